From an optimization exercise on the open Yosys and OpenROAD flow, aimed at a short achievable clock period and few clock cycles; shortcuts taken in it are not production practice.
Function was checked by simulation only, so behaviour that the tests miss may differ from the original.
The runs stand in the order in which they began. Some may have run side by side, so a run need not build on the results above it, and the first need not be the original design.
The series may have gaps, and a smaller design here may also do less where the tests do not look.
No activity file was given, so power comes from the tool's default toggle rates.

==> design.v <==
module emu16_core (
    input  wire        clk,
    input  wire        rst,
    input  wire [15:0] boot_offset,
    input  wire [15:0] boot_start,
    input  wire [16:0] boot_len,
    output wire [15:0] boot_addr,
    input  wire [7:0]  boot_data,
    output reg         mem_req,
    output reg         mem_we,
    output reg  [15:0] mem_addr,
    output reg  [7:0]  mem_wdata,
    input  wire        mem_gnt,
    input  wire        mem_rvalid,
    input  wire [7:0]  mem_rdata,
    output wire        bus_out_valid,
    output wire [1:0]  bus_out_chan,
    output wire [15:0] bus_out_data,
    input  wire        bus_out_ready,
    input  wire [2:0]  bus_in_valid,
    input  wire [15:0] bus_in_data0,
    input  wire [15:0] bus_in_data1,
    input  wire [15:0] bus_in_data2,
    output wire [2:0]  bus_in_ready,
    input  wire        irq,
    output wire        halted,
    output wire        boot_failed,
    output reg         fault_valid,
    output reg         fault_kind,       
    output reg         fault_has_op,
    output reg  [3:0]  fault_op,
    output reg  [15:0] fault_ip,
    output reg  [15:0] fault_base,
    output reg  [15:0] fault_offset,
    input  wire [3:0]  dbg_sel,
    output wire [15:0] dbg_data
);
    localparam [16:0] MEM_SIZE = 17'd16384;
    localparam [3:0] ST_BOOT = 4'd0,
                     ST_F0   = 4'd1,    
                     ST_F0W  = 4'd2,    
                     ST_F1   = 4'd3,    
                     ST_F1W  = 4'd4,    
                     ST_EXEC = 4'd5,
                     ST_MEM  = 4'd6,    
                     ST_MEMW = 4'd7,    
                     ST_BUSO = 4'd8,    
                     ST_BUSI = 4'd9,    
                     ST_HALT = 4'd10;
    localparam [3:0] OP_LOAD = 4'h0, OP_STORE = 4'h1, OP_SET = 4'h2,
                     OP_WBUS = 4'h3, OP_SBUS = 4'h4, OP_RBUS = 4'h5,
                     OP_LJUMP = 4'h6, OP_EJUMP = 4'h7,
                     OP_ADD = 4'h8, OP_SUB = 4'h9, OP_SHL = 4'hA, OP_SHR = 4'hB,
                     OP_AND = 4'hC, OP_OR = 4'hD, OP_NOT = 4'hE, OP_XOR = 4'hF;
    reg [3:0]  state;
    reg [15:0] x [0:15];
    reg [15:0] ir;
    reg        irq_pend;
    reg        boot_fail_r;
    reg [16:0] boot_idx;
    reg [15:0] mop_addr;
    reg        mop_two;
    reg        mop_we;
    reg        mop_cnt;
    reg [15:0] mop_wdata;
    reg [7:0]  mop_first;
    wire [15:0] pc = x[15];
    wire [3:0] op = ir[15:12];
    wire [3:0] fa = ir[11:8];
    wire [3:0] fb = ir[7:4];
    wire [3:0] fc = ir[3:0];
    wire [15:0] ra = x[fa];
    wire [15:0] rb = x[fb];
    wire [15:0] rc = x[fc];
    wire [7:0]  bus_chan8 = ra[15:8];
    wire [3:0]  bus_k     = ra[3:0];
    wire        chan_ok   = (bus_chan8 < 8'd3);
    wire [15:0] rk        = x[bus_k];
    wire [1:0] width = (op == OP_SET) ? 2'd3 :
                       (op == OP_WBUS || op == OP_SBUS || op == OP_RBUS) ? 2'd1 : 2'd2;
    reg [15:0] alu;
    always @* begin
        case (op)
            OP_ADD:  alu = rb + rc;
            OP_SUB:  alu = rb - rc;
            OP_SHL:  alu = (rc[15:4] != 12'd0) ? 16'd0 : (rb << rc[3:0]);
            OP_SHR:  alu = (rc[15:4] != 12'd0) ? 16'd0 : (rb >> rc[3:0]);
            OP_AND:  alu = rb & rc;
            OP_OR:   alu = rb | rc;
            OP_NOT:  alu = ~rb;
            OP_XOR:  alu = rb ^ rc;
            default: alu = rb ^ rc;
        endcase
    end
    wire byte_op     = (fc != 4'd0);
    wire ldst_oob    = byte_op ? ({1'b0, rb} >= MEM_SIZE) : ({1'b0, rb} >= MEM_SIZE - 17'd1);
    wire set_oob     = ({1'b0, pc} >= MEM_SIZE - 17'd2);
    wire fetch_oob   = ({1'b0, pc} >= MEM_SIZE - 17'd1);
    wire [15:0] wbus_val = bus_in_valid[0] ? 16'h0000 :
                           bus_in_valid[1] ? 16'h0001 :
                           bus_in_valid[2] ? 16'h0002 : 16'h0100;
    reg [15:0] bus_in_word;
    always @* begin
        case (bus_chan8[1:0])
            2'd0:    bus_in_word = bus_in_data0;
            2'd1:    bus_in_word = bus_in_data1;
            default: bus_in_word = bus_in_data2;
        endcase
    end
    wire [17:0] boot_ea   = {1'b0, boot_idx} + {2'b0, boot_offset};
    wire        boot_done = (boot_idx == boot_len);
    wire        boot_oob  = (boot_ea >= {1'b0, MEM_SIZE});
    assign boot_addr = boot_idx[15:0];
    assign bus_out_valid = (state == ST_BUSO);
    assign bus_out_chan  = bus_chan8[1:0];
    assign bus_out_data  = rk;
    assign bus_in_ready  = (state == ST_BUSI) ? (3'b001 << bus_chan8[1:0]) : 3'b000;
    assign halted      = (state == ST_HALT);
    assign boot_failed = boot_fail_r;
    assign dbg_data    = x[dbg_sel];
    always @* begin
        mem_req   = 1'b0;
        mem_we    = 1'b0;
        mem_addr  = 16'd0;
        mem_wdata = 8'd0;
        case (state)
            ST_BOOT: if (!boot_done && !boot_oob) begin
                mem_req   = 1'b1;
                mem_we    = 1'b1;
                mem_addr  = boot_ea[15:0];
                mem_wdata = boot_data;
            end
            ST_F0: if (!fetch_oob) begin
                mem_req  = 1'b1;
                mem_addr = pc;
            end
            ST_F1: begin
                mem_req  = 1'b1;
                mem_addr = pc + 16'd1;
            end
            ST_MEM: begin
                mem_req   = 1'b1;
                mem_we    = mop_we;
                mem_addr  = mop_addr + {15'd0, mop_cnt};
                mem_wdata = mop_cnt ? mop_wdata[7:0] : mop_wdata[15:8];
            end
            default: ;
        endcase
    end
    reg        fin;
    reg        fin_wb;
    reg [3:0]  fin_idx;
    reg [15:0] fin_data;
    reg        fin_jump;
    reg [1:0]  fin_w;
    reg        fin_fault;
    reg        fin_kind;
    reg        fin_has_op;
    reg [15:0] fin_base;
    reg [15:0] fin_off;
    always @* begin
        fin        = 1'b0;
        fin_wb     = 1'b0;
        fin_idx    = fa;
        fin_data   = alu;
        fin_jump   = 1'b0;
        fin_w      = width;
        fin_fault  = 1'b0;
        fin_kind   = 1'b0;
        fin_has_op = 1'b1;
        fin_base   = rb;
        fin_off    = 16'd0;
        case (state)
            ST_F0: if (fetch_oob) begin
                fin        = 1'b1;
                fin_w      = 2'd2;
                fin_fault  = 1'b1;
                fin_has_op = 1'b0;
                fin_base   = pc;
            end
            ST_EXEC: begin
                case (op)
                    OP_LOAD, OP_STORE: if (ldst_oob) begin
                        fin       = 1'b1;
                        fin_fault = 1'b1;
                    end
                    OP_SET: if (set_oob) begin
                        fin       = 1'b1;
                        fin_fault = 1'b1;
                        fin_base  = pc;
                        fin_off   = 16'd1;
                    end
                    OP_WBUS: begin
                        fin      = 1'b1;
                        fin_wb   = 1'b1;
                        fin_idx  = bus_k;
                        fin_data = wbus_val;
                    end
                    OP_SBUS, OP_RBUS: if (!chan_ok) begin
                        fin       = 1'b1;
                        fin_fault = 1'b1;
                        fin_kind  = 1'b1;
                        fin_base  = {8'd0, bus_chan8};
                    end
                    OP_LJUMP: begin
                        fin      = 1'b1;
                        fin_jump = (ra < rb);
                    end
                    OP_EJUMP: begin
                        fin      = 1'b1;
                        fin_jump = (ra == rb);
                    end
                    default: begin
                        fin    = 1'b1;
                        fin_wb = 1'b1;
                    end
                endcase
                if (fin_jump)
                    fin_w = 2'd0;
            end
            ST_MEM: if (mem_gnt && mop_we && !(mop_two && !mop_cnt))
                fin = 1'b1;
            ST_MEMW: if (mem_rvalid && !(mop_two && !mop_cnt)) begin
                fin      = 1'b1;
                fin_wb   = 1'b1;
                fin_data = mop_two ? {mop_first, mem_rdata} : {ra[15:8], mem_rdata};
            end
            ST_BUSO: if (bus_out_ready)
                fin = 1'b1;
            ST_BUSI: if (bus_in_valid[bus_chan8[1:0]]) begin
                fin      = 1'b1;
                fin_wb   = 1'b1;
                fin_idx  = bus_k;
                fin_data = bus_in_word;
            end
            default: ;
        endcase
    end
    wire [15:0] pc_base = fin_jump ? rc :
                          (fin_wb && fin_idx == 4'd15) ? fin_data : pc;
    integer i;
    always @(posedge clk) begin
        if (rst) begin
            state       <= ST_BOOT;
            for (i = 0; i < 16; i = i + 1)
                x[i] <= 16'd0;
            ir          <= 16'd0;
            irq_pend    <= 1'b0;
            boot_fail_r <= 1'b0;
            boot_idx    <= 17'd0;
            mop_addr    <= 16'd0;
            mop_two     <= 1'b0;
            mop_we      <= 1'b0;
            mop_cnt     <= 1'b0;
            mop_wdata   <= 16'd0;
            mop_first   <= 8'd0;
            fault_valid <= 1'b0;
            fault_kind  <= 1'b0;
            fault_has_op <= 1'b0;
            fault_op    <= 4'd0;
            fault_ip    <= 16'd0;
            fault_base  <= 16'd0;
            fault_offset <= 16'd0;
        end else begin
            if (irq)
                irq_pend <= 1'b1;
            fault_valid <= 1'b0;
            case (state)
                ST_BOOT: begin
                    if (boot_done) begin
                        x[15] <= boot_start;
                        state <= ST_F0;
                    end else if (boot_oob) begin
                        boot_fail_r <= 1'b1;
                        state       <= ST_HALT;
                    end else if (mem_gnt) begin
                        boot_idx <= boot_idx + 17'd1;
                    end
                end
                ST_F0: if (!fetch_oob && mem_gnt) state <= ST_F0W;
                ST_F0W: if (mem_rvalid) begin
                    ir[15:8] <= mem_rdata;
                    state    <= ST_F1;
                end
                ST_F1: if (mem_gnt) state <= ST_F1W;
                ST_F1W: if (mem_rvalid) begin
                    ir[7:0] <= mem_rdata;
                    state   <= ST_EXEC;
                end
                ST_EXEC: begin
                    mop_cnt <= 1'b0;
                    case (op)
                        OP_LOAD: if (!ldst_oob) begin
                            mop_addr <= rb;
                            mop_two  <= !byte_op;
                            mop_we   <= 1'b0;
                            state    <= ST_MEM;
                        end
                        OP_STORE: if (!ldst_oob) begin
                            mop_addr  <= rb;
                            mop_two   <= !byte_op;
                            mop_we    <= 1'b1;
                            mop_wdata <= byte_op ? {ra[7:0], ra[7:0]} : ra;
                            state     <= ST_MEM;
                        end
                        OP_SET: if (!set_oob) begin
                            mop_addr <= pc + 16'd1;
                            mop_two  <= 1'b1;
                            mop_we   <= 1'b0;
                            state    <= ST_MEM;
                        end
                        OP_SBUS: if (chan_ok) state <= ST_BUSO;
                        OP_RBUS: if (chan_ok) state <= ST_BUSI;
                        default: ;
                    endcase
                end
                ST_MEM: if (mem_gnt) begin
                    if (!mop_we)
                        state <= ST_MEMW;
                    else if (mop_two && !mop_cnt)
                        mop_cnt <= 1'b1;
                end
                ST_MEMW: if (mem_rvalid) begin
                    mop_first <= mem_rdata;
                    if (mop_two && !mop_cnt) begin
                        mop_cnt <= 1'b1;
                        state   <= ST_MEM;
                    end
                end
                default: ;
            endcase
            if (fin) begin
                if (fin_wb)
                    x[fin_idx] <= fin_data;
                x[15] <= pc_base + {14'd0, fin_w};
                if (fin_fault) begin
                    fault_valid  <= 1'b1;
                    fault_kind   <= fin_kind;
                    fault_has_op <= fin_has_op;
                    fault_op     <= fin_has_op ? op : 4'd0;
                    fault_ip     <= pc;
                    fault_base   <= fin_base;
                    fault_offset <= fin_off;
                end
                state <= (irq_pend || irq) ? ST_HALT : ST_F0;
            end
        end
    end
endmodule
==> run.sh <==
#!/bin/bash
# synth_recipe.tcl (not shown) runs the flow's synth.tcl, then flattens the netlist and writes it again
# the make line also repeats each setting of config.mk as NAME=value (left out here)
make -C /OpenROAD-flow-scripts/flow DESIGN_CONFIG=/design/flow/config.mk WORK_HOME=/design/flow/orfs CLKGATE_MAP_FILE= SYNTH_SCRIPT=/design/flow/synth_recipe.tcl finish
==> config.mk <==
export PLATFORM = sky130hd
export DESIGN_NAME = emu16_core
export DESIGN_NICKNAME = emu16_core
export VERILOG_FILES = /design/flow/design.v
export SDC_FILE = /design/flow/constraint.sdc
export NUM_CORES = 4
export LEC_CHECK = 0
export CAP_MARGIN = 20
export CORE_MARGIN = 2
export CORE_UTILIZATION = 40
export PLACE_DENSITY = 0.6
export SLEW_MARGIN = 20
==> constraint.sdc <==
create_clock -name core_clock -period 8.0 [get_ports {clk}]
set_input_delay 1.6000 -clock core_clock [delete_from_list [all_inputs] [get_ports {clk}]]
set_output_delay 1.6000 -clock core_clock [all_outputs]
set_load 0.01 [all_outputs]
==> run_results.csv, run 1 <==
group,metric,value,unit
cells_and_area,drive_gt1_share,21.0,%
floorplan,die_w,290,um
synth,yosysTopAreaCell,"mux4_2",
global_routing,grt_usage,34.3,%
hold_path,hold_path_class,"reg -> reg",
drt,drt_iter0_drc,5001,
drt,drtAntennaViolNets,0,
cts,postCtsHoldBufs,0,
timing,setup_slack,647,ps
drt,vias,30300,
power_and_ir_drop,ir_drop,0.206,mV
drt,dr.pass1.iters,7,
placement,dp_slack,738,ps
timing,setup_tns,0,ps
synth,ys_warn_count,1,
timing,clock.fmax,0.136,GHz
critical_path,cp.required,6400,ps
critical_path,worstSetupPathType,"in -> out",
global_routing,grt_max_degree,75,
synth,ys.flop_type,"edfxtp_1",
synth,avgSynthCellArea,10.6,sq um
critical_path,critPathMostFrequentCell,"a21oi_1",
global_routing,grt_pass1_wl,212000,um
floorplan,die_y,290,um
synth,ys_ff_latch,390,
critical_path,crit_fanout,6,
synth,synth_edf_count,256,
global_routing,grt-ovfl-total,0,
cts,cts.sinks,390,
timing,timing.slew.headroom,17.4,%
drt,drcViolationCount,0,
cts,cts_root_buffer,"clkbuf_16",
floorplan,io_pins,263,
critical_path,endpoint_kind,"primary output",
timing,rsz0062_at_grt,"no",
placement,place_hpwl,107000,um
floorplan,fp.coreArea,81700,sq um
drt,drt_wl_total,148000,um
cts,clock_path_buffers,3,
synth,netlist_area,32800,sq um
placement,place_congestion,1.04,
flow_run,cap_viol_max_count,0,
critical_path,critPathMaxStageDelay,600,ps
global_routing,antenna_found_initial,4,
floorplan,start_util,40.2,%
placement,port_buffers,247,
synth,ys_seq_area_share,31.6,%
cells_and_area,area_delta_synth_final,16.5,%
global_routing,grt_pass1_vias,28700,
timing,finalCritPeriodShare,91.9,%
run_status,outcome,"no timing/DRC/antenna violations",
synth,ys_top_cells_by_count,"nor2_1, mux4_2, edfxtp_1",
cts,h-tree-depth,2,
drt,wl_per_cell,33.7,um
synth,yosysTopAreaCellShare,25.5,%
critical_path,crit_slowest_cell,"clkdlybuf4s50_1",
synth,yosysMostFrequentCell,"nor2_1",
cells_and_area,fin_util,46.8,%
cts,cts_resized,0,
critical_path,arrival,5750,ps
synth,synthDistinctLibCells,101,
timing,setup_viol,0,
floorplan,die_area,84400,sq um
synth,synthArstFlopShare,0,%
floorplan,num_rows,105,
drt,via_per_inst,6.90,
synth,synth.area.top_cells,"mux4_2, edfxtp_1, dfxtp_1, nor2_1, ha_1",
power_and_ir_drop,powerDensity,200,nW/um^2
synth,synthCells,3098,
critical_path,cp-start-kind,"input pin",
timing,hold_viol_final,0,
timing,slew_violations,0,
cells_and_area,nets,3498,
cts,worstSkewPairLatency,660,ps
timing,period_needed,7350,ps
cts,cts_made_buffers,46,
critical_path,worstPathCellList,"clkdlybuf4s50_1 > ha_1 > fa_1 > a21o_1 > a21oi_1 > o21bai_1 > a21oi_1 > o21bai_1 > a21oi_1 > o21ai_0 > o211ai_1 > mux2i_1 > nor2_1 > buf_4 > nand2_1 > o21ai_0 > clkdlybuf4s50_1",
cts,cts_tree,"built",
timing,fin_skew,73.5,ps
cts,post_cts_buffers,0,
timing,hold_ws,458,ps
cts,cts.clk_slew.worst_paths,60,ps
timing,tightest_slew,1240,ps
power_and_ir_drop,power.leakage,0.0134,uW
## state kept, by name (all words and copies together), names as in the netlist, 4 cells and up, named ones only
| signal | cells |
|---|---|
| x | 256 |
| boot_idx | 17 |
| fault_base | 16 |
| fault_ip | 16 |
| ir | 16 |
| mop_addr | 16 |
| mop_wdata | 16 |
| mop_first | 8 |
| fault_op | 4 |
| state | 4 |
## per-layer routing
| layer | share of wire [%] | routed length (um) | GRT usage, % | vias up |
|---|---|---|---|---|
| li1 | - | - | - | 12400 |
| met1 | 39 | 57300 | 47.5 | 15000 |
| met2 | 41 | 61300 | 48.8 | 2521 |
| met3 | 15 | 21700 | 11.9 | 413 |
| met4 | 5.0 | 7450 | 14.2 | 4 |
| met5 | 0.079 | 117 | 0.851 | - |
## through the flow
| stage | std cells | power, uW | cell area [sq um] |
|---|---|---|---|
| detailed placement | 4301 | 5350 | 36700 |
| finish | 4388 | 7630 | 38200 |
| CTS | 4386 | 7540 | 38200 |
| global placement | 4301 | 5360 | 36700 |
| global route | 4388 | 7830 | 38200 |
| floorplan | 3112 | 4100 | 32900 |
## final cells by class
| type | count | area (sq um) |
|---|---|---|
| diodes | 2 | 5.00 |
| flip-flops and latches | 390 | 10400 |
| well taps | 1070 | 1340 |
| inverters | 64 | 240 |
| clock buffers | 58 | 1250 |
| multi-input cells | 2361 | 20900 |
| fillers | 7579 | 43500 |
| repair buffers | 416 | 3810 |
| clock inverters | 27 | 318 |
## path summary, 6_finish.rpt
check,start,end,slack [ps],depth (start not counted)
max,boot_offset[0],mem_wdata[5],650,17
min,fault_ip[6]$_SDFFE_PP0P_,fault_ip[6]$_SDFFE_PP0P_,460,2
max reg2reg,flop,x[15][13]$_DFFE_PP_,800,21
min reg2reg,fault_ip[6]$_SDFFE_PP0P_,fault_ip[6]$_SDFFE_PP0P_,460,2
## power by group
group          internal [uW]  leakage (uW)  switching (uW)
sequential              2250       0.00373             193
combinational           1170       0.00890            1800
clock                   1250      0.000768             962
total                   4670        0.0134            2960
## cells in the final DEF, fill, tap and decap left out, types with 26 or more instances in the layout
| cell | Yosys | routed |
|---|---|---|
| nand2b_1 | 39 | 33 |
| o22ai_1 | 26 | 26 |
| dfxtp_1 | 134 | 127 |
| a211oi_1 | 46 | 45 |
| clkdlybuf4s50_1 | 0 | 244 |
| buf_4 | 46 | 165 |
| xnor2_1 | 67 | 67 |
| a22oi_1 | 30 | 30 |
| mux2i_1 | 109 | 109 |
| nor3_1 | 53 | 51 |
| nor2_1 | 475 | 475 |
| xor2_1 | 34 | 34 |
| clkbuf_16 | 0 | 46 |
| inv_1 | 51 | 51 |
| o21ai_0 | 89 | 89 |
| a21oi_1 | 156 | 156 |
| nand3_1 | 64 | 64 |
| mux4_2 | 371 | 369 |
| nand2_1 | 243 | 243 |
| ha_1 | 90 | 90 |
| edfxtp_1 | 256 | 256 |
## cell families after synthesis
family | count (synthesis) | share of synthesized area, %
AOI/OAI and AO/OA | 623 | 13.3
xor gates and xnor gates | 101 | 2.70
adders and majority gates | 93 | 3.61
buffers and inverters | 361 | 5.12
DFF | 390 | 31.6
muxes | 500 | 29.6
other | 1 | 0.0114
and+or+nand+nor | 1029 | 14.1
## worst max-delay path: cells and delay by family
family | cells | cell delay, ps
AOI/OAI and AO/OA | 9 | 1600
buffers and inverters | 3 | 1260
adders and majority gates | 2 | 640
and+or+nand+nor | 2 | 520
muxes | 1 | 130
Testbench counts, summed over its fixed seeds: cycles 379,428.
==> run 2, diff against run 1 <==
==> design.v (replaced) <==
module emu16_core (
    input  wire        clk,
    input  wire        rst,
    input  wire [15:0] boot_offset,
    input  wire [15:0] boot_start,
    input  wire [16:0] boot_len,
    output wire [15:0] boot_addr,
    input  wire [7:0]  boot_data,
    output reg         mem_req,
    output reg         mem_we,
    output reg  [15:0] mem_addr,
    output reg  [7:0]  mem_wdata,
    input  wire        mem_gnt,
    input  wire        mem_rvalid,
    input  wire [7:0]  mem_rdata,
    output wire        bus_out_valid,
    output wire [1:0]  bus_out_chan,
    output wire [15:0] bus_out_data,
    input  wire        bus_out_ready,
    input  wire [2:0]  bus_in_valid,
    input  wire [15:0] bus_in_data0,
    input  wire [15:0] bus_in_data1,
    input  wire [15:0] bus_in_data2,
    output wire [2:0]  bus_in_ready,
    input  wire        irq,
    output wire        halted,
    output wire        boot_failed,
    output reg         fault_valid,
    output reg         fault_kind,       
    output reg         fault_has_op,
    output reg  [3:0]  fault_op,
    output reg  [15:0] fault_ip,
    output reg  [15:0] fault_base,
    output reg  [15:0] fault_offset,
    input  wire [3:0]  dbg_sel,
    output wire [15:0] dbg_data
);
    localparam QD = 8;                  
    localparam NB = 256;                
    localparam TD = 4;                  
    localparam [1:0] M_BOOT = 2'd0, M_RUN = 2'd1, M_FIX = 2'd2, M_HALT = 2'd3;
    localparam [3:0] OP_LOAD = 4'h0, OP_STORE = 4'h1, OP_SET = 4'h2,
                     OP_WBUS = 4'h3, OP_SBUS = 4'h4, OP_RBUS = 4'h5,
                     OP_LJUMP = 4'h6, OP_EJUMP = 4'h7;
    reg [1:0]  mode;
    reg [15:0] x [0:15];
    reg        irq_pend;
    reg        boot_fail_r;
    reg [16:0] boot_idx;
    reg [17:0] boot_ea;
    reg        bd_r;                    
    reg        bl_r;                    
    reg        bo_r;                    
    reg [7:0]    qd [0:QD-1];
    reg [QD-1:0] qv;                    
    reg [QD-1:0] qpm;                   
    reg [QD-1:0] qpi;                   
    reg [15:0]   fp;                    
    reg [15:0]   fpr;                   
    reg        mr_v, mr_we, mr_dat;     
    reg        mr_kill;                 
    reg [15:0] mr_addr;
    reg [7:0]  mr_wdata;
    reg [15:0] mr_rel;                  
    reg        ir_v;
    reg [15:0] ir_addr;
    reg [TD-1:0] tk;
    reg [TD-1:0] tdrop;
    reg [2:0]    tcnt;
    reg [1:0]  lsq;                     
    reg        lsg;                     
    reg        lrc;                     
    reg [7:0]  lhi;
    reg        ls_oob_r;                
    reg        ls_hit_r;                
    reg        bs_act;
    reg        bs_ok;
    reg        bo_v;
    reg [1:0]  bo_ch;
    reg [15:0] bo_data;
    reg [2:0]  bi_rdy;
    reg [1:0]  bi_ch;
    reg [3:0]  bi_k;
    reg [1:0]  fix_w;
    reg        fix_halt;
    reg [NB-1:0] dirty;
    reg [15:0]   off_r;
    reg [16:0]   len_r;
    wire [15:0] pc = x[15];
    wire [7:0] b0 = qd[0];
    wire [7:0] b1 = qd[1];
    wire [7:0] b2 = qd[2];
    wire [3:0] op = b0[7:4];
    wire [3:0] fa = b0[3:0];
    wire [3:0] fb = b1[7:4];
    wire [3:0] fc = b1[3:0];
    wire [15:0] ra = x[fa];
    wire [15:0] rb = x[fb];
    wire [15:0] rc = x[fc];
    wire is_bus1   = (op == OP_WBUS) || (op == OP_SBUS) || (op == OP_RBUS);
    wire fetch_oob = (pc[15:14] != 2'b00) || (pc[13:0] == 14'h3FFF);
    wire set_oob   = (pc[13:0] == 14'h3FFE);    
    wire ready = fetch_oob ||
                 (qv[0] && (is_bus1 ||
                            (qv[1] && (op != OP_SET || set_oob || qv[2]))));
    wire go     = (mode == M_RUN) && ready;
    wire normal = go && !fetch_oob;
    wire [7:0]  bus_chan8 = ra[15:8];
    wire [3:0]  bus_k     = ra[3:0];
    wire        chan_ok   = (bus_chan8[7:2] == 6'd0) && (bus_chan8[1:0] != 2'b11);
    wire [15:0] rk        = x[bus_k];
    reg [15:0] alu;
    always @* begin
        case (op[2:0])
            3'd0:    alu = rb + rc;
            3'd1:    alu = rb - rc;
            3'd2:    alu = (rc[15:4] != 12'd0) ? 16'd0 : (rb << rc[3:0]);
            3'd3:    alu = (rc[15:4] != 12'd0) ? 16'd0 : (rb >> rc[3:0]);
            3'd4:    alu = rb & rc;
            3'd5:    alu = rb | rc;
            3'd6:    alu = ~rb;
            default: alu = rb ^ rc;
        endcase
    end
    wire byte_op  = (fc != 4'd0);
    wire ldst_oob = (rb[15:14] != 2'b00) || (!byte_op && rb[13:0] == 14'h3FFF);
    wire [1:0] ls_need = byte_op ? 2'd1 : 2'd2;
    wire [15:0] st_d = rb - pc - 16'd1;
    wire [15:0] wbus_val = bus_in_valid[0] ? 16'h0000 :
                           bus_in_valid[1] ? 16'h0001 :
                           bus_in_valid[2] ? 16'h0002 : 16'h0100;
    reg [15:0] bus_in_word;
    always @* begin
        case (bi_ch)
            2'd0:    bus_in_word = bus_in_data0;
            2'd1:    bus_in_word = bus_in_data1;
            default: bus_in_word = bus_in_data2;
        endcase
    end
    wire run_port   = (mode != M_BOOT);
    wire mr_on      = mr_v && !mr_kill;
    wire resp       = mem_rvalid && (tcnt != 3'd0);
    wire resp_data  = resp && tk[0];
    wire resp_fetch = resp && !tk[0] && !tdrop[0];
    wire rd_acc     = run_port && mr_on && !mr_we && mem_gnt;
    wire st_acc     = run_port && mr_on && mr_we && mem_gnt;
    wire is_ls  = (op == OP_LOAD) || (op == OP_STORE);
    wire ls_act = normal && is_ls;
    wire ls_flt = ls_act && (lsq != 2'd0) && ls_oob_r;
    reg        done;
    reg        wb;
    reg [3:0]  wb_idx;
    reg [15:0] wb_data;
    reg        jump;
    reg [1:0]  wdt;
    reg        flt;
    reg        flt_kind;
    reg [15:0] flt_base;
    reg [15:0] flt_off;
    reg        st_hit;
    always @* begin
        done     = 1'b0;
        wb       = 1'b0;
        wb_idx   = fa;
        wb_data  = alu;
        jump     = 1'b0;
        wdt      = (op == OP_SET) ? 2'd3 : is_bus1 ? 2'd1 : 2'd2;
        flt      = 1'b0;
        flt_kind = 1'b0;
        flt_base = rb;
        flt_off  = 16'd0;
        st_hit   = 1'b0;
        if (go) begin
            if (fetch_oob) begin
                done     = 1'b1;
                wdt      = 2'd2;
                flt      = 1'b1;
                flt_base = pc;
            end else begin
                case (op)
                    OP_LOAD: if (ls_flt) begin
                        done = 1'b1;
                        flt  = 1'b1;
                    end else if (resp_data && (byte_op || lrc)) begin
                        done    = 1'b1;
                        wb      = 1'b1;
                        wb_data = byte_op ? {ra[15:8], mem_rdata} : {lhi, mem_rdata};
                    end
                    OP_STORE: if (ls_flt) begin
                        done = 1'b1;
                        flt  = 1'b1;
                    end else if (st_acc && (byte_op || lsg)) begin
                        done   = 1'b1;
                        st_hit = ls_hit_r;
                    end
                    OP_SET: begin
                        done = 1'b1;
                        if (set_oob) begin
                            flt      = 1'b1;
                            flt_base = pc;
                            flt_off  = 16'd1;
                        end else begin
                            wb      = 1'b1;
                            wb_data = {b1, b2};
                        end
                    end
                    OP_WBUS: begin
                        done    = 1'b1;
                        wb      = 1'b1;
                        wb_idx  = bus_k;
                        wb_data = wbus_val;
                    end
                    OP_SBUS, OP_RBUS: if (bs_act) begin
                        if (!bs_ok) begin
                            done     = 1'b1;
                            flt      = 1'b1;
                            flt_kind = 1'b1;
                            flt_base = {8'd0, bus_chan8};
                        end else if (op == OP_SBUS) begin
                            done = bus_out_ready;
                        end else if ((bus_in_valid & bi_rdy) != 3'b000) begin
                            done    = 1'b1;
                            wb      = 1'b1;
                            wb_idx  = bi_k;
                            wb_data = bus_in_word;
                        end
                    end
                    OP_LJUMP: begin
                        done = 1'b1;
                        jump = (ra < rb);
                    end
                    OP_EJUMP: begin
                        done = 1'b1;
                        jump = (ra == rb);
                    end
                    default: begin
                        done = 1'b1;
                        wb   = 1'b1;
                    end
                endcase
            end
        end
    end
    wire wr15     = wb && (wb_idx == 4'd15);
    wire flush_j  = done && jump;
    wire flush_o  = done && (wr15 || fetch_oob || (flt && op == OP_SET) || st_hit);
    wire flush    = flush_j || flush_o;
    wire halt_now = irq_pend || irq;
    wire [1:0] w_cons = done ? wdt : 2'd0;
    wire [15:0] pc_seq = pc + {14'd0, wdt};
    wire boot_fin = (mode == M_BOOT) && (bd_r || (bl_r && !bo_r && mem_gnt));
    wire hold = (mode == M_RUN) && mr_on && !mem_gnt && !flush && !(done && halt_now);
    wire tcnt_ok = (tcnt - {2'd0, resp} + {2'd0, rd_acc}) != TD;
    wire want_data = ls_act && (lsq != ls_need) && !(lsq != 2'd0 && ls_oob_r) &&
                     (op == OP_STORE || tcnt_ok);
    function img_ok;
        input [15:0] r;
        begin
            img_ok = (r[15:12] == 4'd0) && ({1'b0, r} < len_r) && !dirty[r[11:4]];
        end
    endfunction
    wire [QD-1:0] am  = qv | qpm | qpi;
    wire [QD-1:0] ams = am >> w_cons;
    wire [QD-1:0] ff1 = ~ams & {ams[QD-2:0], 1'b1};      
    wire [QD-1:0] ff2 = {ff1[QD-2:0], 1'b0};             
    wire en_nf   = boot_fin || ((mode == M_RUN) && !(done && halt_now));
    wire [15:0] fp1 = fp + 16'd1;
    wire [15:0] fp2 = fp + 16'd2;
    wire img_nf  = en_nf && img_ok(fpr) && !st_acc && !ams[QD-1];
    wire mem_nf  = en_nf && !hold && !want_data && tcnt_ok &&
                   (img_nf ? (!ams[QD-2] && fp1[15:14] == 2'b00)
                           : (!ams[QD-1] && fp[15:14] == 2'b00));
    wire en_f    = (mode == M_RUN) && !halt_now;
    wire [15:0] rcr  = rc - off_r;
    wire [15:0] rc1  = rc + 16'd1;
    wire mem_j   = en_f && tcnt_ok && (rc[15:14] == 2'b00);
    wire [15:0] pcr  = pc_seq - off_r;
    wire [15:0] pc1  = pc_seq + 16'd1;
    wire mem_t   = en_f && !wr15 && tcnt_ok && (pc_seq[15:14] == 2'b00);
    wire img_alloc = !flush && img_nf;
    wire mem_alloc = flush_j ? mem_j : flush_o ? mem_t : mem_nf;
    reg [15:0] fp_nx, fpr_nx, mf_addr, ir_nx;
    always @* begin
        if (flush_j) begin
            ir_nx   = rcr;
            mf_addr = rc;
            fp_nx   = mem_j ? rc1 : rc;
            fpr_nx  = mem_j ? (rcr + 16'd1) : rcr;
        end else if (flush_o) begin
            ir_nx   = pcr;
            mf_addr = pc_seq;
            fp_nx   = mem_t ? pc1 : pc_seq;
            fpr_nx  = mem_t ? (pcr + 16'd1) : pcr;
        end else begin
            ir_nx   = fpr;
            mf_addr = img_nf ? fp1 : fp;
            case ({img_nf, mem_nf})
                2'b00:   begin fp_nx = fp;  fpr_nx = fpr; end
                2'b11:   begin fp_nx = fp2; fpr_nx = fpr + 16'd2; end
                default: begin fp_nx = fp1; fpr_nx = fpr + 16'd1; end
            endcase
        end
    end
    always @* begin
        if (mode == M_BOOT) begin
            mem_req   = !bd_r && !bo_r;
            mem_we    = 1'b1;
            mem_addr  = boot_ea[15:0];
            mem_wdata = boot_data;
        end else begin
            mem_req   = mr_on;
            mem_we    = mr_we;
            mem_addr  = mr_addr;
            mem_wdata = mr_wdata;
        end
    end
    assign boot_addr = (mode == M_BOOT) ? boot_idx[15:0] : ir_addr;
    assign bus_out_valid = bo_v;
    assign bus_out_chan  = bo_ch;
    assign bus_out_data  = bo_data;
    assign bus_in_ready  = bi_rdy;
    assign halted      = (mode == M_HALT);
    assign boot_failed = boot_fail_r;
    assign dbg_data    = x[dbg_sel];
    reg [7:0]    nd [0:QD-1];
    reg [QD-1:0] nv, npm, npi;
    reg          fm, fi;
    integer      i;
    always @* begin
        for (i = 0; i < QD; i = i + 1) begin
            if (i + w_cons < QD) begin
                nd[i]  = qd[i + w_cons];
                nv[i]  = qv[i + w_cons];
                npm[i] = qpm[i + w_cons];
                npi[i] = qpi[i + w_cons];
            end else begin
                nd[i]  = qd[i];
                nv[i]  = 1'b0;
                npm[i] = 1'b0;
                npi[i] = 1'b0;
            end
        end
        fm = 1'b0;
        fi = 1'b0;
        for (i = 0; i < QD; i = i + 1) begin
            if (resp_fetch && !fm && npm[i]) begin
                fm     = 1'b1;
                nv[i]  = 1'b1;
                npm[i] = 1'b0;
                nd[i]  = mem_rdata;
            end
            if (ir_v && !fi && npi[i]) begin
                fi     = 1'b1;
                nv[i]  = 1'b1;
                npi[i] = 1'b0;
                nd[i]  = boot_data;
            end
        end
        if (flush || mode != M_RUN) begin
            nv  = {QD{1'b0}};
            npm = {QD{1'b0}};
            npi = {QD{1'b0}};
            npi[0] = img_alloc;
            npm[0] = mem_alloc && !img_alloc;
            npm[1] = mem_alloc && img_alloc;
        end else begin
            npi = npi | (img_alloc ? ff1 : {QD{1'b0}});
            npm = npm | (mem_alloc ? (img_alloc ? ff2 : ff1) : {QD{1'b0}});
        end
    end
    always @(posedge clk) begin
        off_r <= boot_offset;
        len_r <= boot_len;
    end
    wire [16:0] bidx1 = boot_idx + 17'd1;
    wire [17:0] bea1  = boot_ea + 18'd1;
    integer j;
    always @(posedge clk) begin
        if (rst) begin
            mode        <= M_BOOT;
            for (j = 0; j < 16; j = j + 1)
                x[j] <= 16'd0;
            irq_pend    <= 1'b0;
            boot_fail_r <= 1'b0;
            boot_idx    <= 17'd0;
            boot_ea     <= {2'b0, boot_offset};
            bd_r        <= (boot_len == 17'd0);
            bl_r        <= (boot_len == 17'd1);
            bo_r        <= (boot_offset[15:14] != 2'b00);
            qv          <= {QD{1'b0}};
            qpm         <= {QD{1'b0}};
            qpi         <= {QD{1'b0}};
            fp          <= boot_start;
            fpr         <= boot_start - boot_offset;
            mr_v        <= 1'b0;
            mr_we       <= 1'b0;
            mr_dat      <= 1'b0;
            mr_kill     <= 1'b0;
            mr_addr     <= 16'd0;
            mr_wdata    <= 8'd0;
            mr_rel      <= 16'd0;
            ir_v        <= 1'b0;
            ir_addr     <= 16'd0;
            tk          <= {TD{1'b0}};
            tdrop       <= {TD{1'b0}};
            tcnt        <= 3'd0;
            lsq         <= 2'd0;
            lsg         <= 1'b0;
            lrc         <= 1'b0;
            lhi         <= 8'd0;
            ls_oob_r    <= 1'b0;
            ls_hit_r    <= 1'b0;
            bs_act      <= 1'b0;
            bs_ok       <= 1'b0;
            bo_v        <= 1'b0;
            bo_ch       <= 2'd0;
            bo_data     <= 16'd0;
            bi_rdy      <= 3'd0;
            bi_ch       <= 2'd0;
            bi_k        <= 4'd0;
            fix_w       <= 2'd0;
            fix_halt    <= 1'b0;
            dirty       <= {NB{1'b0}};
            fault_valid <= 1'b0;
            fault_kind  <= 1'b0;
            fault_has_op <= 1'b0;
            fault_op    <= 4'd0;
            fault_ip    <= 16'd0;
            fault_base  <= 16'd0;
            fault_offset <= 16'd0;
        end else begin
            if (irq)
                irq_pend <= 1'b1;
            fault_valid <= 1'b0;
            begin : tags
                reg [TD-1:0] k2, d2;
                reg [2:0] c2;
                k2 = tk; d2 = tdrop; c2 = tcnt;
                if (resp) begin
                    k2 = k2 >> 1;
                    d2 = d2 >> 1;
                    c2 = c2 - 3'd1;
                end
                if (flush)
                    d2 = d2 | ~k2;
                if (rd_acc) begin
                    k2[c2] = mr_dat;
                    d2[c2] = flush && !mr_dat;
                    c2 = c2 + 3'd1;
                end
                tk <= k2; tdrop <= d2; tcnt <= c2;
            end
            qv  <= nv;
            qpm <= npm;
            qpi <= npi;
            for (j = 0; j < QD; j = j + 1)
                qd[j] <= nd[j];
            ir_v    <= img_alloc;
            ir_addr <= ir_nx;
            if (!hold) begin
                if (want_data) begin
                    mr_v     <= 1'b1;
                    mr_we    <= (op == OP_STORE);
                    mr_dat   <= 1'b1;
                    mr_kill  <= (lsq == 2'd0) && ldst_oob;
                    mr_addr  <= (lsq == 2'd0) ? rb : (rb + 16'd1);
                    mr_rel   <= ((lsq == 2'd0) ? rb : (rb + 16'd1)) - off_r;
                    mr_wdata <= (!byte_op && lsq == 2'd0) ? ra[15:8] : ra[7:0];
                end else begin
                    mr_v     <= mem_alloc;
                    mr_we    <= 1'b0;
                    mr_dat   <= 1'b0;
                    mr_kill  <= 1'b0;
                    mr_addr  <= mf_addr;
                end
            end
            if (st_acc && mr_rel[15:12] == 4'd0)
                dirty[mr_rel[11:4]] <= 1'b1;
            if (mode == M_RUN || boot_fin) begin
                fp  <= fp_nx;
                fpr <= fpr_nx;
            end
            case (mode)
                M_BOOT: begin
                    if (boot_fin) begin
                        x[15] <= boot_start;
                        mode  <= M_RUN;
                    end else if (bo_r) begin
                        boot_fail_r <= 1'b1;
                        mode        <= M_HALT;
                    end
                    if (mem_gnt && !bd_r && !bo_r) begin
                        boot_idx <= bidx1;
                        boot_ea  <= bea1;
                        bd_r     <= (bidx1 == boot_len);
                        bl_r     <= (bidx1 + 17'd1 == boot_len);
                        bo_r     <= (bea1[17:14] != 4'd0);
                    end
                end
                M_FIX: begin
                    x[15] <= pc + {14'd0, fix_w};
                    fp    <= pc + {14'd0, fix_w};
                    fpr   <= pc + {14'd0, fix_w} - off_r;
                    mode  <= fix_halt ? M_HALT : M_RUN;
                end
                M_RUN: begin
                    if (done) begin
                        lsq <= 2'd0;
                        lsg <= 1'b0;
                        lrc <= 1'b0;
                    end else begin
                        if (want_data && !hold) begin
                            lsq <= lsq + 2'd1;
                            if (lsq == 2'd0) begin
                                ls_oob_r <= ldst_oob;
                                ls_hit_r <= (st_d < QD + 3);
                            end
                        end
                        if (st_acc || (rd_acc && mr_dat))
                            lsg <= 1'b1;
                        if (resp_data) begin
                            lrc <= 1'b1;
                            lhi <= mem_rdata;
                        end
                    end
                    if (normal && (op == OP_SBUS || op == OP_RBUS) && !bs_act) begin
                        bs_act  <= 1'b1;
                        bs_ok   <= chan_ok;
                        bo_v    <= chan_ok && (op == OP_SBUS);
                        bo_ch   <= bus_chan8[1:0];
                        bo_data <= rk;
                        bi_rdy  <= (chan_ok && op == OP_RBUS) ? (3'b001 << bus_chan8[1:0]) : 3'b000;
                        bi_ch   <= bus_chan8[1:0];
                        bi_k    <= bus_k;
                    end
                    if (done) begin
                        bs_act <= 1'b0;
                        bo_v   <= 1'b0;
                        bi_rdy <= 3'd0;
                    end
                    if (done) begin
                        if (wb)
                            x[wb_idx] <= wb_data;
                        if (flt) begin
                            fault_valid  <= 1'b1;
                            fault_kind   <= flt_kind;
                            fault_has_op <= !fetch_oob;
                            fault_op     <= fetch_oob ? 4'd0 : op;
                            fault_ip     <= pc;
                            fault_base   <= flt_base;
                            fault_offset <= flt_off;
                        end
                        if (wr15) begin
                            fix_w    <= wdt;
                            fix_halt <= halt_now;
                            mode     <= M_FIX;
                        end else begin
                            x[15] <= jump ? rc : pc_seq;
                            if (halt_now)
                                mode <= M_HALT;
                        end
                    end
                end
                default: ;
            endcase
        end
    end
endmodule
--- a/config.mk
+++ b/config.mk
@@ -5,8 +5,10 @@
 export SDC_FILE = /design/flow/constraint.sdc
 export NUM_CORES = 4
 export LEC_CHECK = 0
+export ABC_CLOCK_PERIOD_IN_PS = 4500
 export CAP_MARGIN = 20
 export CORE_MARGIN = 2
-export CORE_UTILIZATION = 40
-export PLACE_DENSITY = 0.6
+export CORE_UTILIZATION = 35
+export PLACE_DENSITY = 0.55
+export SETUP_SLACK_MARGIN = 3
 export SLEW_MARGIN = 20
==> run_results.csv, run 2 <==
group,metric,value,unit
drt,wl_per_cell,31.9,um
floorplan,fp.coreArea,179000,sq um
cts,clock_path_buffers,3,
global_routing,antenna_found_initial,19,
cells_and_area,nFillCells,16800,
critical_path,critPathMostFrequentCell,"nor4_4",
cts,worstSkewPairLatency,800,ps
power_and_ir_drop,power_frac_comb,64.1,%
flow_run,cap_viol_max_count,0,
placement,place_congestion,1.02,
cts,cts_made_buffers,105,
critical_path,r2r_cells,21,
placement,place_hpwl,213000,um
floorplan,num_rows,155,
synth,avgSynthCellArea,9.09,sq um
timing,setup_tns,0,ps
timing,setup_viol,0,
synth,synthDistinctLibCells,110,
cts,cts.sinks,872,
power_and_ir_drop,powerDensity,374,nW/um^2
timing,period_needed,5610,ps
critical_path,cp-start-kind,"flop",
placement,dp_cells,9220,
critical_path,startpoint,"x[15][0]$_DFFE_PP_",
power_and_ir_drop,p_int,16200,uW
hold_path,hold_path_class,"reg -> reg",
global_routing,grt_usage,32.2,%
power_and_ir_drop,switching_share,47.6,%
cts,h-tree-depth,3,
drt,drtAntennaViolNets,0,
timing,tightest_slew,1240,ps
critical_path,cp.required,8510,ps
synth,netlist_area,63200,sq um
critical_path,arrival,6120,ps
drt,vias,64200,
power_and_ir_drop,p_seq_share,18.9,%
cells_and_area,layout_commonest_cell,"nor2_1",
global_routing,grt_max_degree,123,
timing,timing.slew.headroom,17.3,%
drt,via_per_inst,6.46,
global_routing,grt_pass1_wl,434000,um
critical_path,crit_slowest_cell,"or4_4",
timing,rsz0062_at_grt,"yes",
timing,fin_skew,48.4,ps
cts,cts_root_buffer,"clkbuf_16",
synth,ys_top_cells_by_count,"nor2_1, a21oi_1, nand2_1",
power_and_ir_drop,pwr-share-clk,16.9,%
critical_path,regToRegStartpoint,"x[15][0]$_DFFE_PP_",
global_routing,grt-ovfl-total,0,
critical_path,crit_fanout,8,
floorplan,die_w,429,um
critical_path,worst_r2r_endpoint,"fpr[12]$_DFFE_PP_",
placement,port_buffers,247,
drt,dr.pass1.iters,9,
synth,synthArstFlopShare,0,%
synth,synth_edf_count,371,
timing,hold_viol_final,0,
critical_path,critPathCapture,"fpr[12]$_DFFE_PP_",
floorplan,start_util,35.3,%
synth,ys_ff_latch,872,
synth,synth.area.top_cells,"edfxtp_1, dfxtp_1, mux4_2, nor2_1, a21oi_1",
global_routing,grt_pass1_vias,58500,
cts,cts_tree,"built",
floorplan,io_pins,263,
synth,ys_warn_count,3,
synth,yosysTopAreaCell,"edfxtp_1",
cells_and_area,fin_cells,9931,
power_and_ir_drop,ir_drop,0.199,mV
critical_path,regToRegSetupSlack,2390,ps
floorplan,die_y,429,um
synth,yosysTopAreaCellShare,17.6,%
power_and_ir_drop,p_switching,14700,uW
run_status,outcome,"no timing/DRC/antenna violations",
drt,drcViolationCount,0,
drt,drt_wl_total,317000,um
cells_and_area,drive_gt1_share,27.5,%
timing,hold_ws,457,ps
cells_and_area,layout_common_cells,"nor2_1, nand2_1, a21oi_1",
critical_path,endpoint_kind,"flop",
cts,cts.clk_slew.worst_paths,60,ps
critical_path,worstPathCellList,"buf_6 > nand4_1 > nor4_4 > o21ai_2 > a21boi_4 > buf_12 > fa_2 > or3_4 > xnor2_4 > inv_2 > ha_4 > or4_4 > o22ai_4 > xor2_2 > nor4_4 > nand3_4 > nor4_4 > xnor2_1 > a221oi_2 > o41a_1 > a21oi_1",
synth,yosysMostFrequentCell,"nor2_1",
timing,slew_violations,0,
synth,ys_seq_area_share,33.5,%
cells_and_area,area_delta_synth_final,30.4,%
power_and_ir_drop,power.leakage,0.0298,uW
cells_and_area,fin_util,46.0,%
timing,clock.fmax,0.178,GHz
synth,synthCells,6956,
critical_path,worstSetupPathType,"reg -> reg",
critical_path,critPathMaxStageDelay,500,ps
synth,ys.flop_type,"dfxtp_1",
cts,postCtsHoldBufs,0,
timing,finalCritPeriodShare,70.1,%
drt,drt_iter0_drc,9612,
cells_and_area,nets,7822,
cells_and_area,reg_top3,"dirty: 256 flops, x: 256 flops, qd: 64 flops",
floorplan,die_area,184000,sq um
run 2: cell count changes in the layout (fill, tap and decap cells not counted), sizes merged, moves of 124 or more:
cell   previous run  this run
dfxtp           134       501
buf             172       711
o21ai           103       266
a21oi           157       657
nor2            476       941
xnor2            67       216
inv              61       185
nand2           243       638
run 2: through the flow:
stage	power, uW	cell area (sq um)	setup slack, ps
after CTS	28200	77600	2530
after floorplan	15100	64300	2770
after global placement	20300	68800	1160
after global routing	31700	82400	2400
after detailed placement	20400	68900	979
final	30800	82400	2390
run 2: critical path: cells and delay by family (launching register included):
family	cells	cell delay, ps
AND/OR/NAND/NOR	7	2350
adder cells (fa/ha/maj)	2	620
AO/OA/AOI/OAI	6	1010
buffers and inverters	3	360
flip-flops	1	480
XOR/XNOR	3	500
run 2: what timing repair did:
| item | 4_1_cts | 5_1_grt |
|---|---|---|
| gates resized for setup | 519 | 576 |
| setup buffers | 245 | 215 |
| pin swaps | 172 | 247 |
| setup endpoints to repair | 790 | 583 |
| gates cloned | 18 | 23 |
run 2: layout make-up:
class	instances	area, sq um	area share (%)
Antenna cell	10	25.0	0.0304
Clock buffer	150	3160	3.84
Clock inverter	48	633	0.768
Inverter	200	853	1.04
Multi-Input combinational cell	5320	43300	52.6
Sequential cell	872	21200	25.7
Tap cell	2355	2950	3.58
Timing Repair Buffer	974	10200	12.4
Timing Repair inverter	2	17.5	0.0213
run 2: metal layers:
metal  part of all wire, %  global-route usage, %  vias up  routed length (um)
li1                      -                      -    27000                   -
met1                    39                   43.7    31500              123000
met2                    42                   47.0     4629              133000
met3                    12                   7.84     1055               38700
met4                   6.8                   17.6       14               21600
met5                 0.033                  0.104        -                 103
run 2: cells by family after synthesis:
kind of cell	synth area share [%]
simple gates	16.7
compound gates	18.3
flops	33.5
buf+inv	4.90
mux	17.9
xor+xnor	4.31
fa+ha+maj	4.47
other cells	0.00593
run 2: worst min-delay path by stage:
stage                       startpoint                 endpoint  slack, ps  depth (start not counted)
6_report       dirty[202]$_SDFFE_PP0P_  dirty[202]$_SDFFE_PP0P_        460                          2
3_5_place_dp          lrc$_SDFFE_PP0P_         lrc$_SDFFE_PP0P_        450                          2
3_3_place_gp          lrc$_SDFFE_PP0P_         lrc$_SDFFE_PP0P_        440                          2
4_1_cts        mr_rel[12]$_SDFFE_PP0P_  mr_rel[12]$_SDFFE_PP0P_        460                          2
2_1_floorplan    fix_halt$_SDFFE_PP0P_    fix_halt$_SDFFE_PP0P_        430                          2
5_1_grt        dirty[245]$_SDFFE_PP0P_  dirty[245]$_SDFFE_PP0P_        480                          2
run 2: power groups by stage:
| stage | Sequential (uW) | Combinational (uW) | Clock, uW |
|---|---|---|---|
| 2_1_floorplan | 5480 | 9670 | 0 |
| 3_3_place_gp | 5990 | 14300 | 0 |
| 3_5_place_dp | 5990 | 14400 | 0 |
| 4_1_cts | 5790 | 17100 | 5290 |
| 5_1_grt | 5860 | 20400 | 5460 |
| 6_report | 5840 | 19800 | 5220 |
Testbench counts for the RTL of run 2, summed over its fixed seeds: cycles 147,997.
==> run 3, diff against run 2 <==
--- a/design.v
+++ b/design.v
@@ -38,11 +38,11 @@
     localparam QD = 8;                  
     localparam NB = 256;                
     localparam TD = 4;                  
-    localparam [1:0] M_BOOT = 2'd0, M_RUN = 2'd1, M_FIX = 2'd2, M_HALT = 2'd3;
+    localparam [2:0] M_BOOT = 3'd0, M_RUN = 3'd1, M_FIX = 3'd2, M_HALT = 3'd3, M_HWAIT = 3'd4;
     localparam [3:0] OP_LOAD = 4'h0, OP_STORE = 4'h1, OP_SET = 4'h2,
                      OP_WBUS = 4'h3, OP_SBUS = 4'h4, OP_RBUS = 4'h5,
                      OP_LJUMP = 4'h6, OP_EJUMP = 4'h7;
-    reg [1:0]  mode;
+    reg [2:0]  mode;
     reg [15:0] x [0:15];
     reg        irq_pend;
     reg        boot_fail_r;
@@ -56,23 +56,30 @@
     reg [QD-1:0] qpm;                   
     reg [QD-1:0] qpi;                   
     reg [15:0]   fp;                    
-    reg [15:0]   fpr;                   
     reg        mr_v, mr_we, mr_dat;     
     reg        mr_kill;                 
     reg [15:0] mr_addr;
     reg [7:0]  mr_wdata;
-    reg [15:0] mr_rel;                  
     reg        ir_v;
     reg [15:0] ir_addr;
     reg [TD-1:0] tk;
     reg [TD-1:0] tdrop;
     reg [2:0]    tcnt;
     reg [1:0]  lsq;                     
-    reg        lsg;                     
     reg        lrc;                     
     reg [7:0]  lhi;
     reg        ls_oob_r;                
-    reg        ls_hit_r;                
+    reg        pu_busy;
+    reg        pu_st;                   
+    reg        pu_sec;                  
+    reg        pu_bad;                  
+    reg        pu_hit;                  
+    reg        pu_kind;
+    reg [15:0] pu_a1;
+    reg [7:0]  pu_d1;
+    reg [15:0] pu_base;
+    reg [15:0] pu_ip;
+    reg [3:0]  pu_op;
     reg        bs_act;
     reg        bs_ok;
     reg        bo_v;
@@ -84,9 +91,28 @@
     reg [1:0]  fix_w;
     reg        fix_halt;
     reg [NB-1:0] dirty;
-    reg [15:0]   off_r;
-    reg [16:0]   len_r;
+    reg [15:0]   off_r;                 
+    reg [17:0]   lim_r;                 
     wire [15:0] pc = x[15];
+    function [16:0] add16;
+        input [15:0] a;
+        input [15:0] b;
+        input        ci;
+        reg   [15:0] g, p, c;
+        integer      k, d;
+        begin
+            p = a ^ b;
+            g = a & b;
+            g[0] = g[0] | (p[0] & ci);
+            c = p;
+            for (d = 1; d < 16; d = d * 2)
+                for (k = 15; k >= d; k = k - 1) begin
+                    g[k] = g[k] | (c[k] & g[k - d]);
+                    c[k] = c[k] & c[k - d];
+                end
+            add16 = {g[15], p ^ {g[14:0], ci}};
+        end
+    endfunction
     wire [7:0] b0 = qd[0];
     wire [7:0] b1 = qd[1];
     wire [7:0] b2 = qd[2];
@@ -103,17 +129,19 @@
     wire ready = fetch_oob ||
                  (qv[0] && (is_bus1 ||
                             (qv[1] && (op != OP_SET || set_oob || qv[2]))));
-    wire go     = (mode == M_RUN) && ready;
+    wire blk    = pu_busy && (pu_bad || pu_hit);
+    wire go     = (mode == M_RUN) && ready && !blk;
     wire normal = go && !fetch_oob;
     wire [7:0]  bus_chan8 = ra[15:8];
     wire [3:0]  bus_k     = ra[3:0];
     wire        chan_ok   = (bus_chan8[7:2] == 6'd0) && (bus_chan8[1:0] != 2'b11);
     wire [15:0] rk        = x[bus_k];
+    wire [16:0] addsub = add16(rb, op[0] ? ~rc : rc, op[0]);
     reg [15:0] alu;
     always @* begin
         case (op[2:0])
-            3'd0:    alu = rb + rc;
-            3'd1:    alu = rb - rc;
+            3'd0:    alu = addsub[15:0];
+            3'd1:    alu = addsub[15:0];
             3'd2:    alu = (rc[15:4] != 12'd0) ? 16'd0 : (rb << rc[3:0]);
             3'd3:    alu = (rc[15:4] != 12'd0) ? 16'd0 : (rb >> rc[3:0]);
             3'd4:    alu = rb & rc;
@@ -125,7 +153,9 @@
     wire byte_op  = (fc != 4'd0);
     wire ldst_oob = (rb[15:14] != 2'b00) || (!byte_op && rb[13:0] == 14'h3FFF);
     wire [1:0] ls_need = byte_op ? 2'd1 : 2'd2;
-    wire [15:0] st_d = rb - pc - 16'd1;
+    wire [16:0] st_d  = add16(rb, ~pc, 1'b0);              
+    wire [16:0] rb1   = add16(rb, 16'd0, 1'b1);
+    wire [16:0] ltsub = add16(ra, ~rb, 1'b1);              
     wire [15:0] wbus_val = bus_in_valid[0] ? 16'h0000 :
                            bus_in_valid[1] ? 16'h0001 :
                            bus_in_valid[2] ? 16'h0002 : 16'h0100;
@@ -157,7 +187,6 @@
     reg        flt_kind;
     reg [15:0] flt_base;
     reg [15:0] flt_off;
-    reg        st_hit;
     always @* begin
         done     = 1'b0;
         wb       = 1'b0;
@@ -169,7 +198,6 @@
         flt_kind = 1'b0;
         flt_base = rb;
         flt_off  = 16'd0;
-        st_hit   = 1'b0;
         if (go) begin
             if (fetch_oob) begin
                 done     = 1'b1;
@@ -186,12 +214,8 @@
                         wb      = 1'b1;
                         wb_data = byte_op ? {ra[15:8], mem_rdata} : {lhi, mem_rdata};
                     end
-                    OP_STORE: if (ls_flt) begin
-                        done = 1'b1;
-                        flt  = 1'b1;
-                    end else if (st_acc && (byte_op || lsg)) begin
-                        done   = 1'b1;
-                        st_hit = ls_hit_r;
+                    OP_STORE: begin
+                        done = st_post;
                     end
                     OP_SET: begin
                         done = 1'b1;
@@ -210,14 +234,15 @@
                         wb_idx  = bus_k;
                         wb_data = wbus_val;
                     end
-                    OP_SBUS, OP_RBUS: if (bs_act) begin
+                    OP_SBUS: begin
+                        done = !pu_busy;
+                    end
+                    OP_RBUS: if (bs_act) begin
                         if (!bs_ok) begin
                             done     = 1'b1;
                             flt      = 1'b1;
                             flt_kind = 1'b1;
                             flt_base = {8'd0, bus_chan8};
-                        end else if (op == OP_SBUS) begin
-                            done = bus_out_ready;
                         end else if ((bus_in_valid & bi_rdy) != 3'b000) begin
                             done    = 1'b1;
                             wb      = 1'b1;
@@ -227,7 +252,7 @@
                     end
                     OP_LJUMP: begin
                         done = 1'b1;
-                        jump = (ra < rb);
+                        jump = !ltsub[16];
                     end
                     OP_EJUMP: begin
                         done = 1'b1;
@@ -243,20 +268,31 @@
     end
     wire wr15     = wb && (wb_idx == 4'd15);
     wire flush_j  = done && jump;
-    wire flush_o  = done && (wr15 || fetch_oob || (flt && op == OP_SET) || st_hit);
+    wire flush_u  = pu_busy && pu_st && !pu_bad && pu_hit && pu_sec && st_acc;
+    wire flush_o  = (done && (wr15 || fetch_oob || (flt && op == OP_SET))) || flush_u;
     wire flush    = flush_j || flush_o;
     wire halt_now = irq_pend || irq;
     wire [1:0] w_cons = done ? wdt : 2'd0;
-    wire [15:0] pc_seq = pc + {14'd0, wdt};
+    wire [16:0] pc_seq_s  = add16(pc, {14'd0, wdt}, 1'b0);
+    wire [16:0] pc_seq1_s = add16(pc, {14'd0, wdt}, 1'b1);
+    wire [16:0] pc_1_s    = add16(pc, 16'd0, 1'b1);
+    wire [15:0] pc_seq = pc_seq_s[15:0];
     wire boot_fin = (mode == M_BOOT) && (bd_r || (bl_r && !bo_r && mem_gnt));
-    wire hold = (mode == M_RUN) && mr_on && !mem_gnt && !flush && !(done && halt_now);
+    wire hold_d = mr_on && !mem_gnt && mr_dat;       
+    wire hold = hold_d ||
+                (mr_on && !mem_gnt && (mode == M_RUN) && !flush && !(done && halt_now));
     wire tcnt_ok = (tcnt - {2'd0, resp} + {2'd0, rd_acc}) != TD;
-    wire want_data = ls_act && (lsq != ls_need) && !(lsq != 2'd0 && ls_oob_r) &&
-                     (op == OP_STORE || tcnt_ok);
+    wire ld_want = ls_act && (op == OP_LOAD) && !pu_busy && (lsq != ls_need) &&
+                   !(lsq != 2'd0 && ls_oob_r) && tcnt_ok;
+    wire st_want = normal && (op == OP_STORE) && !pu_busy;
+    wire hold_s  = mr_on && !mem_gnt && (mr_dat || (mode == M_RUN));
+    wire st_post = st_want && !hold_s;
+    wire u_want  = pu_busy && pu_st && !pu_sec && st_acc;      
+    wire want_data = ld_want || st_want || u_want;
     function img_ok;
-        input [15:0] r;
+        input [15:0] a;
         begin
-            img_ok = (r[15:12] == 4'd0) && ({1'b0, r} < len_r) && !dirty[r[11:4]];
+            img_ok = (a >= off_r) && ({2'b0, a} < lim_r) && !dirty[a[11:4]];
         end
     endfunction
     wire [QD-1:0] am  = qv | qpm | qpi;
@@ -264,40 +300,39 @@
     wire [QD-1:0] ff1 = ~ams & {ams[QD-2:0], 1'b1};      
     wire [QD-1:0] ff2 = {ff1[QD-2:0], 1'b0};             
     wire en_nf   = boot_fin || ((mode == M_RUN) && !(done && halt_now));
-    wire [15:0] fp1 = fp + 16'd1;
-    wire [15:0] fp2 = fp + 16'd2;
-    wire img_nf  = en_nf && img_ok(fpr) && !st_acc && !ams[QD-1];
+    wire [16:0] fp1_s = add16(fp, 16'd0, 1'b1);
+    wire [16:0] fp2_s = add16(fp, 16'd1, 1'b1);
+    wire [15:0] fp1 = fp1_s[15:0];
+    wire [15:0] fp2 = fp2_s[15:0];
+    wire img_nf  = en_nf && img_ok(fp) && !(pu_busy && pu_st) && !ams[QD-1];
     wire mem_nf  = en_nf && !hold && !want_data && tcnt_ok &&
                    (img_nf ? (!ams[QD-2] && fp1[15:14] == 2'b00)
                            : (!ams[QD-1] && fp[15:14] == 2'b00));
     wire en_f    = (mode == M_RUN) && !halt_now;
-    wire [15:0] rcr  = rc - off_r;
-    wire [15:0] rc1  = rc + 16'd1;
-    wire mem_j   = en_f && tcnt_ok && (rc[15:14] == 2'b00);
-    wire [15:0] pcr  = pc_seq - off_r;
-    wire [15:0] pc1  = pc_seq + 16'd1;
-    wire mem_t   = en_f && !wr15 && tcnt_ok && (pc_seq[15:14] == 2'b00);
+    wire [16:0] rc1_s = add16(rc, 16'd0, 1'b1);
+    wire [15:0] rc1  = rc1_s[15:0];
+    wire mem_j   = en_f && !hold_d && !u_want && tcnt_ok && (rc[15:14] == 2'b00);
+    wire [15:0] pc_t = done ? pc_seq : pc;
+    wire [15:0] pc1  = done ? pc_seq1_s[15:0] : pc_1_s[15:0];
+    wire mem_t   = en_f && !wr15 && !hold_d && !u_want && tcnt_ok && (pc_t[15:14] == 2'b00);
     wire img_alloc = !flush && img_nf;
     wire mem_alloc = flush_j ? mem_j : flush_o ? mem_t : mem_nf;
-    reg [15:0] fp_nx, fpr_nx, mf_addr, ir_nx;
+    wire [16:0] ir_s  = add16(fp, ~off_r, 1'b1);
+    wire [15:0] ir_nx = ir_s[15:0];
+    reg [15:0] fp_nx, mf_addr;
     always @* begin
         if (flush_j) begin
-            ir_nx   = rcr;
             mf_addr = rc;
             fp_nx   = mem_j ? rc1 : rc;
-            fpr_nx  = mem_j ? (rcr + 16'd1) : rcr;
         end else if (flush_o) begin
-            ir_nx   = pcr;
-            mf_addr = pc_seq;
-            fp_nx   = mem_t ? pc1 : pc_seq;
-            fpr_nx  = mem_t ? (pcr + 16'd1) : pcr;
+            mf_addr = pc_t;
+            fp_nx   = mem_t ? pc1 : pc_t;
         end else begin
-            ir_nx   = fpr;
             mf_addr = img_nf ? fp1 : fp;
             case ({img_nf, mem_nf})
-                2'b00:   begin fp_nx = fp;  fpr_nx = fpr; end
-                2'b11:   begin fp_nx = fp2; fpr_nx = fpr + 16'd2; end
-                default: begin fp_nx = fp1; fpr_nx = fpr + 16'd1; end
+                2'b00:   fp_nx = fp;
+                2'b11:   fp_nx = fp2;
+                default: fp_nx = fp1;
             endcase
         end
     end
@@ -370,7 +405,7 @@
     end
     always @(posedge clk) begin
         off_r <= boot_offset;
-        len_r <= boot_len;
+        lim_r <= {2'b0, boot_offset} + ((boot_len > 17'd4096) ? 18'd4096 : {1'b0, boot_len});
     end
     wire [16:0] bidx1 = boot_idx + 17'd1;
     wire [17:0] bea1  = boot_ea + 18'd1;
@@ -391,25 +426,32 @@
             qpm         <= {QD{1'b0}};
             qpi         <= {QD{1'b0}};
             fp          <= boot_start;
-            fpr         <= boot_start - boot_offset;
             mr_v        <= 1'b0;
             mr_we       <= 1'b0;
             mr_dat      <= 1'b0;
             mr_kill     <= 1'b0;
             mr_addr     <= 16'd0;
             mr_wdata    <= 8'd0;
-            mr_rel      <= 16'd0;
             ir_v        <= 1'b0;
             ir_addr     <= 16'd0;
             tk          <= {TD{1'b0}};
             tdrop       <= {TD{1'b0}};
             tcnt        <= 3'd0;
             lsq         <= 2'd0;
-            lsg         <= 1'b0;
             lrc         <= 1'b0;
             lhi         <= 8'd0;
             ls_oob_r    <= 1'b0;
-            ls_hit_r    <= 1'b0;
+            pu_busy     <= 1'b0;
+            pu_st       <= 1'b0;
+            pu_sec      <= 1'b0;
+            pu_bad      <= 1'b0;
+            pu_hit      <= 1'b0;
+            pu_kind     <= 1'b0;
+            pu_a1       <= 16'd0;
+            pu_d1       <= 8'd0;
+            pu_base     <= 16'd0;
+            pu_ip       <= 16'd0;
+            pu_op       <= 4'd0;
             bs_act      <= 1'b0;
             bs_ok       <= 1'b0;
             bo_v        <= 1'b0;
@@ -458,13 +500,19 @@
             ir_v    <= img_alloc;
             ir_addr <= ir_nx;
             if (!hold) begin
-                if (want_data) begin
+                if (u_want) begin
+                    mr_v     <= 1'b1;
+                    mr_we    <= 1'b1;
+                    mr_dat   <= 1'b1;
+                    mr_kill  <= 1'b0;
+                    mr_addr  <= pu_a1;
+                    mr_wdata <= pu_d1;
+                end else if (want_data) begin
                     mr_v     <= 1'b1;
                     mr_we    <= (op == OP_STORE);
                     mr_dat   <= 1'b1;
                     mr_kill  <= (lsq == 2'd0) && ldst_oob;
-                    mr_addr  <= (lsq == 2'd0) ? rb : (rb + 16'd1);
-                    mr_rel   <= ((lsq == 2'd0) ? rb : (rb + 16'd1)) - off_r;
+                    mr_addr  <= (lsq == 2'd0) ? rb : rb1[15:0];
                     mr_wdata <= (!byte_op && lsq == 2'd0) ? ra[15:8] : ra[7:0];
                 end else begin
                     mr_v     <= mem_alloc;
@@ -474,11 +522,48 @@
                     mr_addr  <= mf_addr;
                 end
             end
-            if (st_acc && mr_rel[15:12] == 4'd0)
-                dirty[mr_rel[11:4]] <= 1'b1;
+            if (st_acc && (mr_addr >= off_r) && ({2'b0, mr_addr} < lim_r))
+                dirty[mr_addr[11:4]] <= 1'b1;
+            if (pu_busy) begin
+                if (pu_bad) begin
+                    fault_valid  <= 1'b1;
+                    fault_kind   <= pu_kind;
+                    fault_has_op <= 1'b1;
+                    fault_op     <= pu_op;
+                    fault_ip     <= pu_ip;
+                    fault_base   <= pu_base;
+                    fault_offset <= 16'd0;
+                    pu_busy      <= 1'b0;
+                    bo_v         <= 1'b0;
+                end else if (pu_st) begin
+                    if (st_acc) begin
+                        pu_sec <= 1'b1;
+                        if (pu_sec)
+                            pu_busy <= 1'b0;
+                    end
+                end else if (bus_out_ready) begin
+                    bo_v    <= 1'b0;
+                    pu_busy <= 1'b0;
+                end
+            end
+            if (done && (op == OP_STORE || op == OP_SBUS) && !fetch_oob) begin
+                pu_busy <= 1'b1;
+                pu_st   <= (op == OP_STORE);
+                pu_sec  <= byte_op || (op == OP_SBUS);
+                pu_bad  <= (op == OP_STORE) ? ldst_oob : !chan_ok;
+                pu_hit  <= (op == OP_STORE) && (st_d[15:4] == 12'd0) && (st_d[3:0] < QD + 3);
+                pu_kind <= (op == OP_SBUS);
+                pu_a1   <= rb1[15:0];
+                pu_d1   <= ra[7:0];
+                pu_base <= (op == OP_STORE) ? rb : {8'd0, bus_chan8};
+                pu_ip   <= pc;
+                pu_op   <= op;
+                bo_v    <= (op == OP_SBUS) && chan_ok;
+                bo_ch   <= bus_chan8[1:0];
+                bo_data <= rk;
+            end
             if (mode == M_RUN || boot_fin) begin
                 fp  <= fp_nx;
-                fpr <= fpr_nx;
             end
             case (mode)
                 M_BOOT: begin
@@ -500,42 +585,32 @@
                 M_FIX: begin
                     x[15] <= pc + {14'd0, fix_w};
                     fp    <= pc + {14'd0, fix_w};
-                    fpr   <= pc + {14'd0, fix_w} - off_r;
-                    mode  <= fix_halt ? M_HALT : M_RUN;
+                    mode  <= fix_halt ? M_HWAIT : M_RUN;
                 end
                 M_RUN: begin
                     if (done) begin
                         lsq <= 2'd0;
-                        lsg <= 1'b0;
                         lrc <= 1'b0;
                     end else begin
-                        if (want_data && !hold) begin
+                        if (ld_want && !hold) begin
                             lsq <= lsq + 2'd1;
-                            if (lsq == 2'd0) begin
+                            if (lsq == 2'd0)
                                 ls_oob_r <= ldst_oob;
-                                ls_hit_r <= (st_d < QD + 3);
-                            end
                         end
-                        if (st_acc || (rd_acc && mr_dat))
-                            lsg <= 1'b1;
                         if (resp_data) begin
                             lrc <= 1'b1;
                             lhi <= mem_rdata;
                         end
                     end
-                    if (normal && (op == OP_SBUS || op == OP_RBUS) && !bs_act) begin
+                    if (normal && (op == OP_RBUS) && !bs_act && !pu_busy) begin
                         bs_act  <= 1'b1;
                         bs_ok   <= chan_ok;
-                        bo_v    <= chan_ok && (op == OP_SBUS);
-                        bo_ch   <= bus_chan8[1:0];
-                        bo_data <= rk;
-                        bi_rdy  <= (chan_ok && op == OP_RBUS) ? (3'b001 << bus_chan8[1:0]) : 3'b000;
+                        bi_rdy  <= chan_ok ? (3'b001 << bus_chan8[1:0]) : 3'b000;
                         bi_ch   <= bus_chan8[1:0];
                         bi_k    <= bus_k;
                     end
                     if (done) begin
                         bs_act <= 1'b0;
-                        bo_v   <= 1'b0;
                         bi_rdy <= 3'd0;
                     end
                     if (done) begin
@@ -557,10 +632,11 @@
                         end else begin
                             x[15] <= jump ? rc : pc_seq;
                             if (halt_now)
-                                mode <= M_HALT;
+                                mode <= M_HWAIT;
                         end
                     end
                 end
+                M_HWAIT: if (!pu_busy) mode <= M_HALT;
                 default: ;
             endcase
         end
==> run_results.csv, run 3 <==
group,metric,value,unit
cts,cts_tree,"built",
synth,synthAdderAreaFrac,4.05,%
drt,dr.pass1.iters,7,
timing,finalCritPeriodShare,62.7,%
synth,synth-xor-area-share,3.62,%
cts,h-tree-depth,3,
global_routing,antenna_found_initial,9,
cts,clock_path_buffers,3,
cells_and_area,nets,7170,
hold_path,worstHoldStart,"pu_ip[10]$_SDFFE_PP0P_",
critical_path,critPathMaxStageDelay,420,ps
critical_path,cp.required,8520,ps
floorplan,die_w,429,um
drt,drt_iter0_drc,8728,
synth,ys_seq_area_share,35.1,%
critical_path,critPathTopFamily,"simple AND/OR/NAND/NOR gates",
timing,period_needed,5010,ps
critical_path,critPathMostFrequentCell,"buf_4",
synth,synthArstFlopShare,0,%
cells_and_area,reg_top3,"dirty: 256 flops, x: 256 flops, qd: 64 flops",
placement,place_congestion,1.01,
cts,cts.clk_slew.worst_paths,60,ps
global_routing,grt_pass1_wl,405000,um
drt,drcViolationCount,0,
timing,setup_tns,0,ps
floorplan,fp.coreArea,179000,sq um
floorplan,start_util,35.3,%
power_and_ir_drop,powerDensity,357,nW/um^2
timing,tightest_slew,1150,ps
drt,wl_met3,32900,um
timing,hold_viol_final,0,
synth,ys_warn_count,3,
floorplan,num_rows,155,
drt,routed.top_layer,"met5",
drt,wl_met1,109000,um
power_and_ir_drop,power.leakage,0.0268,uW
drt,route.met2.wl,123000,um
timing,fin_skew,86.3,ps
global_routing,grt_max_degree,185,
synth,yosys.area_share.simple,15.6,%
cts,cts_root_buffer,"clkbuf_16",
critical_path,crit_buf_inv,3,
cells_and_area,nFillCells,17300,
synth,ys_ff_latch,927,
synth,avgSynthCellArea,9.53,sq um
synth,yosysMostFrequentCell,"nand2_1",
synth,ys.flop_type,"dfxtp_1",
synth,synthCells,6621,
synth,synth_comb_area_leader,"multiplexers",
critical_path,worstPathCellList,"buf_4 > ha_4 > nand3_1 > nor4_4 > buf_4 > o21a_1 > buf_8 > nor2_4 > ha_1 > a21o_1 > nand2_2 > nor2_1 > a21boi_2 > xnor2_2 > and4_4 > mux2i_4 > nand2_1 > xnor2_1 > a221oi_1 > a222oi_1",
power_and_ir_drop,power,27000,uW
flow_run,cap_viol_max_count,0,
synth,yosysTopAreaCellShare,18.2,%
critical_path,crit_fanout,18,
global_routing,grt-ovfl-total,0,
floorplan,io_pins,263,
run_status,outcome,"no timing/DRC/antenna violations",
synth,ys_top_cells_by_count,"nand2_1, nor2_1, dfxtp_1",
synth,netlist_area,63100,sq um
placement,place_hpwl,192000,um
drt,drtAntennaViolNets,0,
critical_path,cp-start-kind,"flop",
drt,via_per_inst,6.41,
synth,synth_compound_area_share,17.8,%
hold_path,hold_path_class,"reg -> reg",
floorplan,die_y,429,um
placement,port_buffers,262,
cells_and_area,area_delta_synth_final,19.9,%
synth,yosysTopAreaCell,"dfxtp_1",
power_and_ir_drop,ir_drop,0.219,mV
critical_path,worstSetupPathType,"reg -> reg",
cells_and_area,layout_commonest_cell,"nand2_1",
global_routing,grt_usage,29.6,%
drt,vias,59500,
critical_path,regToRegStartpoint,"x[15][0]$_DFFE_PP_",
timing,clock.fmax,0.200,GHz
cells_and_area,layout_common_cells,"nand2_1, nor2_1, dfxtp_1",
synth,synthDistinctLibCells,101,
drt,wl_per_cell,30.5,um
cts,worstSkewPairLatency,820,ps
timing,rsz0062_at_grt,"yes",
floorplan,die_area,184000,sq um
synth,synth_edf_count,355,
critical_path,startpoint,"x[15][0]$_DFFE_PP_",
drt,drt_wl_total,283000,um
critical_path,crit_slowest_cell,"edfxtp_1",
timing,timing.slew.headroom,23.2,%
synth,synth.area.top_cells,"dfxtp_1, edfxtp_1, mux4_2, nand2_1, nor2_1",
critical_path,arrival,5530,ps
synth,muxShareOfSynthArea,19.2,%
cells_and_area,drive_gt1_share,19.4,%
critical_path,endpoint_kind,"flop",
cts,postCtsHoldBufs,0,
timing,setup_viol,0,
cts,cts.sinks,927,
global_routing,grt_pass1_vias,56500,
cts,cts_made_buffers,111,
timing,slew_violations,0,
-- run 3: final cells by class --
cell class | count | area [sq um] | share of cell area [%]
timing repair buffer | 678 | 6640 | 8.78
inverter | 172 | 713 | 0.943
clock buffer | 155 | 3170 | 4.19
multi-input combinational | 4954 | 39300 | 52.0
sequential | 927 | 22100 | 29.3
clock inverter | 52 | 728 | 0.962
tap | 2355 | 2950 | 3.89
antenna | 2 | 5.00 | 0.00661
-- run 3: power breakdown --
| part | total, uW | internal (uW) | switching (uW) |
|---|---|---|---|
| sequential | 6030 | 5390 | 636 |
| clock | 5430 | 3150 | 2290 |
| combinational | 15600 | 5910 | 9670 |
-- run 3: timing repair --
| action | in CTS | in global routing |
|---|---|---|
| gates cloned | 5 | 7 |
| gates resized for setup | 166 | 131 |
| setup endpoints to repair | 522 | 349 |
| pin swaps | 30 | 53 |
| setup buffers | 107 | 93 |
-- run 3: worst min-delay path, stage by stage (launching register included) --
cell and delay [ps]:
dfxtp_1 310, nand2_1 50, a21oi_1 50
-- run 3: routing by layer --
| metal | track usage, % | vias to the layer above |
|---|---|---|
| met1 | 39.1 | 29300 |
| met2 | 44.5 | 4052 |
| met4 | 17.1 | 6 |
| li1 | - | 25400 |
| met5 | 0 | - |
| met3 | 6.77 | 837 |
-- run 3: per-stage QoR --
step | area (sq um) | hold slack (ps) | worst slack [ps] | cells | utilization, %
6_report | 75700 | 456 | 2990 | 9295 | 42.3
5_1_grt | 75700 | 473 | 2910 | 9293 | 42.3
4_1_cts | 74200 | 451 | 2900 | 9193 | 41.5
3_5_place_dp | 68600 | 441 | 1330 | 8874 | 38.4
3_3_place_gp | 68600 | 440 | 1410 | 8874 | 38.4
2_1_floorplan | 63700 | 425 | 2580 | 6624 | -
-- run 3: cells by family after synthesis --
kind of cell | after synthesis
multiplexers | 657
buffers and inverters | 745
XOR/XNOR | 261
AO/OA/AOI/OAI | 1613
other | 1
AND/OR/NAND/NOR | 2217
flip-flops | 927
adder cells (fa/ha/maj) | 200
-- run 3: path summary, 6_finish.rpt --
| check | slack, ps | end | cells past startpoint |
|---|---|---|---|
| worst min register to register | 460 | pu_ip[10]$_SDFFE_PP0P_ | 2 |
| worst max-delay path | 2990 | fp[9]$_DFFE_PP_ | 20 |
| worst max register to register | 2990 | fp[9]$_DFFE_PP_ | 20 |
| worst min-delay path | 460 | pu_ip[10]$_SDFFE_PP0P_ | 2 |
Testbench counts for the RTL of run 3, summed over its fixed seeds: cycles 145,575.
==> run 4, diff against run 3 <==
--- a/design.v
+++ b/design.v
@@ -94,6 +94,7 @@
     reg [15:0]   off_r;                 
     reg [17:0]   lim_r;                 
     wire [15:0] pc = x[15];
+    reg [15:0] xr [0:15];
     function [16:0] add16;
         input [15:0] a;
         input [15:0] b;
@@ -356,7 +357,7 @@
     assign bus_in_ready  = bi_rdy;
     assign halted      = (mode == M_HALT);
     assign boot_failed = boot_fail_r;
-    assign dbg_data    = x[dbg_sel];
+    assign dbg_data    = xr[dbg_sel];
     reg [7:0]    nd [0:QD-1];
     reg [QD-1:0] nv, npm, npi;
     reg          fm, fi;
@@ -411,6 +412,10 @@
     wire [17:0] bea1  = boot_ea + 18'd1;
     integer j;
     always @(posedge clk) begin
+        for (j = 0; j < 16; j = j + 1)
+            xr[j] <= rst ? 16'd0 : x[j];
+    end
+    always @(posedge clk) begin
         if (rst) begin
             mode        <= M_BOOT;
             for (j = 0; j < 16; j = j + 1)
--- a/config.mk
+++ b/config.mk
@@ -5,10 +5,10 @@
 export SDC_FILE = /design/flow/constraint.sdc
 export NUM_CORES = 4
 export LEC_CHECK = 0
-export ABC_CLOCK_PERIOD_IN_PS = 4500
+export ABC_CLOCK_PERIOD_IN_PS = 3800
 export CAP_MARGIN = 20
 export CORE_MARGIN = 2
 export CORE_UTILIZATION = 35
 export PLACE_DENSITY = 0.55
-export SETUP_SLACK_MARGIN = 3
+export SETUP_SLACK_MARGIN = 3.6
 export SLEW_MARGIN = 20
==> run_results.csv, run 4 <==
group,metric,value,unit
power_and_ir_drop,power,29500,uW
synth,avgSynthCellArea,9.60,sq um
global_routing,antenna_found_initial,9,
critical_path,critPathMaxStageDelay,540,ps
drt,drcViolationCount,0,
floorplan,io_pins,263,
critical_path,worstSetupPathType,"reg -> reg",
cts,cts_root_buffer,"clkbuf_16",
power_and_ir_drop,power.leakage,0.0330,uW
synth,synth.area.top_cells,"dfxtp_1, edfxtp_1, mux4_2, nand2_1, nor2_1",
floorplan,start_util,35.2,%
floorplan,die_y,447,um
cells_and_area,nFillCells,18000,
critical_path,arrival,5530,ps
cells_and_area,layout_common_cells,"dfxtp_1, nand2_1, nor2_1",
critical_path,crit_slowest_cell,"mux4_2",
synth,muxShareOfSynthArea,15.2,%
cts,clock_path_buffers,3,
synth,yosysTopAreaCell,"dfxtp_1",
power_and_ir_drop,powerDensity,326,nW/um^2
synth,yosys.area_share.simple,16.5,%
synth,ys_ff_latch,1183,
timing,slew_violations,0,
synth,synth_comb_area_leader,"compound AO/OA/AOI/OAI gates",
timing,setup_viol,0,
global_routing,grt-ovfl-total,0,
cts,cts_tree,"built",
cells_and_area,reg_top3,"dirty: 256 flops, x: 256 flops, xr: 256 flops",
cells_and_area,nets,8118,
drt,drt_iter0_drc,9051,
timing,clock.fmax,0.201,GHz
synth,ys_seq_area_share,39.7,%
synth,ys_warn_count,4,
placement,place_hpwl,207000,um
timing,period_needed,4980,ps
synth,synth_compound_area_share,17.4,%
cts,worstSkewPairLatency,840,ps
flow_run,cap_viol_max_count,0,
cells_and_area,area_delta_synth_final,32.2,%
floorplan,die_area,200000,sq um
placement,port_buffers,262,
synth,synthDistinctLibCells,100,
timing,setup_tns,0,ps
synth,ys_top_cells_by_count,"dfxtp_1, nand2_1, nor2_1",
global_routing,grt_max_degree,259,
critical_path,critPathMostFrequentCell,"buf_6",
synth,yosysMostFrequentCell,"dfxtp_1",
critical_path,r2r_cells,21,
critical_path,cp.required,8550,ps
critical_path,cp-start-kind,"flop",
cts,cts.sinks,1183,
critical_path,crit_fanout,7,
floorplan,die_w,447,um
power_and_ir_drop,ir_drop,0.202,mV
drt,wl_per_cell,31.2,um
timing,tightest_slew,1150,ps
drt,drtAntennaViolNets,0,
synth,ys.flop_type,"dfxtp_1",
cells_and_area,layout_commonest_cell,"dfxtp_1",
drt,drt_wl_total,329000,um
cts,cts.clk_slew.worst_paths,60,ps
critical_path,regToRegSetupSlack,3020,ps
drt,dr.pass1.iters,8,
cts,h-tree-depth,4,
critical_path,worstPathCellList,"buf_6 > buf_16 > buf_8 > mux4_2 > mux4_2 > xor2_1 > ha_1 > nor2b_1 > o21ai_1 > nand2b_1 > a211oi_4 > o311ai_4 > a41oi_2 > xor2_1 > nor2_2 > buf_6 > nor3_4 > o22a_4 > buf_6 > clkbuf_16 > nor2_1",
cts,cts_made_buffers,140,
global_routing,grt_pass1_wl,456000,um
hold_path,hold_end,"bo_data[13]$_SDFFE_PP0P_",
hold_path,worstHoldStart,"bo_data[13]$_SDFFE_PP0P_",
critical_path,endpoint_kind,"flop",
synth,synthArstFlopShare,0,%
critical_path,worst_r2r_endpoint,"x[3][14]$_SDFFCE_PN0P_",
hold_path,hold_path_class,"reg -> reg",
run_status,outcome,"no timing/DRC/antenna violations",
floorplan,fp.coreArea,195000,sq um
placement,place_congestion,0.991,
synth,synthCells,7151,
timing,finalCritPeriodShare,62.3,%
drt,vias,66000,
timing,fin_skew,42.4,ps
hold_path,hold_depth,2,
timing,rsz0062_at_grt,"yes",
synth,synth-xor-area-share,3.36,%
floorplan,num_rows,162,
global_routing,grt_pass1_vias,62200,
synth,synth_edf_count,355,
drt,via_per_inst,6.26,
synth,synthAdderAreaFrac,3.72,%
synth,yosysTopAreaCellShare,24.1,%
global_routing,grt_usage,31.5,%
synth,netlist_area,68700,sq um
timing,hold_viol_final,0,
timing,timing.slew.headroom,23.1,%
cells_and_area,drive_gt1_share,27.5,%
run 4: routing by layer:
| metal | track usage [%] | vias to the layer above | routed length [um] |
|---|---|---|---|
| met5 | 0 | - | 40 |
| met1 | 39.3 | 32500 | 121000 |
| li1 | - | 27900 | - |
| met3 | 8.27 | 1230 | 36700 |
| met4 | 20.9 | 6 | 27000 |
| met2 | 47.9 | 4435 | 144000 |
run 4: kinds of logic (layout without fill, tap and decap cells):
kind of cell    Yosys count  count (layout)
buf+inv                 739            1484
flops                  1183            1183
other cells               1              15
compound gates         1699            1702
mux                     595             598
simple gates           2471            2474
fa+ha+maj               200             200
xor+xnor                263             263
run 4: power breakdown:
group / switching [uW] / internal, uW
logic: 9240 / 6530
registers: 616 / 6650
clock network: 2780 / 3740
run 4: per-stage QoR:
stage	worst slack (ps)	cells	hold slack [ps]	cell area, sq um	utilization (%)
2_1_floorplan	3010	7154	427	70600	-
3_3_place_gp	1160	9642	438	74900	38.4
3_5_place_dp	1190	9642	441	74900	38.4
4_1_cts	3150	10400	451	87100	44.7
5_1_grt	2980	10500	464	90700	46.5
6_report	3020	10500	447	90700	46.5
run 4: worst max-delay path, delay by kind of cell, from the launching register on:
family	cells	cell delay, ps
xor+xnor	2	390
fa+ha+maj	1	320
flops	1	430
mux	2	1040
buf+inv	6	810
compound gates	5	1110
simple gates	5	580
run 4: layout make-up:
class	count	area (sq um)	area share, %
timing repair buffer	1066	11600	12.7
clock buffer	208	4050	4.47
inverter	154	729	0.804
timing repair inverter	6	80.1	0.0883
tap	2624	3280	3.62
multi-input combinational	5241	43200	47.6
clock inverter	50	537	0.592
sequential	1183	27300	30.1
antenna	11	27.5	0.0303
run 4: worst max-delay path by stage:
stage | start | to | slack (ps) | cells past startpoint
2_1_floorplan | mem_rvalid | fp[12]$_DFFE_PP_ | 3010 | 18
3_3_place_gp | x[15][13]$_DFFE_PP_ | fp[13]$_DFFE_PP_ | 1160 | 18
3_5_place_dp | mem_gnt | fp[11]$_DFFE_PP_ | 1190 | 17
4_1_cts | flop | fp[12]$_DFFE_PP_ | 3150 | 18
5_1_grt | flop | x[14][14]$_SDFFCE_PN0P_ | 2980 | 21
6_report | flop | x[3][14]$_SDFFCE_PN0P_ | 3020 | 21
run 4: what timing repair did:
| item | in CTS | in global routing |
|---|---|---|
| pin swaps | 285 | 291 |
| hold buffers | 0 | 0 |
| setup buffers | 412 | 173 |
| setup endpoints to repair | 904 | 721 |
| resized for setup | 824 | 507 |
| gates cloned | 38 | 6 |
Testbench counts for the RTL of run 4, summed over its fixed seeds: cycles 145,575.
==> run 5, diff against run 4 <==
--- a/design.v
+++ b/design.v
@@ -36,7 +36,7 @@
     output wire [15:0] dbg_data
 );
     localparam QD = 8;                  
-    localparam NB = 256;                
+    localparam NB = 512;                
     localparam TD = 4;                  
     localparam [2:0] M_BOOT = 3'd0, M_RUN = 3'd1, M_FIX = 3'd2, M_HALT = 3'd3, M_HWAIT = 3'd4;
     localparam [3:0] OP_LOAD = 4'h0, OP_STORE = 4'h1, OP_SET = 4'h2,
@@ -125,8 +125,21 @@
     wire [15:0] rb = x[fb];
     wire [15:0] rc = x[fc];
     wire is_bus1   = (op == OP_WBUS) || (op == OP_SBUS) || (op == OP_RBUS);
-    wire fetch_oob = (pc[15:14] != 2'b00) || (pc[13:0] == 14'h3FFF);
-    wire set_oob   = (pc[13:0] == 14'h3FFE);    
+    function fo_of;
+        input [15:0] a;
+        begin
+            fo_of = (a[15:14] != 2'b00) || (a[13:0] == 14'h3FFF);
+        end
+    endfunction
+    function so_of;
+        input [15:0] a;
+        begin
+            so_of = (a[13:0] == 14'h3FFE);
+        end
+    endfunction
+    reg  fo_r, so_r;
+    wire fetch_oob = fo_r;
+    wire set_oob   = so_r;                     
     wire ready = fetch_oob ||
                  (qv[0] && (is_bus1 ||
                             (qv[1] && (op != OP_SET || set_oob || qv[2]))));
@@ -293,7 +306,7 @@
     function img_ok;
         input [15:0] a;
         begin
-            img_ok = (a >= off_r) && ({2'b0, a} < lim_r) && !dirty[a[11:4]];
+            img_ok = (a >= off_r) && ({2'b0, a} < lim_r) && !dirty[a[11:3]];
         end
     endfunction
     wire [QD-1:0] am  = qv | qpm | qpi;
@@ -305,7 +318,8 @@
     wire [16:0] fp2_s = add16(fp, 16'd1, 1'b1);
     wire [15:0] fp1 = fp1_s[15:0];
     wire [15:0] fp2 = fp2_s[15:0];
-    wire img_nf  = en_nf && img_ok(fp) && !(pu_busy && pu_st) && !ams[QD-1];
+    wire img_nf  = en_nf && img_ok(fp) && !ams[QD-1] &&
+                   !(pu_busy && pu_st && (fp == pu_base || fp == pu_a1));
     wire mem_nf  = en_nf && !hold && !want_data && tcnt_ok &&
                    (img_nf ? (!ams[QD-2] && fp1[15:14] == 2'b00)
                            : (!ams[QD-1] && fp[15:14] == 2'b00));
@@ -418,6 +432,8 @@
     always @(posedge clk) begin
         if (rst) begin
             mode        <= M_BOOT;
+            fo_r        <= 1'b0;
+            so_r        <= 1'b0;
             for (j = 0; j < 16; j = j + 1)
                 x[j] <= 16'd0;
             irq_pend    <= 1'b0;
@@ -528,7 +544,7 @@
                 end
             end
             if (st_acc && (mr_addr >= off_r) && ({2'b0, mr_addr} < lim_r))
-                dirty[mr_addr[11:4]] <= 1'b1;
+                dirty[mr_addr[11:3]] <= 1'b1;
             if (pu_busy) begin
                 if (pu_bad) begin
                     fault_valid  <= 1'b1;
@@ -574,6 +590,8 @@
                 M_BOOT: begin
                     if (boot_fin) begin
                         x[15] <= boot_start;
+                        fo_r  <= fo_of(boot_start);
+                        so_r  <= so_of(boot_start);
                         mode  <= M_RUN;
                     end else if (bo_r) begin
                         boot_fail_r <= 1'b1;
@@ -589,6 +607,8 @@
                 end
                 M_FIX: begin
                     x[15] <= pc + {14'd0, fix_w};
+                    fo_r  <= fo_of(pc + {14'd0, fix_w});
+                    so_r  <= so_of(pc + {14'd0, fix_w});
                     fp    <= pc + {14'd0, fix_w};
                     mode  <= fix_halt ? M_HWAIT : M_RUN;
                 end
@@ -636,6 +656,8 @@
                             mode     <= M_FIX;
                         end else begin
                             x[15] <= jump ? rc : pc_seq;
+                            fo_r  <= jump ? fo_of(rc) : fo_of(pc_seq);
+                            so_r  <= jump ? so_of(rc) : so_of(pc_seq);
                             if (halt_now)
                                 mode <= M_HWAIT;
                         end
==> run_results.csv, run 5 <==
group,metric,value,unit
run_status,outcome,"no timing/DRC/antenna violations",
drt,vias,80600,
cts,cts_made_buffers,167,
cells_and_area,postLayoutCellArea,106000,sq um
cells_and_area,reg_top3,"dirty: 512 flops, x: 256 flops, xr: 256 flops",
critical_path,cp-start-kind,"flop",
synth,synthDistinctLibCells,121,
global_routing,grt_max_degree,252,
global_routing,grt-ovfl-total,0,
drt,drt_wl_total,405000,um
timing,period_needed,4870,ps
cts,cts_tree,"built",
floorplan,start_util,35.2,%
floorplan,num_rows,178,
cells_and_area,largest_reg_flops,512,
cells_and_area,top_register,"dirty",
floorplan,io_pins,263,
placement,port_buffers,262,
cts,cts.sinks,1441,
synth,netlist_area,82800,sq um
drt,wl_per_cell,31.8,um
critical_path,arrival,5630,ps
power_and_ir_drop,powerDensity,258,nW/um^2
synth,ys.flop_type,"dfxtp_1",
synth,yosysTopAreaCell,"dfxtp_1",
drt,via_per_inst,6.33,
drt,dr.pass1.iters,8,
synth,yosysMostFrequentCell,"dfxtp_1",
synth,yosysTopAreaCellShare,26.3,%
cts,clock_path_buffers,3,
timing,clock.fmax,0.205,GHz
cts,h-tree-depth,4,
cts,cts_root_buffer,"clkbuf_16",
synth,ys_ff_latch,1441,
floorplan,die_w,490,um
floorplan,fp.coreArea,235000,sq um
global_routing,grt_pass1_vias,74800,
global_routing,antenna_found_initial,20,
placement,post_dp_cell_area,89600,sq um
global_routing,grt_pass1_wl,562000,um
flow_run,cap_viol_max_count,0,
synth,synthArstFlopShare,0,%
cells_and_area,nFillCells,22200,
synth,synthCells,8923,
synth,avgSynthCellArea,9.27,sq um
critical_path,endpoint_kind,"flop",
power_and_ir_drop,power.leakage,0.0371,uW
synth,ys_warn_count,4,
drt,drcViolationCount,0,
critical_path,cp.required,8760,ps
cells_and_area,fin_util,45.0,%
cells_and_area,layout_common_cells,"dfxtp_1, nand2_1, inv_1",
cells_and_area,layout_commonest_cell,"dfxtp_1",
timing,finalCritPeriodShare,60.9,%
cts,worstSkewPairLatency,900,ps
power_and_ir_drop,ir_drop,0.339,mV
placement,dp_slack,1290,ps
synth,ys_seq_area_share,39.2,%
synth,synth.area.top_cells,"dfxtp_1, edfxtp_1, mux4_2, o32ai_1, nand2_1",
cells_and_area,area_delta_synth_final,27.9,%
timing,setup_viol,0,
synth,ys_top_cells_by_count,"dfxtp_1, nand2_1, nor2_1",
drt,drtAntennaViolNets,0,
placement,place_congestion,1.02,
timing,slew_violations,0,
hold_path,hold_path_class,"reg -> reg",
synth,synth_edf_count,355,
cts,cts.clk_slew.worst_paths,70,ps
timing,hold_viol_final,0,
timing,tightest_slew,1270,ps
timing,timing.slew.headroom,15.0,%
drt,drt_iter0_drc,12100,
timing,setup_slack,3130,ps
placement,place_hpwl,265000,um
critical_path,worstSetupPathType,"reg -> reg",
floorplan,die_y,490,um
cells_and_area,drive_gt1_share,23.4,%
timing,hold_ws,450,ps
cells_and_area,nets,9751,
floorplan,die_area,240000,sq um
global_routing,grt_usage,31.8,%
timing,rsz0062_at_grt,"yes",
timing,fin_skew,83.9,ps
critical_path,crit_fanout,8,
timing,setup_tns,0,ps
run 5: layout make-up:
class / count / area [sq um] / share of cell area (%)
diodes: 10 / 25.0 / 0.0236
repair buffers: 1097 / 12000 / 11.4
repair inverters: 3 / 26.3 / 0.0248
clock inverters: 71 / 908 / 0.858
clock buffers: 241 / 4830 / 4.56
multi-input cells: 6036 / 49000 / 46.3
flip-flops and latches: 1441 / 32400 / 30.7
well taps: 3150 / 3940 / 3.72
inverters: 682 / 2660 / 2.51
run 5: worst paths after layout:
kind,start,to,slack (ps),cells after the start
min reg2reg,dirty[500]$_SDFFE_PP0P_,dirty[500]$_SDFFE_PP0P_,450,2
min,dirty[500]$_SDFFE_PP0P_,dirty[500]$_SDFFE_PP0P_,450,2
max reg2reg,flop,so_r$_SDFFE_PP0P_,3130,19
max,flop,so_r$_SDFFE_PP0P_,3130,19
run 5: metrics by stage:
| step | power, uW | cells |
|---|---|---|
| 2_1_floorplan | 13400 | 8926 |
| 3_3_place_gp | 17100 | 11900 |
| 3_5_place_dp | 17100 | 11900 |
| 4_1_cts | 26400 | 12600 |
| 5_1_grt | 28000 | 12700 |
| 6_report | 27300 | 12700 |
run 5: critical path: stages (launching register included):
cell,delay [ps]
dfxtp_4,370
buf_12,160
buf_16,160
mux4_2,520
mux4_2,660
clkinvlp_4,270
buf_6,150
ha_4,190
nor2b_1,120
o21a_1,160
o21bai_1,140
a31o_2,220
a31oi_4,150
buf_6,190
clkbuf_16,180
buf_4,140
a21oi_2,220
nand4_1,210
or3_1,410
a31oi_1,190
run 5: logic make-up after synthesis:
kind of cell | Yosys count | share of synthesized area [%]
AND/OR/NAND/NOR | 2578 | 14.6
AO/OA/AOI/OAI | 2306 | 20.1
buffers and inverters | 1452 | 6.86
flip-flops | 1441 | 39.2
multiplexers | 648 | 13.0
XOR/XNOR | 300 | 3.17
adder cells (fa/ha/maj) | 197 | 3.04
other | 1 | 0.00453
run 5: layer usage:
metal,global-route usage [%],vias up,part of all wire [%]
met3,10.4,1171,14
met5,0,-,0.025
met2,45.2,5709,41
li1,-,34000,-
met4,15.6,16,6.0
met1,43.3,39800,40
run 5: repair_timing:
item                       in CTS  in global routing
hold buffers                    0                  0
setup buffers                 350                145
hold endpoints to repair        0                  0
pin swaps                     175                191
cloned                         32                 15
setup endpoints to repair     954                807
resized for setup             855                480
run 5: power breakdown:
part,internal [uW],total [uW],switching (uW)
logic,3790,11000,7200
clock network,4470,8000,3530
registers,7810,8310,496
Testbench counts for the RTL of run 5, summed over its fixed seeds: cycles 142,693.
==> run 6, diff against run 5 <==
--- a/design.v
+++ b/design.v
@@ -121,9 +121,19 @@
     wire [3:0] fa = b0[3:0];
     wire [3:0] fb = b1[7:4];
     wire [3:0] fc = b1[3:0];
-    wire [15:0] ra = x[fa];
-    wire [15:0] rb = x[fb];
-    wire [15:0] rc = x[fc];
+    reg [15:0] sa, sb, sc;
+    reg [15:0] ra, rb, rc;
+    integer    ri;
+    always @* begin
+        ra = 16'd0;
+        rb = 16'd0;
+        rc = 16'd0;
+        for (ri = 0; ri < 16; ri = ri + 1) begin
+            ra = ra | (x[ri] & {16{sa[ri]}});
+            rb = rb | (x[ri] & {16{sb[ri]}});
+            rc = rc | (x[ri] & {16{sc[ri]}});
+        end
+    end
     wire is_bus1   = (op == OP_WBUS) || (op == OP_SBUS) || (op == OP_RBUS);
     function fo_of;
         input [15:0] a;
@@ -518,6 +528,9 @@
             qpi <= npi;
             for (j = 0; j < QD; j = j + 1)
                 qd[j] <= nd[j];
+            sa <= 16'd1 << nd[0][3:0];
+            sb <= 16'd1 << nd[1][7:4];
+            sc <= 16'd1 << nd[1][3:0];
             ir_v    <= img_alloc;
             ir_addr <= ir_nx;
             if (!hold) begin
==> run_results.csv, run 6 <==
group,metric,value,unit
critical_path,cp-start-kind,"flop",
critical_path,crit_fanout,8,
placement,place_congestion,1.05,
synth,ys_top_cells_by_count,"dfxtp_1, nand2_1, nor2_1",
floorplan,start_util,35.1,%
floorplan,die_area,232000,sq um
cells_and_area,area_delta_synth_final,29.5,%
hold_path,hold_path_class,"reg -> reg",
critical_path,worstSetupPathType,"reg -> reg",
cts,cts_tree,"built",
drt,vias,81600,
floorplan,die_y,481,um
flow_run,cap_viol_max_count,0,
power_and_ir_drop,powerDensity,236,nW/um^2
critical_path,worstPathCellList,"buf_6 > buf_12 > a22oi_2 > nand2_1 > or4_4 > mux2i_4 > inv_2 > fa_2 > a21o_1 > a21oi_2 > nor2b_1 > o21a_2 > o311ai_4 > buf_4 > a31oi_2 > nand3_1 > and3_1 > o21ai_1 > a21oi_2 > nor2_4 > buf_12 > clkbuf_16 > nor2_1",
synth,ys_seq_area_share,42.1,%
placement,dp_slack,1020,ps
synth,ys_ff_latch,1477,
synth,synthArstFlopShare,0,%
critical_path,regToRegSetupSlack,3070,ps
critical_path,regToRegStartpoint,"sb[3]$_SDFFCE_PP0N_",
drt,dr.pass1.iters,9,
synth,ys_warn_count,4,
critical_path,worst_r2r_endpoint,"x[9][14]$_SDFFCE_PN0P_",
synth,synthAdderAreaFrac,3.17,%
drt,drt_wl_total,437000,um
critical_path,crit_buf_inv,6,
hold_path,hold_depth,2,
synth,muxShareOfSynthArea,6.63,%
critical_path,crit_slowest_cell,"or4_4",
global_routing,grt_usage,35.8,%
cts,cts.clk_slew.worst_paths,60,ps
global_routing,grt_pass1_vias,75600,
global_routing,antenna_found_initial,23,
synth,synth_edf_count,403,
timing,rsz0062_at_grt,"yes",
power_and_ir_drop,ir_drop,0.239,mV
cells_and_area,largest_reg_flops,512,
critical_path,critPathMaxStageDelay,580,ps
global_routing,grt_max_degree,198,
timing,slew_violations,0,
floorplan,fp.coreArea,227000,sq um
synth,synth_compound_area_share,23.0,%
cts,cts_root_buffer,"clkbuf_16",
floorplan,num_rows,175,
synth,yosysTopAreaCell,"dfxtp_1",
cts,cts.sinks,1477,
power_and_ir_drop,power.leakage,0.0376,uW
hold_path,worstHoldStart,"pu_ip[15]$_SDFFE_PP0P_",
timing,setup_slack,3070,ps
synth,synthCells,8750,
cts,clock_path_buffers,3,
synth,ys.flop_type,"dfxtp_1",
placement,place_hpwl,287000,um
synth,synthDistinctLibCells,94,
cts,postCtsHoldBufs,0,
floorplan,die_w,481,um
placement,port_buffers,262,
timing,hold_viol_final,0,
synth,synth.area.top_cells,"dfxtp_1, edfxtp_1, o2bb2ai_1, nand2_1, nor2_1",
drt,wl_per_cell,35.0,um
timing,setup_viol,0,
drt,via_per_inst,6.53,
synth,avgSynthCellArea,9.11,sq um
floorplan,io_pins,263,
critical_path,cp.required,8710,ps
synth,synth-xor-area-share,3.23,%
drt,drcViolationCount,0,
timing,period_needed,4930,ps
timing,setup_tns,0,ps
cells_and_area,top_register,"dirty",
synth,netlist_area,79700,sq um
synth,yosys.area_share.simple,17.5,%
timing,tightest_slew,1250,ps
critical_path,r2r_cells,23,
cts,worstSkewPairLatency,880,ps
hold_path,hold_end,"pu_ip[15]$_SDFFE_PP0P_",
cells_and_area,fin_util,45.5,%
cells_and_area,layout_commonest_cell,"dfxtp_1",
cells_and_area,reg_top3,"dirty: 512 flops, x: 256 flops, xr: 256 flops",
critical_path,endpoint_kind,"flop",
cells_and_area,nFillCells,21500,
cts,cts_made_buffers,170,
drt,drtAntennaViolNets,0,
global_routing,grt-ovfl-total,0,
critical_path,critPathTopFamily,"compound AO/OA/AOI/OAI gates",
timing,finalCritPeriodShare,61.6,%
synth,yosysTopAreaCellShare,27.0,%
cells_and_area,drive_gt1_share,22.3,%
critical_path,arrival,5640,ps
cts,h-tree-depth,4,
run_status,outcome,"no timing/DRC/antenna violations",
cells_and_area,layout_common_cells,"dfxtp_1, nand2_1, nor2_1",
cells_and_area,nets,9661,
synth,synth_comb_area_leader,"compound AO/OA/AOI/OAI gates",
global_routing,grt_pass1_wl,595000,um
synth,yosysMostFrequentCell,"dfxtp_1",
timing,timing.slew.headroom,15.8,%
timing,clock.fmax,0.203,GHz
drt,drt_iter0_drc,12600,
timing,fin_skew,65.8,ps
## run 6: cell types whose count changed in the layout (fill, tap and decap cells not counted), moves of 163 or more
cell       delta
o2bb2ai_1   +468
nand2_1     +206
inv_1       -521
o32ai_1     -510
nor2_1      +163
mux4_2      -203
## run 6: logic make-up (layout without fill, tap and decap cells)
| logic type | after synthesis | after routing |
|---|---|---|
| muxes | 359 | 359 |
| adders and majority gates | 198 | 198 |
| buffers and inverters | 911 | 1636 |
| DFF | 1477 | 1477 |
| xor gates and xnor gates | 294 | 294 |
| other | 1 | 19 |
| AOI/OAI and AO/OA | 2498 | 2498 |
| and+or+nand+nor | 3012 | 3014 |
## run 6: worst max path at each step
stage / cells after the start / slack, ps / endpoint / startpoint
2_1_floorplan: 12 / 2800 / qd[7][7]$_DFFE_PP_ / bus_in_valid[0]
3_3_place_gp: 15 / 1020 / qd[7][7]$_DFFE_PP_ / mem_gnt
3_5_place_dp: 15 / 1020 / qd[7][7]$_DFFE_PP_ / mem_gnt
4_1_cts: 11 / 3230 / dbg_data[10] / dbg_sel[1]
5_1_grt: 20 / 3030 / x[3][10]$_SDFFCE_PN0P_ / sc[2]$_SDFFCE_PP0N_
6_report: 23 / 3070 / x[9][14]$_SDFFCE_PN0P_ / sb[3]$_SDFFCE_PP0N_
## run 6: power by group
| group | leakage, uW | internal, uW | total, uW | switching (uW) |
|---|---|---|---|---|
| combinational | 0.0219 | 2720 | 7640 | 4920 |
| sequential | 0.0128 | 8010 | 8460 | 447 |
| clock | 0.00291 | 4830 | 8320 | 3490 |
## run 6: stage by stage
| step | instances | hold slack [ps] | power, uW | cell area, sq um |
|---|---|---|---|---|
| global placement | 11600 | 426 | 14700 | 87300 |
| finish | 12500 | 451 | 24400 | 103000 |
| global route | 12500 | 469 | 25000 | 103000 |
| detailed placement | 11600 | 441 | 14700 | 87400 |
| floorplan | 8753 | 415 | 12100 | 81400 |
| CTS | 12300 | 451 | 23600 | 98900 |
## run 6: per-layer routing
metal | routed length (um) | share of wire (%) | vias up | GRT usage (%)
li1 | - | - | 33900 | -
met1 | 169000 | 39 | 40000 | 46.6
met2 | 176000 | 40 | 6084 | 50.6
met3 | 57500 | 13 | 1669 | 12.8
met4 | 33800 | 7.7 | 26 | 21.4
met5 | 440 | 0.10 | - | 0
## run 6: timing repair
action | CTS | global route
pin swaps | 164 | 220
setup buffers | 317 | 189
setup endpoints to repair | 1318 | 759
resized for setup | 768 | 562
gates cloned | 18 | 22
## run 6: final cells by class
cell class / count / area (sq um) / area share (%)
timing repair inverter: 3 / 28.8 / 0.0279
inverter: 157 / 712 / 0.690
clock buffer: 255 / 5160 / 5.00
tap: 3009 / 3760 / 3.65
antenna: 15 / 37.5 / 0.0364
multi-input combinational: 6367 / 47000 / 45.6
timing repair buffer: 1161 / 12100 / 11.7
clock inverter: 60 / 793 / 0.768
sequential: 1477 / 33600 / 32.6
## run 6: worst min-delay path: stages (launching register included)
cell     delay (ps)
dfxtp_1         310
nand2_1          50
a21oi_1          50
Testbench counts for the RTL of run 6, summed over its fixed seeds: cycles 142,693.
==> run 7, diff against run 6 <==
--- a/design.v
+++ b/design.v
@@ -35,8 +35,8 @@
     input  wire [3:0]  dbg_sel,
     output wire [15:0] dbg_data
 );
-    localparam QD = 8;                  
-    localparam NB = 512;                
+    localparam QD = 12;                 
+    localparam NB = 1024;               
     localparam TD = 4;                  
     localparam [2:0] M_BOOT = 3'd0, M_RUN = 3'd1, M_FIX = 3'd2, M_HALT = 3'd3, M_HWAIT = 3'd4;
     localparam [3:0] OP_LOAD = 4'h0, OP_STORE = 4'h1, OP_SET = 4'h2,
@@ -92,7 +92,7 @@
     reg        fix_halt;
     reg [NB-1:0] dirty;
     reg [15:0]   off_r;                 
-    reg [17:0]   lim_r;                 
+    reg [15:0]   lim_r;                 
     wire [15:0] pc = x[15];
     reg [15:0] xr [0:15];
     function [16:0] add16;
@@ -313,10 +313,19 @@
     wire st_post = st_want && !hold_s;
     wire u_want  = pu_busy && pu_st && !pu_sec && st_acc;      
     wire want_data = ld_want || st_want || u_want;
+    function in_img;
+        input [15:0] a;
+        reg   [16:0] ge, lt;
+        begin
+            ge = add16(a, ~off_r, 1'b1);            
+            lt = add16(a, ~lim_r, 1'b1);            
+            in_img = ge[16] && !lt[16];
+        end
+    endfunction
     function img_ok;
         input [15:0] a;
         begin
-            img_ok = (a >= off_r) && ({2'b0, a} < lim_r) && !dirty[a[11:3]];
+            img_ok = in_img(a) && !dirty[a[11:2]];
         end
     endfunction
     wire [QD-1:0] am  = qv | qpm | qpi;
@@ -430,7 +439,7 @@
     end
     always @(posedge clk) begin
         off_r <= boot_offset;
-        lim_r <= {2'b0, boot_offset} + ((boot_len > 17'd4096) ? 18'd4096 : {1'b0, boot_len});
+        lim_r <= boot_offset + ((boot_len > 17'd4096) ? 16'd4096 : boot_len[15:0]);
     end
     wire [16:0] bidx1 = boot_idx + 17'd1;
     wire [17:0] bea1  = boot_ea + 18'd1;
@@ -556,8 +565,8 @@
                     mr_addr  <= mf_addr;
                 end
             end
-            if (st_acc && (mr_addr >= off_r) && ({2'b0, mr_addr} < lim_r))
-                dirty[mr_addr[11:3]] <= 1'b1;
+            if (st_acc && in_img(mr_addr))
+                dirty[mr_addr[11:2]] <= 1'b1;
             if (pu_busy) begin
                 if (pu_bad) begin
                     fault_valid  <= 1'b1;
==> run_results.csv, run 7 <==
group,metric,value,unit
timing,tightest_slew,1330,ps
global_routing,grt-ovfl-total,0,
power_and_ir_drop,pwr-share-clk,29.4,%
timing,hold_ws,450,ps
placement,port_buffers,262,
critical_path,arrival,5760,ps
critical_path,worstSetupPathType,"reg -> reg",
timing,finalCritPeriodShare,61.6,%
critical_path,crit_fanout,11,
synth,synth_edf_count,435,
cts,h-tree-depth,4,
run_status,outcome,"no timing/DRC/antenna violations",
drt,drtAntennaViolNets,0,
floorplan,num_rows,203,
timing,slew_violations,0,
synth,yosys.area_share.simple,17.6,%
synth,muxShareOfSynthArea,8.18,%
critical_path,endpoint_kind,"flop",
power_and_ir_drop,power.leakage,0.0474,uW
global_routing,antenna_found_initial,33,
placement,place_hpwl,362000,um
synth,synth_compound_area_share,22.7,%
global_routing,grt_max_degree,239,
cts,cts.sinks,2031,
hold_path,hold_path_class,"reg -> reg",
synth,synthAdderAreaFrac,2.35,%
power_and_ir_drop,power_frac_comb,40.0,%
synth,ys.flop_type,"dfxtp_1",
drt,wl_met1,207000,um
critical_path,r2r_cells,20,
hold_path,hold_depth,2,
cts,postCtsHoldBufs,0,
synth,synthCells,11900,
cells_and_area,area_delta_synth_final,28.4,%
synth,yosysMostFrequentCell,"nand2_1",
power_and_ir_drop,ir_drop,0.292,mV
cts,worstSkewPairLatency,980,ps
drt,dr.pass1.iters,13,
cells_and_area,drive_gt1_share,22.3,%
timing,rsz0062_at_grt,"yes",
synth,ys_warn_count,4,
synth,yosysTopAreaCell,"dfxtp_1",
timing,timing.slew.headroom,11.1,%
timing,setup_viol,0,
flow_run,cap_viol_max_count,0,
synth,ys_seq_area_share,42.0,%
cells_and_area,top_register,"dirty",
drt,wl_met3,61900,um
floorplan,die_area,311000,sq um
drt,via_per_inst,6.40,
synth,avgSynthCellArea,9.02,sq um
cts,clock_path_buffers,4,
floorplan,die_w,558,um
timing,period_needed,4930,ps
cells_and_area,fin_cells,16700,
cts,cts_root_buffer,"clkbuf_16",
synth,netlist_area,107000,sq um
power_and_ir_drop,p_switching,15200,uW
cells_and_area,layout_commonest_cell,"nand2_1",
power_and_ir_drop,p_seq_share,30.6,%
floorplan,io_pins,263,
synth,synthDistinctLibCells,103,
power_and_ir_drop,switching_share,40.7,%
floorplan,start_util,35.1,%
synth,ys_top_cells_by_count,"nand2_1, dfxtp_1, nor2_1",
timing,clock.fmax,0.203,GHz
drt,route.met2.wl,247000,um
critical_path,cp.required,8840,ps
cts,cts_made_buffers,231,
global_routing,grt_pass1_vias,102000,
cells_and_area,reg_top3,"dirty: 1024 flops, x: 256 flops, xr: 256 flops",
cells_and_area,largest_reg_flops,1024,
drt,routed.top_layer,"met5",
power_and_ir_drop,p_int,22200,uW
power_and_ir_drop,powerDensity,272,nW/um^2
synth,synth_comb_area_leader,"compound AO/OA/AOI/OAI gates",
floorplan,die_y,558,um
cts,cts.clk_slew.worst_paths,60,ps
global_routing,grt_usage,34.8,%
cts,cts_tree,"built",
synth,synth.area.top_cells,"dfxtp_1, edfxtp_1, o2bb2ai_1, nand2_1, mux4_2",
global_routing,grt_pass1_wl,783000,um
timing,setup_tns,0,ps
synth,ys_ff_latch,2031,
drt,vias,107000,
drt,drt_wl_total,571000,um
floorplan,fp.coreArea,305000,sq um
placement,dp_cells,15600,
timing,hold_viol_final,0,
synth,synth-xor-area-share,2.42,%
drt,drt_iter0_drc,15100,
timing,fin_skew,77.4,ps
cells_and_area,layout_common_cells,"nand2_1, dfxtp_1, o2bb2ai_1",
synth,synthArstFlopShare,0,%
cells_and_area,nets,12700,
critical_path,cp-start-kind,"flop",
drt,drcViolationCount,0,
placement,place_congestion,1.00,
drt,wl_per_cell,34.2,um
synth,yosysTopAreaCellShare,29.8,%
## run 7: cell count changes after synthesis, sizes merged, moves of 39 or more
cell     change
nand2     +1168
dfxtp      +522
o2bb2ai    +501
clkbuf     +241
mux4       +109
nor2       +106
buf         +94
mux2i       +85
a22oi       +50
nor3        +40
inv         +39
## run 7: per-layer routing
layer	GRT usage [%]	vias up
met4	27.5	10
li1	-	44900
met5	0	-
met3	9.44	2328
met2	53.0	7216
met1	41.4	52600
## run 7: worst paths after layout
path                            slack, ps                 endpoint                    start
worst max register to register       3070        so_r$_SDFFE_PP0P_     sb[15]$_SDFFCE_PN0N_
worst min-delay path                  450  dirty[200]$_SDFFE_PP0P_  dirty[200]$_SDFFE_PP0P_
worst min register to register        450  dirty[200]$_SDFFE_PP0P_  dirty[200]$_SDFFE_PP0P_
worst max-delay path                 3070        so_r$_SDFFE_PP0P_     sb[15]$_SDFFCE_PN0N_
## run 7: power by group through the flow
| stage | sequential, uW | combinational [uW] | clock (uW) |
|---|---|---|---|
| after global routing | 11500 | 15300 | 11500 |
| final | 11500 | 15000 | 11000 |
| after global placement | 11700 | 11400 | 0 |
| after floorplan | 11300 | 6990 | 0 |
| after detailed placement | 11700 | 11500 | 0 |
| after CTS | 11400 | 13600 | 11100 |
## run 7: cells by family (layout without fill, tap and decap cells)
kind of cell / after synthesis / after routing
simple gates: 4309 / 4323
compound gates: 3196 / 3199
flops: 2031 / 2031
buf+inv: 1293 / 1993
mux: 569 / 569
xor+xnor: 297 / 297
fa+ha+maj: 197 / 197
other cells: 1 / 22
## run 7: critical path, stage by stage (launching register included)
cell	delay, ps
edfxtp_1	410
buf_12	180
buf_6	150
a22o_1	230
a221oi_1	220
and4_4	430
ha_4	250
a21o_1	160
a21o_1	210
a2111oi_4	380
o211a_1	290
o21ai_4	70
buf_12	160
buf_4	140
buf_12	140
buf_4	160
a21oi_4	250
nor2_1	110
nor4_2	380
nand4_1	240
a21oi_1	240
## run 7: cell type report
type,count,area (sq um)
sequential,2031,45000
tap,4100,5130
fill,28800,168000
antenna,20,50.0
inverter,204,925
timing repair inverter,2,17.5
clock inverter,82,968
clock buffer,340,6710
multi-input combinational,8587,63400
timing repair buffer,1365,15500
## run 7: what timing repair did
action | 4_1_cts | 5_1_grt
pin swaps | 328 | 290
cloned | 44 | 30
setup buffers | 492 | 158
resized for setup | 1193 | 622
setup endpoints to repair | 1970 | 1679
## run 7: stage by stage
step | instance area [sq um] | total power [uW] | util (%) | setup WS, ps
detailed placement | 116000 | 23200 | 37.9 | 776
global route | 138000 | 38300 | 45.1 | 2870
CTS | 133000 | 36100 | 43.6 | 3240
floorplan | 109000 | 18300 | - | 2590
finish | 138000 | 37400 | 45.1 | 3070
global placement | 116000 | 23100 | 37.9 | 718
Testbench counts for the RTL of run 7, summed over its fixed seeds: cycles 140,881.
==> run 8, diff against run 7 <==
--- a/config.mk
+++ b/config.mk
@@ -5,10 +5,10 @@
 export SDC_FILE = /design/flow/constraint.sdc
 export NUM_CORES = 4
 export LEC_CHECK = 0
-export ABC_CLOCK_PERIOD_IN_PS = 3800
+export ABC_CLOCK_PERIOD_IN_PS = 4000
 export CAP_MARGIN = 20
 export CORE_MARGIN = 2
 export CORE_UTILIZATION = 35
 export PLACE_DENSITY = 0.55
-export SETUP_SLACK_MARGIN = 3.6
+export SETUP_SLACK_MARGIN = 3.4
 export SLEW_MARGIN = 20
==> run_results.csv, run 8 <==
group,metric,value,unit
run_status,outcome,"no timing/DRC/antenna violations",
synth,yosysTopAreaCell,"dfxtp_1",
timing,setup_tns,0,ps
critical_path,worstSetupPathType,"in -> out",
critical_path,endpoint_kind,"primary output",
cells_and_area,area_delta_synth_final,25.0,%
cts,clock_path_buffers,4,
cells_and_area,reg_top3,"dirty: 1024 flops, x: 256 flops, xr: 256 flops",
floorplan,start_util,35.1,%
cells_and_area,layout_common_cells,"nand2_1, dfxtp_1, o2bb2ai_1",
critical_path,regToRegSetupSlack,3180,ps
global_routing,grt_usage,34.1,%
synth,synthDistinctLibCells,103,
drt,drcViolationCount,0,
floorplan,io_pins,263,
hold_path,hold_end,"fault_offset[3]$_SDFF_PP0_",
timing,hold_ws,455,ps
placement,port_buffers,262,
drt,wl_per_cell,33.5,um
timing,hold_viol_final,0,
cells_and_area,largest_reg_flops,1024,
timing,clock.fmax,0.206,GHz
critical_path,worst_r2r_endpoint,"mr_addr[8]$_SDFFE_PP0N_",
synth,ys_ff_latch,2031,
global_routing,grt_max_degree,241,
critical_path,crit_fanout,5,
global_routing,grt-ovfl-total,0,
floorplan,num_rows,203,
timing,period_needed,4850,ps
timing,rsz0062_at_grt,"yes",
timing,slew_violations,0,
drt,drt_wl_total,554000,um
critical_path,r2r_cells,18,
cts,cts.clk_slew.worst_paths,60,ps
timing,finalCritPeriodShare,60.7,%
synth,netlist_area,107000,sq um
drt,drt_iter0_drc,14800,
synth,synth_edf_count,435,
floorplan,die_w,558,um
synth,ys.flop_type,"dfxtp_1",
power_and_ir_drop,power.leakage,0.0460,uW
drt,dr.pass1.iters,10,
synth,yosysTopAreaCellShare,29.8,%
cells_and_area,layout_commonest_cell,"nand2_1",
cells_and_area,drive_gt1_share,20.1,%
power_and_ir_drop,powerDensity,276,nW/um^2
timing,tightest_slew,1350,ps
hold_path,hold_path_class,"reg -> reg",
placement,place_congestion,1.02,
hold_path,worstHoldStart,"fault_offset[3]$_SDFF_PP0_",
cts,h-tree-depth,4,
critical_path,arrival,3250,ps
hold_path,hold_depth,1,
cts,cts.sinks,2031,
timing,setup_viol,0,
cts,cts_root_buffer,"clkbuf_16",
floorplan,die_y,558,um
global_routing,grt_pass1_wl,764000,um
cts,cts_tree,"built",
global_routing,grt_pass1_vias,98300,
synth,ys_warn_count,4,
synth,synthArstFlopShare,0,%
flow_run,cap_viol_max_count,0,
placement,place_hpwl,359000,um
cts,cts_made_buffers,233,
synth,avgSynthCellArea,9.02,sq um
drt,vias,105000,
timing,timing.slew.headroom,9.72,%
critical_path,cp-start-kind,"input pin",
cells_and_area,top_register,"dirty",
synth,yosysMostFrequentCell,"nand2_1",
synth,ys_seq_area_share,42.0,%
cts,postCtsHoldBufs,0,
synth,synth.area.top_cells,"dfxtp_1, edfxtp_1, o2bb2ai_1, nand2_1, mux4_2",
floorplan,die_area,311000,sq um
floorplan,fp.coreArea,305000,sq um
global_routing,antenna_found_initial,37,
cts,worstSkewPairLatency,960,ps
drt,via_per_inst,6.35,
timing,fin_skew,79.4,ps
synth,ys_top_cells_by_count,"nand2_1, dfxtp_1, nor2_1",
drt,drtAntennaViolNets,0,
critical_path,regToRegStartpoint,"fp[2]$_DFFE_PP_",
synth,synthCells,11900,
critical_path,cp.required,6400,ps
power_and_ir_drop,ir_drop,0.285,mV
cells_and_area,nets,12500,
==> run 8: kinds of logic (layout without fill, tap and decap cells) <==
family | count (synthesis) | in the layout | synth area share (%)
xor+xnor | 297 | 297 | 2.42
buf+inv | 1293 | 1812 | 4.72
simple gates | 4309 | 4314 | 17.6
other cells | 1 | 24 | 0.00350
fa+ha+maj | 197 | 197 | 2.35
mux | 569 | 569 | 8.18
flops | 2031 | 2031 | 42.0
compound gates | 3196 | 3197 | 22.7
==> run 8: worst max-delay path by stage <==
stage	from	end	slack [ps]	cells after the start
2_1_floorplan	bus_in_valid[0]	sc[2]$_SDFFCE_PP0N_	2590	22
4_1_cts	dbg_sel[2]	dbg_data[12]	3140	10
6_report	dbg_sel[2]	dbg_data[12]	3150	10
5_1_grt	mr_addr[4]$_SDFFE_PP0N_	dirty[719]$_SDFFE_PP0P_	3110	12
3_5_place_dp	mem_gnt	qd[10][0]$_DFFE_PP_	720	15
3_3_place_gp	mem_gnt	qd[10][1]$_DFFE_PP_	770	14
==> run 8: metal layers <==
metal / GRT usage, % / share of wire [%] / up-vias
li1: - / - / 44500
met4: 24.7 / 8.9 / 20
met3: 9.25 / 11 / 2108
met5: 0.0772 / 0.025 / -
met2: 51.9 / 43 / 6856
met1: 41.3 / 37 / 51500
==> run 8: metrics by stage <==
stage | total power, uW | area (sq um) | worst slack, ps | instances | utilization, %
floorplan | 18300 | 109000 | 2590 | 11900 | -
global placement | 23100 | 115000 | 770 | 15600 | 37.8
detailed placement | 23200 | 115000 | 718 | 15600 | 37.8
CTS | 35900 | 131000 | 3140 | 16400 | 42.8
global route | 37900 | 134000 | 3110 | 16500 | 43.9
finish | 37100 | 134000 | 3150 | 16500 | 43.9
==> run 8: final cells by class <==
type                    instances  area (sq um)
clock inverters               104          1100
clock buffers                 325          6840
flip-flops and latches       2031         45000
diodes                         22          55.1
well taps                    4100          5130
repair buffers               1179         12700
fillers                     29300        171000
inverters                     204           876
multi-input cells            8576         62300
==> run 8: worst max-delay path, stage by stage <==
cell and delay (ps):
buf_12 110, nand2b_4 160, nor2_2 50, buf_6 110, buf_12 150, a22o_1 210
a221oi_4 290, nand3_1 140, o22a_1 260, buf_6 150
==> run 8: report_power, final <==
part | internal [uW] | leakage (uW) | switching (uW) | total (uW)
combinational | 4660 | 0.0248 | 9670 | 14300
sequential | 10900 | 0.0173 | 577 | 11500
clock | 6510 | 0.00395 | 4750 | 11300
total | 22100 | 0.0460 | 15000 | 37100
==> run 8: what timing repair did <==
item	CTS	global route
pin swaps	201	238
setup buffers	360	127
setup endpoints to repair	1934	1475
gates cloned	31	12
gates resized for setup	898	516

-- re-timing with driven ports --
How much do the figures lean on ideal ports? The routed layouts below were timed once more, with nothing changed but the port constraints. Step 1 (the two cells are an assumption about what drives the block):
set clk [get_ports {clk}]
set_driving_cell -lib_cell sky130_fd_sc_hd__clkbuf_16 $clk
set_driving_cell -lib_cell sky130_fd_sc_hd__buf_2 [delete_from_list [all_inputs] $clk]
Step 2 moves the port delays by t, midway between the first and last clock arrival at a register: inputs arrive t later, outputs are due t later. That takes back most of the time a late clock gives input paths. Slacks: ideal ports / drivers / drivers and shift; pairs: ideal ports / drivers.
run | shift t [ns] | slack for setup (ns) | slew at the worst register clock pin (ns) | worst slew at a driven data input, ns | cell pins on the clock port's net
run 1 | 0.695 | 0.647 / 0.621 / 0.621 | 0.07 / 0.07 | 0.09 | 1
run 2 | 0.874 | 2.394 / 2.394 / 1.584 | 0.07 / 0.07 | 0.24 | 1
run 3 | 0.857 | 2.988 / 2.886 / 2.231 | 0.07 / 0.07 | 0.14 | 1
run 4 | 0.910 | 3.016 / 3.016 / 2.370 | 0.07 / 0.07 | 0.20 | 1
run 5 | 0.947 | 3.130 / 3.130 / 2.356 | 0.08 / 0.08 | 0.10 | 1
run 6 | 0.951 | 3.069 / 3.069 / 2.424 | 0.07 / 0.07 | 0.13 | 1
run 7 | 1.040 | 3.074 / 3.034 / 2.347 | 0.07 / 0.07 | 0.29 | 1
run 8 | 1.024 | 3.148 / 3.080 / 2.252 | 0.07 / 0.07 | 0.27 | 1
After both steps every run listed still meets setup and hold. For run 8, which loses most, drivers alone change the setup slack by -0.068 ns; drivers and shift together by -0.896 ns.
